This design comes from an exercise in tuning for small area, a short achievable clock period and few clock cycles on the open sky130 flow, not from production work. The RTL was checked by simulation tests, not by an equivalence proof against the original design. Order is by start time. A run may have started before the one above it ended, and the first run may already hold edits. Not every run is shown, and edits may drop behaviour that the tests do not exercise. Power and IR drop assume default switching activity.

**flow/run.sh**
```bash
#!/bin/bash
# synth_recipe.tcl (not shown) runs the flow's synth.tcl, then flattens the netlist and writes it again
# the make line also repeats each setting of config.mk as NAME=value (left out here)
make -C /OpenROAD-flow-scripts/flow DESIGN_CONFIG=/design/flow/config.mk WORK_HOME=/design/flow/orfs CLKGATE_MAP_FILE= SYNTH_SCRIPT=/design/flow/synth_recipe.tcl finish
```
**flow/constraint.sdc**
```tcl
create_clock -name core_clock -period 22.0 [get_ports {clk}]
set_input_delay 4.4000 -clock core_clock [delete_from_list [all_inputs] [get_ports {clk}]]
set_output_delay 4.4000 -clock core_clock [all_outputs]
set_load 0.01 [all_outputs]
```
**flow/config.mk**
```make
export PLATFORM = sky130hd
export DESIGN_NAME = duck_core
export DESIGN_NICKNAME = duck_core
export VERILOG_FILES = /design/flow/design.v
export SDC_FILE = /design/flow/constraint.sdc
export NUM_CORES = 4
export LEC_CHECK = 0
export CAP_MARGIN = 20
export CORE_MARGIN = 2
export CORE_UTILIZATION = 40
export PLACE_DENSITY = 0.6
export SLEW_MARGIN = 20
```
**flow/design.v**
```verilog
module duck_alu (
    input  wire [5:0]  opcode,
    input  wire [32:0] in1,       
    input  wire [32:0] in2,       
    output reg  [31:0] result,
    output reg  [3:0]  flag       
);
    localparam OP_HALT = 6'd0, OP_LOAD = 6'd1, OP_STORE = 6'd2, OP_ADD = 6'd3,
               OP_SUB  = 6'd5, OP_MUL  = 6'd6;
    wire signed [33:0] sum  = $signed({in1[32], in1}) + $signed({in2[32], in2});
    wire signed [33:0] diff = $signed({in1[32], in1}) - $signed({in2[32], in2});
    wire signed [65:0] prod = $signed(in1) * $signed(in2);
    wire sum_ok  = (sum[33:31]  == 3'b000) || (sum[33:31]  == 3'b111);
    wire diff_ok = (diff[33:31] == 3'b000) || (diff[33:31] == 3'b111);
    wire prod_ok = (prod[65:31] == {35{1'b0}}) || (prod[65:31] == {35{1'b1}});
    reg        ok;
    reg [31:0] r;
    always @(*) begin
        ok = 1'b1;
        r  = 32'd0;
        case (opcode)
            OP_ADD, OP_LOAD, OP_STORE: begin r = sum[31:0];  ok = sum_ok;  end
            OP_SUB:                    begin r = diff[31:0]; ok = diff_ok; end
            OP_MUL:                    begin r = prod[31:0]; ok = prod_ok; end
            OP_HALT:                   begin r = 32'd0;      ok = 1'b1;    end
            default:                   begin r = 32'd0;      ok = 1'b0;    end
        endcase
        if (!ok) begin
            result = 32'd0;
            flag   = 4'b1000;
        end else begin
            result = r;
            if (r[31])             flag = 4'b0001;
            else if (r == 32'd0)   flag = 4'b0010;
            else                   flag = 4'b0100;
        end
    end
endmodule
module duck_div (
    input  wire        clk,
    input  wire        rst,
    input  wire        start,
    input  wire [32:0] in1,
    input  wire [32:0] in2,
    output reg         done,
    output reg  [31:0] result,
    output reg  [3:0]  flag
);
    reg        busy;
    reg  [5:0] count;
    reg [31:0] quo;       
    reg [33:0] rem;
    reg [32:0] dvs;       
    reg        neg;
    wire [32:0] a_abs = in1[32] ? (~in1 + 33'd1) : in1;
    wire [32:0] b_abs = in2[32] ? (~in2 + 33'd1) : in2;
    wire [33:0] rem_sh = {rem[32:0], quo[31]};
    wire [34:0] trial  = {1'b0, rem_sh} - {2'b00, dvs};
    wire        fits   = ~trial[34];
    wire [31:0] q_final = neg ? (~quo + 32'd1) : quo;
    wire        q_ovf   = ~neg & quo[31];
    always @(posedge clk) begin
        if (rst) begin
            busy   <= 1'b0;
            done   <= 1'b0;
            count  <= 6'd0;
            quo    <= 32'd0;
            rem    <= 34'd0;
            dvs    <= 33'd0;
            neg    <= 1'b0;
            result <= 32'd0;
            flag   <= 4'b0000;
        end else begin
            done <= 1'b0;
            if (start) begin
                if (in2 == 33'd0) begin
                    done   <= 1'b1;
                    result <= 32'd0;
                    flag   <= 4'b1000;
                end else begin
                    busy  <= 1'b1;
                    count <= 6'd32;
                    quo   <= a_abs[31:0];
                    rem   <= 34'd0;
                    dvs   <= b_abs;
                    neg   <= in1[32] ^ in2[32];
                end
            end else if (busy) begin
                if (count != 6'd0) begin
                    count <= count - 6'd1;
                    rem   <= fits ? trial[33:0] : rem_sh;
                    quo   <= {quo[30:0], fits};
                end else begin
                    busy <= 1'b0;
                    done <= 1'b1;
                    if (q_ovf) begin
                        result <= 32'd0;
                        flag   <= 4'b1000;
                    end else begin
                        result <= q_final;
                        if (q_final[31])           flag <= 4'b0001;
                        else if (q_final == 32'd0) flag <= 4'b0010;
                        else                       flag <= 4'b0100;
                    end
                end
            end
        end
    end
endmodule
module duck_core (
    input  wire        clk,
    input  wire        rst,           
    input  wire        start,         
    input  wire [31:0] start_addr,
    output reg         mem_en,
    output reg         mem_we,
    output reg  [9:0]  mem_addr,
    output reg  [31:0] mem_wdata,
    input  wire [31:0] mem_rdata,
    output reg         trace_valid,
    output reg  [31:0] trace_pc,
    output reg  [31:0] trace_word,
    output wire [1:0]  state,         
    output wire [3:0]  cond,
    output reg  [2:0]  fault_cause,
    output reg  [31:0] fault_addr,
    output reg  [31:0] fault_word,
    input  wire [3:0]  dbg_raddr,
    output wire [31:0] dbg_rdata
);
    localparam OP_HALT = 6'd0, OP_LOAD = 6'd1, OP_STORE = 6'd2, OP_ADD = 6'd3,
               OP_SUB  = 6'd5, OP_MUL  = 6'd6, OP_DIV   = 6'd7;
    localparam S_FETCH = 3'd0, S_DECODE = 3'd1, S_EXEC = 3'd2, S_DIV = 3'd3,
               S_MEM   = 3'd4, S_LWB    = 3'd5, S_HALTED = 3'd6, S_FAULTED = 3'd7;
    localparam F_NONE = 3'd0, F_DECODE = 3'd1, F_FETCH = 3'd2, F_LOAD = 3'd3,
               F_STORE = 3'd4;
    reg  [2:0]  st;
    reg  [31:0] pc;
    reg  [31:0] regs [1:14];
    reg  [3:0]  cond_q;
    reg  [31:0] ir;
    reg  [31:0] res_q;
    function [31:0] rf_read;
        input [3:0] idx;
        begin
            if (idx == 4'd0)       rf_read = 32'd0;
            else if (idx == 4'd15) rf_read = pc;
            else                   rf_read = regs[idx];
        end
    endfunction
    wire [5:0] ir_op   = ir[31:26];
    wire [3:0] ir_rt   = ir[21:18];
    wire [3:0] ir_rs1  = ir[17:14];
    wire [3:0] ir_rs2  = ir[13:10];
    wire [9:0] ir_off  = ir[9:0];
    wire [5:0] fw_op   = mem_rdata[31:26];
    wire [3:0] fw_pred = mem_rdata[25:22];
    wire       fw_legal = (fw_op <= 6'd3) || (fw_op == OP_SUB) ||
                          (fw_op == OP_MUL) || (fw_op == OP_DIV);
    wire addr_ok_pc  = (pc[31:10] == 22'd0);
    wire addr_ok_res = (res_q[31:10] == 22'd0);
    wire [31:0] src1 = rf_read(ir_rs1);
    wire [31:0] src2 = rf_read(ir_rs2);
    wire [32:0] op1  = {src1[31], src1};
    wire [32:0] op2  = {src2[31], src2} + {{23{ir_off[9]}}, ir_off};
    wire [31:0] alu_result;
    wire [3:0]  alu_flag;
    duck_alu u_alu (
        .opcode (ir_op),
        .in1    (op1),
        .in2    (op2),
        .result (alu_result),
        .flag   (alu_flag)
    );
    wire        div_start = (st == S_EXEC) && (ir_op == OP_DIV);
    wire        div_done;
    wire [31:0] div_result;
    wire [3:0]  div_flag;
    duck_div u_div (
        .clk    (clk),
        .rst    (rst),
        .start  (div_start),
        .in1    (op1),
        .in2    (op2),
        .done   (div_done),
        .result (div_result),
        .flag   (div_flag)
    );
    wire        wb_now  = ((st == S_EXEC) && (ir_op != OP_DIV)) ||
                          ((st == S_DIV) && div_done);
    wire [31:0] wb_res  = (st == S_DIV) ? div_result : alu_result;
    wire [3:0]  wb_flag = (st == S_DIV) ? div_flag   : alu_flag;
    assign state     = (st == S_HALTED)  ? 2'd1 :
                       (st == S_FAULTED) ? 2'd2 : 2'd0;
    assign cond      = cond_q;
    assign dbg_rdata = rf_read(dbg_raddr);
    always @(*) begin
        mem_en      = 1'b0;
        mem_we      = 1'b0;
        mem_addr    = 10'd0;
        mem_wdata   = 32'd0;
        trace_valid = 1'b0;
        trace_pc    = 32'd0;
        trace_word  = 32'd0;
        case (st)
            S_FETCH: begin
                if (addr_ok_pc) begin
                    mem_en   = 1'b1;
                    mem_addr = pc[9:0];
                end
            end
            S_DECODE: begin
                if (fw_legal) begin
                    trace_valid = 1'b1;
                    trace_pc    = pc;
                    trace_word  = mem_rdata;
                end
            end
            S_MEM: begin
                if (addr_ok_res) begin
                    mem_en    = 1'b1;
                    mem_we    = (ir_op == OP_STORE);
                    mem_addr  = res_q[9:0];
                    mem_wdata = rf_read(ir_rt);
                end
            end
            default: ;
        endcase
    end
    integer i;
    always @(posedge clk) begin
        if (rst) begin
            st          <= S_FETCH;
            pc          <= 32'd0;
            cond_q      <= 4'b1111;
            ir          <= 32'd0;
            res_q       <= 32'd0;
            fault_cause <= F_NONE;
            fault_addr  <= 32'd0;
            fault_word  <= 32'd0;
            for (i = 1; i <= 14; i = i + 1)
                regs[i] <= 32'd0;
        end else begin
            case (st)
                S_FETCH: begin
                    if (addr_ok_pc) begin
                        st <= S_DECODE;
                    end else begin
                        st          <= S_FAULTED;
                        fault_cause <= F_FETCH;
                        fault_addr  <= pc;
                        fault_word  <= 32'd0;
                    end
                end
                S_DECODE: begin
                    ir <= mem_rdata;
                    if (!fw_legal) begin
                        st          <= S_FAULTED;
                        fault_cause <= F_DECODE;
                        fault_addr  <= pc;
                        fault_word  <= mem_rdata;
                    end else if ((cond_q & fw_pred) == 4'd0) begin
                        pc <= pc + 32'd1;
                        st <= S_FETCH;
                    end else begin
                        st <= S_EXEC;
                    end
                end
                S_EXEC: begin
                    if (ir_op == OP_DIV)
                        st <= S_DIV;
                end
                S_DIV: ;
                S_MEM: begin
                    if (!addr_ok_res) begin
                        st          <= S_FAULTED;
                        fault_cause <= (ir_op == OP_STORE) ? F_STORE : F_LOAD;
                        fault_addr  <= res_q;
                        fault_word  <= 32'd0;
                    end else if (ir_op == OP_LOAD) begin
                        st <= S_LWB;
                    end else begin
                        st <= S_FETCH;
                    end
                end
                S_LWB: begin
                    if (ir_rt == 4'd15)
                        pc <= mem_rdata;
                    else if (ir_rt != 4'd0)
                        regs[ir_rt] <= mem_rdata;
                    st <= S_FETCH;
                end
                S_HALTED: begin
                    if (start) begin
                        pc <= start_addr;
                        st <= S_FETCH;
                    end
                end
                S_FAULTED: ;
                default: st <= S_FAULTED;
            endcase
            if (wb_now) begin
                res_q  <= wb_res;
                cond_q <= wb_flag;
                if (ir_rt == 4'd15)
                    pc <= wb_res + 32'd1;
                else begin
                    pc <= pc + 32'd1;
                    if (ir_rt != 4'd0)
                        regs[ir_rt] <= wb_res;
                end
                case (ir_op)
                    OP_LOAD, OP_STORE: st <= S_MEM;
                    OP_HALT:           st <= S_HALTED;
                    default:           st <= S_FETCH;
                endcase
            end
        end
    end
endmodule
```
==> run summary, run 1 <==
crit path launch type=register; average vias per placed instance=6.22; tightest hold margin=451 ps; Largest register FFs=512; DRC marker count from the first detailed-route iteration=10500; Worst R2R Path Depth=55; CTS root buffer=sky130_fd_sc_hd__clkbuf_16; standard cell core area=237000 sq um; number of clock sinks seen by CTS=832; kind of cell adding the most delay to the critical path=adder cells; number of cells produced by synthesis=9793; Netlist cell types=98; antenna violations before repair=16; average detailed-routed wire length per instance=30.5 microns; TritonCTS clock tree=done; FFs w/ async S/R, synth=0%; Mapped Area=95200 sq um; Fillers=22500; EDFF count, synth=512; Die Y=492 microns; portion of the clock cycle consumed by the worst path in the final layout=88.8%; fmax=51.2 MHz; # H-tree levels=3; width of the chip=492 microns; GPL Wtd Cong=1.01; Final setup violation count=0; total area of multi-input combinational cells=67400 sq um; Post-CTS Repair Setup Buffers=0; number of antenna-violating nets in the routed design=0; final critical delay including setup and external delays=19540 ps; final critical-path setup slack=2460 ps; number of hold violations in the final report=0; worst hold path depth=2; setup TNS=0 ps; Overflow after GRT=0; register name with the most flops=regs; critical path peak fanout=52; synthesized area divided by synthesized cell count=9.72 sq um; quantity of hold-fixing buffers added after cts=0; Sequential Area=21800 sq um; share of layout cells above drive strength 1=12.1%; area added between synthesis and finish=10.7%; post_cts resized=0; type of the most critical hold path=reg2reg; Worst path depth=55; Setup Slack @ Placement=2660 ps; number of clock buffers inserted by TritonCTS=96; stage delay of the slowest cell on the critical path=1120 ps; maxcap violations=0; worst-path cell with the longest stage delay=sky130_fd_sc_hd__fa_1; Pins Over Slew Limit=0; Data arrival, critical path=20120 ps; insertion delay to the later sink of the worst-skew pair=780 ps; highest-count cells in the layout ignoring fill and taps=1315 x sky130_fd_sc_hd__nor2_1, 1263 x sky130_fd_sc_hd__nand2_1, 1115 x sky130_fd_sc_hd__fa_1, 1077 x sky130_fd_sc_hd__inv_1, 584 x sky130_fd_sc_hd__mux4_2; Most Frequent Cell on Critical Path=sky130_fd_sc_hd__fa_1; run status=timing/DRC/antenna clean; Fin Clk Skew=91.2 ps; port buffer count=281; number of warnings issued by yosys=3; Buf+Inv Stages, Crit Path=9; sequential element share of the synthesized area=22.9%; number of search-and-repair iterations in the first detailed-routing pass=8; endpoint class of the critical path=register; most common cell after layout, fill and taps aside=sky130_fd_sc_hd__nor2_1; total I/O pin count=285; Worst Setup Path Type=reg2reg; effective utilization at floorplan=40.1%; Largest regs=regs (512), u_div.dvs (33), u_div.rem (33); count of vias placed by the detailed router=81100; worst-margin pin slew=1140 ps; global-route wire length before repair=575000 microns; worst slew margin relative to its limit=23.6%; clock input transition at the sequential cells of the worst setup and hold paths=60 ps; net total in the final layout=11300; data required time at the worst endpoint=22580 ps; full die area=242000 sq um; number of flip-flops and latches in the synthesized netlist=832; RSZ-0062 raised after global routing=no; pin count of the biggest net entering global routing=172; total wire length=397000 microns; primary flip-flop cell chosen by synthesis mapping=sky130_fd_sc_hd__edfxtp_1; Residual DRC=0; Row Count=179; overall routing resource usage=32.5%; core utilization of the finished layout=44.4%; number of global-route vias before repair=82600; largest buffer count on any clock path=3; HPWL Detailed=287000 microns
synth_stat cells, types with 37 or more instances:
library cell,number,share of area [%]
sky130_fd_sc_hd__a21oi_1,498,2.6
sky130_fd_sc_hd__nor2_1,1323,5.2
sky130_fd_sc_hd__nand2_1,1290,5.1
sky130_fd_sc_hd__xor2_1,93,0.86
sky130_fd_sc_hd__o31ai_1,38,0.30
sky130_fd_sc_hd__nor3_1,75,0.39
sky130_fd_sc_hd__fa_1,1116,23
sky130_fd_sc_hd__inv_1,1078,4.3
sky130_fd_sc_hd__nor4_1,48,0.32
sky130_fd_sc_hd__o221ai_1,47,0.43
sky130_fd_sc_hd__nand4_1,46,0.30
sky130_fd_sc_hd__dfxtp_1,320,6.7
sky130_fd_sc_hd__mux4_2,584,14
sky130_fd_sc_hd__a22oi_1,42,0.33
sky130_fd_sc_hd__nor2b_1,40,0.26
sky130_fd_sc_hd__buf_1,98,0.39
sky130_fd_sc_hd__a211oi_1,82,0.65
sky130_fd_sc_hd__nand3_1,121,0.64
sky130_fd_sc_hd__ha_1,324,4.3
sky130_fd_sc_hd__o21ai_0,252,1.3
sky130_fd_sc_hd__edfxtp_1,512,16
sky130_fd_sc_hd__nand2b_1,41,0.27
sky130_fd_sc_hd__and2_1,126,0.83
sky130_fd_sc_hd__xnor2_1,149,1.4
sky130_fd_sc_hd__and3_1,47,0.31
sky130_fd_sc_hd__a31oi_1,37,0.24
sky130_fd_sc_hd__a21o_1,76,0.60
sky130_fd_sc_hd__clkbuf_1,595,2.3
sky130_fd_sc_hd__mux2i_1,77,0.81
sky130_fd_sc_hd__o211ai_1,56,0.44
path summary, 6_finish.rpt:
path	endpoint	start	slack (ps)
worst min register to register	fault_word[23]	fault_word[23]	450
worst max-delay path	pc[26]	register	2460
worst min-delay path	fault_word[23]	fault_word[23]	450
worst max register to register	pc[26]	register	2460
kinds of logic (layout without fill, tap and decap cells):
family | after synthesis | after routing | share of synthesized area (%)
other | 1 | 69 | 0.00394
XOR/XNOR | 242 | 242 | 2.23
multiplexers | 690 | 690 | 15.0
flip-flops | 832 | 832 | 22.9
AND/OR/NAND/NOR | 3268 | 3268 | 14.5
AO/OA/AOI/OAI | 1505 | 1505 | 10.4
buffers and inverters | 1815 | 1820 | 7.30
adder cells (fa/ha/maj) | 1440 | 1440 | 27.7
final cells by class:
class                      instances  area share, %
antenna                            2        0.00475
clock buffer                     127           2.50
clock inverter                    53          0.625
inverter                        1088           3.87
multi-input combinational       7212           63.9
sequential                       832           20.7
tap                             3167           3.76
timing repair buffer             552           4.63
worst register-to-register path: cells and delay by family, from the launching register on:
kind	cells	cell delay, ps
fa+ha+maj	12	5940
compound gates	17	5150
simple gates	12	3480
buf+inv	9	2820
flops	1	920
mux	4	920
xor+xnor	1	150
routing by layer:
metal | vias to the layer above | share of wire, % | GRT usage [%]
met4 | 18 | 7.6 | 20.6
met1 | 41000 | 36 | 40.4
met5 | - | 0.044 | 0
met3 | 1356 | 11 | 7.84
met2 | 5381 | 45 | 50.9
li1 | 33300 | - | -
stage by stage:
step,instance area [sq um],instances
2_1_floorplan,95400,9859
3_3_place_gp,102000,12800
3_5_place_dp,102000,12900
4_1_cts,105000,13000
5_1_grt,105000,13000
6_report,105000,13000
Testbench counts, summed over its fixed seeds: cycles 320,588.
Power of run 1 is not shown: the default activity estimate is doubtful for this run.
==> run 2, diff against run 1 <==
==> flow/design.v (replaced) <==
module duck_alu (
    input  wire [33:0] a,         
    input  wire [33:0] b,         
    input  wire [33:0] c,         
    input  wire        cin,
    input  wire        force_v,
    output wire [33:0] sum,
    output wire        ovf,
    output wire [31:0] result,
    output wire [3:0]  flag       
);
    assign sum = a + b + c + {33'd0, cin};
    assign ovf = force_v | ~((sum[33:31] == 3'b000) | (sum[33:31] == 3'b111));
    assign result = ovf ? 32'd0 : sum[31:0];
    assign flag = ovf ? 4'b1000 :
                  sum[31] ? 4'b0001 :
                  (sum[31:0] == 32'd0) ? 4'b0010 : 4'b0100;
endmodule
module duck_div (
    input  wire        clk,
    input  wire        rst,
    input  wire        start,
    input  wire        is_div,
    input  wire [32:0] in1,
    input  wire [32:0] in2,
    input  wire        fin_ack,    
    output wire        idle,
    output wire        fin,
    output wire [32:0] mag,
    output wire        neg,
    output wire        ovf
);
    localparam S_IDLE = 2'd0, S_PREP = 2'd1, S_ITER = 2'd2, S_FIN = 2'd3;
    reg  [1:0]  st;
    reg         dv;         
    reg         ng;         
    reg         ov;         
    reg         mhi;        
    reg  [3:0]  cnt;        
    reg  [32:0] ra;         
    reg  [32:0] rb;         
    reg  [32:0] rc;         
    assign idle = (st == S_IDLE);
    assign fin  = (st == S_FIN);
    assign mag  = rc;
    assign neg  = ng;
    assign ovf  = ov;
    wire [32:0] a_abs = ra[32] ? (~ra + 33'd1) : ra;
    wire [32:0] b_abs = rb[32] ? (~rb + 33'd1) : rb;
    wire        a_lt_b = (a_abs < b_abs);
    function [5:0] msb;
        input [32:0] v;
        integer k;
        begin
            msb = 6'd0;
            for (k = 0; k < 33; k = k + 1)
                if (v[k]) msb = k[5:0];
        end
    endfunction
    wire [5:0]  sh0   = msb(a_abs) - msb(b_abs);
    wire [5:0]  sh    = sh0 | 6'd1;                
    wire [32:0] b_al  = b_abs << sh[4:0];
    wire [3:0]  d     = rb[3:0];
    wire [36:0] pp    = ({37{d[0]}} & {4'd0, ra}) +
                        ({37{d[1]}} & {3'd0, ra, 1'b0}) +
                        ({37{d[2]}} & {2'd0, ra, 2'd0}) +
                        ({37{d[3]}} & {1'd0, ra, 3'd0});
    wire [37:0] acc   = {5'd0, rc} + {1'b0, pp};
    wire [32:0] rb_n  = {4'd0, rb[32:4]};
    wire [33:0] t1 = {1'b0, ra} - {1'b0, rb};
    wire        q1 = ~t1[33];
    wire [32:0] r1 = q1 ? t1[32:0] : ra;
    wire [32:0] b1 = {1'b0, rb[32:1]};
    wire [33:0] t2 = {1'b0, r1} - {1'b0, b1};
    wire        q2 = ~t2[33];
    wire [32:0] r2 = q2 ? t2[32:0] : r1;
    always @(posedge clk) begin
        if (rst) begin
            st  <= S_IDLE;
            dv  <= 1'b0;
            ng  <= 1'b0;
            ov  <= 1'b0;
            mhi <= 1'b0;
            cnt <= 4'd0;
            ra  <= 33'd0;
            rb  <= 33'd0;
            rc  <= 33'd0;
        end else begin
            case (st)
                S_IDLE: begin
                    if (start) begin
                        st <= S_PREP;
                        dv <= is_div;
                        ra <= in1;
                        rb <= in2;
                    end
                end
                S_PREP: begin
                    ng  <= ra[32] ^ rb[32];
                    ov  <= 1'b0;
                    mhi <= 1'b0;
                    rc  <= 33'd0;
                    if (!dv) begin
                        ra <= a_lt_b ? b_abs : a_abs;
                        rb <= a_lt_b ? a_abs : b_abs;
                        st <= ((a_lt_b ? a_abs : b_abs) == 33'd0) ? S_FIN : S_ITER;
                    end else begin
                        ra  <= a_abs;
                        rb  <= b_al;
                        cnt <= sh[4:1];
                        if (b_abs == 33'd0) begin
                            ov <= 1'b1;
                            st <= S_FIN;
                        end else if (a_lt_b) begin
                            st <= S_FIN;
                        end else begin
                            st <= S_ITER;
                        end
                    end
                end
                S_ITER: begin
                    if (!dv) begin
                        rc  <= acc[32:0];
                        ov  <= ov | (acc[37:33] != 5'd0) | (mhi & (d != 4'd0));
                        mhi <= mhi | (ra[32:29] != 4'd0);
                        ra  <= {ra[28:0], 4'd0};
                        rb  <= rb_n;
                        if (rb_n == 33'd0) st <= S_FIN;
                    end else begin
                        ra  <= r2;
                        rb  <= {2'd0, rb[32:2]};
                        rc  <= {rc[30:0], q1, q2};
                        cnt <= cnt - 4'd1;
                        if (cnt == 4'd0) st <= S_FIN;
                    end
                end
                S_FIN: begin
                    if (fin_ack) st <= S_IDLE;
                end
            endcase
        end
    end
endmodule
module duck_core (
    input  wire        clk,
    input  wire        rst,           
    input  wire        start,         
    input  wire [31:0] start_addr,
    output reg         mem_en,
    output reg         mem_we,
    output reg  [9:0]  mem_addr,
    output reg  [31:0] mem_wdata,
    input  wire [31:0] mem_rdata,
    output wire        trace_valid,
    output wire [31:0] trace_pc,
    output wire [31:0] trace_word,
    output wire [1:0]  state,         
    output wire [3:0]  cond,
    output wire [2:0]  fault_cause,
    output wire [31:0] fault_addr,
    output wire [31:0] fault_word,
    input  wire [3:0]  dbg_raddr,
    output wire [31:0] dbg_rdata
);
    localparam OP_HALT = 6'd0, OP_LOAD = 6'd1, OP_STORE = 6'd2, OP_ADD = 6'd3,
               OP_SUB  = 6'd5, OP_MUL  = 6'd6, OP_DIV   = 6'd7;
    localparam ST_RUN = 2'd0, ST_HALT = 2'd1, ST_FAULT = 2'd2;
    reg  [1:0]  st;
    reg  [31:0] pc;           
    reg  [31:0] regs [1:14];
    reg  [3:0]  cond_q;
    reg  [31:0] ir;
    reg         irv;          
    reg         ifv;          
    reg  [9:0]  ifa;          
    reg         lwb;          
    reg         lredo;        
    reg         swb;          
    reg  [3:0]  ls_rt;
    reg  [31:0] res_q;        
    reg         ls_oor;       
    reg  [2:0]  fcause;
    wire running = (st == ST_RUN);
    wire [5:0] op   = ir[31:26];
    wire [3:0] pred = ir[25:22];
    wire [3:0] rt   = ir[21:18];
    wire [3:0] rs1  = ir[17:14];
    wire [3:0] rs2  = ir[13:10];
    wire [9:0] off  = ir[9:0];
    wire legal  = (op <= 6'd3) || (op == OP_SUB) || (op == OP_MUL) || (op == OP_DIV);
    wire pass   = |(cond_q & pred);
    wire is_ld  = (op == OP_LOAD);
    wire is_st  = (op == OP_STORE);
    wire is_sub = (op == OP_SUB);
    wire is_hlt = (op == OP_HALT);
    wire is_md  = (op == OP_MUL) || (op == OP_DIV);
    wire rt_reg = (rt != 4'd0) && (rt != 4'd15);
    wire [3:0] ra_idx = running ? rs1 : dbg_raddr;
    reg  [31:0] x1, x2;
    always @(*) begin
        case (ra_idx)
            4'd0:    x1 = 32'd0;
            4'd15:   x1 = pc;
            default: x1 = regs[ra_idx];
        endcase
        case (rs2)
            4'd0:    x2 = 32'd0;
            4'd15:   x2 = pc;
            default: x2 = regs[rs2];
        endcase
    end
    assign dbg_rdata = x1;
    wire lwb_rd  = pass && (ls_rt != 4'd0) && ((rs1 == ls_rt) || (rs2 == ls_rt));
    wire ex_wr   = pass && rt_reg && !is_ld && !is_md;
    wire sq_ir   = swb && (pc[9:0] == res_q[9:0]);
    wire sq_if   = swb && (ifa == res_q[9:0]);
    wire hold    = (lwb && (lredo || ls_oor || (ls_rt == 4'd15) || lwb_rd || ex_wr)) ||
                   (swb && (ls_oor || sq_ir || (is_ld && pass)));
    wire md_idle, md_fin, md_neg, md_ovf;
    wire [32:0] md_mag;
    wire issue    = running && irv && md_idle && !hold;
    wire fire     = issue && legal;
    wire ex_pass  = fire && pass;
    wire md_start = ex_pass && is_md;
    wire fin      = running && md_fin;
    wire complete = (fire && !(pass && is_md)) || fin;
    wire use_alu  = (ex_pass && !is_md) || fin;
    wire        a_on  = !fin && !is_hlt && !is_md;
    wire        c_on  = !fin && !is_hlt;
    wire        sub   = fin ? md_neg : is_sub;
    wire [33:0] bval  = fin ? {1'b0, md_mag} : is_hlt ? 34'd0 : {{2{x2[31]}}, x2};
    wire [33:0] cval0 = {{24{off[9]}}, off};
    wire [33:0] alu_a = a_on ? {{2{x1[31]}}, x1} : 34'd0;
    wire [33:0] alu_b = sub ? ~bval : bval;
    wire [33:0] alu_c = c_on ? (sub ? (~cval0 + 34'd1) : cval0) : 34'd0;
    wire [33:0] sum;
    wire        alu_ovf;
    wire [31:0] alu_res;
    wire [3:0]  alu_flag;
    duck_alu u_alu (
        .a       (alu_a),
        .b       (alu_b),
        .c       (alu_c),
        .cin     (sub),
        .force_v (fin && md_ovf),
        .sum     (sum),
        .ovf     (alu_ovf),
        .result  (alu_res),
        .flag    (alu_flag)
    );
    duck_div u_md (
        .clk     (clk),
        .rst     (rst),
        .start   (md_start),
        .is_div  (op == OP_DIV),
        .in1     ({x1[31], x1}),
        .in2     (sum[32:0]),
        .fin_ack (fin),
        .idle    (md_idle),
        .fin     (md_fin),
        .mag     (md_mag),
        .neg     (md_neg),
        .ovf     (md_ovf)
    );
    wire        wr_pc   = use_alu && (rt == 4'd15);
    wire [31:0] pc_inc  = pc + 32'd1;
    wire [31:0] pc_next = wr_pc ? (alu_res + 32'd1) : pc_inc;
    wire        lwb15   = lwb && !lredo && !ls_oor && (ls_rt == 4'd15);
    wire [31:0] pc_new  = complete ? pc_next : lwb15 ? mem_rdata : pc;
    wire        keep_ir = irv && !complete && !sq_ir && !lwb15;
    wire        accept  = ifv && !sq_if && (ifa == pc_new[9:0]) &&
                          (pc_new[31:10] == 22'd0) && !lwb15;
    wire f_ls    = running && (lwb || swb) && ls_oor && !lredo;
    wire f_fetch = running && !irv && (pc[31:10] != 22'd0) && !f_ls &&
                   !(lwb && (lredo || ls_rt == 4'd15));
    wire f_dec   = issue && !legal;
    wire [9:0] fa_base = irv ? pc_inc[9:0] : pc[9:0];
    wire       m_next  = ifv && !sq_if && (ifa == fa_base);
    wire [9:0] seq_addr = fa_base + {9'd0, m_next && (!irv || complete)};
    wire [9:0] jmp_addr = sum[9:0] + 10'd1;
    reg        fetch;
    always @(*) begin
        mem_en    = 1'b0;
        mem_we    = 1'b0;
        mem_addr  = seq_addr;
        mem_wdata = (ls_rt == 4'd0) ? 32'd0 : (ls_rt == 4'd15) ? pc : res_q;
        fetch     = 1'b0;
        if (running) begin
            if (swb) begin
                mem_en   = !ls_oor;
                mem_we   = 1'b1;
                mem_addr = res_q[9:0];
            end else if (lwb && lredo) begin
                mem_en   = 1'b1;
                mem_addr = res_q[9:0];
            end else if (ex_pass && is_ld) begin
                mem_en   = 1'b1;
                mem_addr = sum[9:0];
            end else if (wr_pc && !is_ld && !is_st) begin
                mem_en   = 1'b1;
                mem_addr = jmp_addr;
                fetch    = 1'b1;
            end else begin
                mem_en   = 1'b1;
                fetch    = 1'b1;
            end
        end
    end
    assign state       = st;
    assign cond        = cond_q;
    assign trace_valid = fire;
    assign trace_pc    = pc;
    assign trace_word  = ir;
    assign fault_cause = (st == ST_FAULT) ? fcause : 3'd0;
    assign fault_addr  = (st != ST_FAULT) ? 32'd0 :
                         fcause[2] || (fcause == 3'd3) ? res_q : pc;
    assign fault_word  = (st == ST_FAULT && fcause == 3'd1) ? ir : 32'd0;
    wire        w_lwb  = lwb && !lredo && rt_of_lwb;
    wire        rt_of_lwb = (ls_rt != 4'd0) && (ls_rt != 4'd15);
    wire        w_ex   = use_alu && rt_reg && !(ex_pass && is_ld);
    wire [3:0]  w_idx  = lwb ? ls_rt : rt;
    wire [31:0] w_data = !lwb ? alu_res : ls_oor ? res_q : mem_rdata;
    integer i;
    always @(posedge clk) begin
        if (rst) begin
            for (i = 1; i <= 14; i = i + 1)
                regs[i] <= 32'd0;
        end else if (running && (w_lwb || w_ex)) begin
            regs[w_idx] <= w_data;
        end
    end
    always @(posedge clk) begin
        if (rst) begin
            st     <= ST_RUN;
            pc     <= 32'd0;
            cond_q <= 4'b1111;
            ir     <= 32'd0;
            irv    <= 1'b0;
            ifv    <= 1'b0;
            ifa    <= 10'd0;
            lwb    <= 1'b0;
            lredo  <= 1'b0;
            swb    <= 1'b0;
            ls_rt  <= 4'd0;
            res_q  <= 32'd0;
            ls_oor <= 1'b0;
            fcause <= 3'd0;
        end else if (running) begin
            ifv <= fetch;
            ifa <= mem_addr;
            if (f_ls) begin
                st     <= ST_FAULT;
                fcause <= lwb ? 3'd3 : 3'd4;
                lwb    <= 1'b0;
                swb    <= 1'b0;
            end else if (f_fetch) begin
                st     <= ST_FAULT;
                fcause <= 3'd2;
                lwb    <= 1'b0;
                swb    <= 1'b0;
            end else if (f_dec) begin
                st     <= ST_FAULT;
                fcause <= 3'd1;
                lwb    <= 1'b0;
                swb    <= 1'b0;
            end else begin
                if (lwb && lredo) begin
                    lredo <= 1'b0;
                end else begin
                    lwb <= 1'b0;
                end
                swb <= 1'b0;
                if (lwb15)
                    pc <= mem_rdata;
                if (use_alu)
                    cond_q <= alu_flag;
                if (complete)
                    pc <= pc_next;
                if (ex_pass && (is_ld || is_st)) begin
                    lwb    <= is_ld;
                    lredo  <= is_ld && alu_ovf;
                    swb    <= is_st;
                    ls_rt  <= rt;
                    res_q  <= alu_res;
                    ls_oor <= (alu_res[31:10] != 22'd0);
                end
                if (ex_pass && is_hlt)
                    st <= ST_HALT;
                if (!keep_ir) begin
                    ir  <= mem_rdata;
                    irv <= accept;
                end
            end
        end else if (st == ST_HALT) begin
            ifv <= 1'b0;
            irv <= 1'b0;
            if (start) begin
                st <= ST_RUN;
                pc <= start_addr;
            end
        end
    end
endmodule
==> run summary, run 2 <==
clock input transition at the sequential cells of the worst setup and hold paths=60 ps (about the same); standard cell core area=152000 sq um (was 237000 sq um); worst-path cell with the longest stage delay=sky130_fd_sc_hd__o21ai_0 (was sky130_fd_sc_hd__fa_1); synthesized area divided by synthesized cell count=8.42 sq um (was 9.72 sq um); total wire length=302000 microns (was 397000 microns); critical path peak fanout=81 (was 52); kind of cell adding the most delay to the critical path=buffers and inverters (was adder cells); endpoint class of the critical path=output port (was register); insertion delay to the later sink of the worst-skew pair=780 ps (about the same); area share of the leading cell type in the synthesized netlist=25.2% (was 23.5%); Post-CTS Repair Setup Buffers=0 (unchanged); overall routing resource usage=37.4% (was 32.5%); Final setup violation count=0 (unchanged); Synth top cells by count=957 x sky130_fd_sc_hd__nor2_1, 790 x sky130_fd_sc_hd__nand2_1, 512 x sky130_fd_sc_hd__edfxtp_1 (was 1323 x sky130_fd_sc_hd__nor2_1, 1290 x sky130_fd_sc_hd__nand2_1, 1116 x sky130_fd_sc_hd__fa_1); Fin Clk Skew=99.1 ps (was 91.2 ps); run status=timing/DRC/antenna clean (unchanged); share of layout cells above drive strength 1=10.0% (was 12.1%); antenna violations before repair=22 (was 16); Fillers=14800 (was 22500); Buf+Inv Stages, Crit Path=6 (was 9); Pins Over Slew Limit=0 (unchanged); number of antenna-violating nets in the routed design=0 (unchanged); total I/O pin count=285 (unchanged); number of clock sinks seen by CTS=750 (was 832); final critical delay including setup and external delays=17430 ps (was 19540 ps); quantity of hold-fixing buffers added after cts=0 (unchanged); stage delay of the slowest cell on the critical path=960 ps (was 1120 ps); number of clock buffers inserted by TritonCTS=89 (was 96); number of search-and-repair iterations in the first detailed-routing pass=9 (was 8); EDFF count, synth=512 (unchanged); TritonCTS clock tree=done (unchanged); crit path launch type=input port (was register); cell type with the highest aggregate area in the netlist=sky130_fd_sc_hd__edfxtp_1 (was sky130_fd_sc_hd__fa_1); worst-margin pin slew=1260 ps (was 1140 ps); highest-count cells in the layout ignoring fill and taps=950 x sky130_fd_sc_hd__nor2_1, 775 x sky130_fd_sc_hd__nand2_1, 512 x sky130_fd_sc_hd__edfxtp_1, 463 x sky130_fd_sc_hd__a21oi_1, 425 x sky130_fd_sc_hd__o21ai_0 (was 1315 x sky130_fd_sc_hd__nor2_1, 1263 x sky130_fd_sc_hd__nand2_1, 1115 x sky130_fd_sc_hd__fa_1, 1077 x sky130_fd_sc_hd__inv_1, 584 x sky130_fd_sc_hd__mux4_2); portion of the clock cycle consumed by the worst path in the final layout=79.2% (was 88.8%); post_cts resized=0 (unchanged); area added between synthesis and finish=14.4% (was 10.7%); Overflow after GRT=0 (unchanged); FFs w/ async S/R, synth=0% (unchanged); HPWL Detailed=213000 microns (was 287000 microns); Die Y=394 microns (was 492 microns); most common cell after layout, fill and taps aside=sky130_fd_sc_hd__nor2_1 (unchanged); Worst Setup Path Type=in2out (was reg2reg); CTS root buffer=sky130_fd_sc_hd__clkbuf_16 (unchanged); fmax=57.4 MHz (was 51.2 MHz); primary flip-flop cell chosen by synthesis mapping=sky130_fd_sc_hd__edfxtp_1 (unchanged); register name with the most flops=regs (unchanged); Largest register FFs=512 (unchanged); number of global-route vias before repair=58300 (was 82600); number of hold violations in the final report=0 (unchanged); number of cells produced by synthesis=7232 (was 9793); average detailed-routed wire length per instance=32.1 microns (was 30.5 microns); DRC marker count from the first detailed-route iteration=9789 (was 10500); Mapped Area=60900 sq um (was 95200 sq um); data required time at the worst endpoint=17600 ps (was 22580 ps); count leader, synth=sky130_fd_sc_hd__nor2_1 (unchanged); width of the chip=394 microns (was 492 microns); pin count of the biggest net entering global routing=129 (was 172); RSZ-0062 raised after global routing=no (unchanged); type of the most critical hold path=reg2reg (unchanged); Netlist cell types=104 (was 98); final instance area=69700 sq um (was 105000 sq um); post-placement cell area=66400 sq um (was 102000 sq um); maxcap violations=0 (unchanged); number of flip-flops and latches in the synthesized netlist=750 (was 832); port buffer count=284 (was 281); full die area=155000 sq um (was 242000 sq um); number of warnings issued by yosys=2 (was 3); setup TNS=0 ps (unchanged); core utilization of the finished layout=46.0% (was 44.4%); largest buffer count on any clock path=3 (unchanged); sequential element share of the synthesized area=33.1% (was 22.9%); # H-tree levels=3 (unchanged); Data arrival, critical path=13030 ps (was 20120 ps); count of vias placed by the detailed router=62600 (was 81100); worst slew margin relative to its limit=15.4% (was 23.6%); GPL Wtd Cong=1.03 (was 1.01); Residual DRC=0 (unchanged); effective utilization at floorplan=40.2% (was 40.1%); average vias per placed instance=6.66 (was 6.22); net total in the final layout=7679 (was 11300); register-to-register setup slack=8800 ps (was 2460 ps); Row Count=143 (was 179); global-route wire length before repair=425000 microns (was 575000 microns); synth top area cells=sky130_fd_sc_hd__edfxtp_1 25%, sky130_fd_sc_hd__dfxtp_1 7.8%, sky130_fd_sc_hd__nor2_1 5.9% (was sky130_fd_sc_hd__fa_1 23%, sky130_fd_sc_hd__edfxtp_1 16%, sky130_fd_sc_hd__mux4_2 14%)
==> run 2: changes by cell type after synthesis, moves of 82 or more <==
cell                       delta
sky130_fd_sc_hd__fa_1      -1015
sky130_fd_sc_hd__xnor2_1     +89
sky130_fd_sc_hd__o22ai_1    +251
sky130_fd_sc_hd__dfxtp_1     -82
sky130_fd_sc_hd__nor3_1     +189
sky130_fd_sc_hd__mux4_2     -425
sky130_fd_sc_hd__nor2_1     -366
sky130_fd_sc_hd__o21ai_0    +184
sky130_fd_sc_hd__inv_1      -766
sky130_fd_sc_hd__nand2_1    -500
sky130_fd_sc_hd__clkbuf_1    -85
sky130_fd_sc_hd__ha_1        -94
==> run 2: logic make-up (layout without fill, tap and decap cells) <==
| family | count (synthesis) | in the layout | synth area share, % |
|---|---|---|---|
| AOI/OAI and AO/OA | 1924 | 1924 | 20.0 |
| DFF | 750 | 750 | 33.1 |
| and+or+nand+nor | 2656 | 2656 | 19.6 |
| adders and majority gates | 332 | 332 | 8.06 |
| buffers and inverters | 906 | 1026 | 5.66 |
| muxes | 344 | 344 | 9.02 |
| xor gates and xnor gates | 320 | 320 | 4.63 |
| other | 0 | 14 | 0 |
==> run 2: routing by layer <==
layer  GRT usage (%)  vias up  wire (microns)
met5               0        -             310
met2            54.1     4652          125000
met4            21.1       20           20400
met3            13.3     1067           43400
met1            48.3    30400          113000
li1                -    26500               -
==> run 2: worst paths after layout <==
| path | start | end | depth (start not counted) |
|---|---|---|---|
| worst min-delay path | u_md.mhi | u_md.mhi | 2 |
| worst min register to register | u_md.mhi | u_md.mhi | 2 |
| worst max register to register | st[1] | irv | 38 |
| worst max-delay path | dbg_raddr[1] | mem_addr[9] | 25 |
==> run 2: worst register-to-register path: cells and delay by family (launching register included) <==
kind,cells,cell delay [ps]
buffers and inverters,5,1990
adder cells (fa/ha/maj),3,1210
AO/OA/AOI/OAI,14,4700
XOR/XNOR,1,310
AND/OR/NAND/NOR,14,4310
flip-flops,1,290
multiplexers,1,270
==> run 2: area by class of cell <==
cell class / count / area, sq um / share of cell area, %
well taps: 2030 / 2540 / 3.65
inverters: 319 / 1200 / 1.72
flip-flops and latches: 750 / 20200 / 28.9
diodes: 14 / 35.0 / 0.0503
multi-input cells: 5576 / 37700 / 54.2
clock buffers: 110 / 2350 / 3.37
repair buffers: 541 / 4810 / 6.90
clock inverters: 56 / 866 / 1.24
==> run 2: metrics by stage <==
stage	hold slack [ps]	setup slack, ps	std cells
global placement	462	4970	9214
CTS	484	4980	9381
finish	485	4570	9396
floorplan	432	7690	7232
global route	511	4310	9383
detailed placement	474	5010	9215
Testbench counts for the RTL of run 2, summed over its fixed seeds: cycles 101,600.
Power of run 2 is left out: the tool's default activity adds up to more than one toggle a clock period on the data nets, which glitch-free logic cannot reach.
==> run 3, diff against run 2 <==
--- a/flow/design.v
+++ b/flow/design.v
@@ -23,14 +23,13 @@
     input  wire        is_div,
-    input  wire [32:0] in1,
-    input  wire [32:0] in2,
-    input  wire        fin_ack,    
+    input  wire [31:0] x1,        
+    input  wire [32:0] op2,       
+    input  wire [32:0] nop2,      
     output wire        idle,
-    output wire        fin,
-    output wire [32:0] mag,
-    output wire        neg,
-    output wire        ovf
+    output wire        done,      
+    output wire [31:0] result,
+    output wire [3:0]  flag
 );
-    localparam S_IDLE = 2'd0, S_PREP = 2'd1, S_ITER = 2'd2, S_FIN = 2'd3;
+    localparam S_IDLE = 2'd0, S_PREP = 2'd1, S_ITER = 2'd2;
     reg  [1:0]  st;
-    reg         dv;         
+    reg         dv;
     reg         ng;         
@@ -39,15 +38,18 @@
     reg  [3:0]  cnt;        
-    reg  [32:0] ra;         
-    reg  [32:0] rb;         
-    reg  [32:0] rc;         
+    reg  [31:0] rx;         
+    reg  [33:0] ry;         
+    reg  [32:0] rz;         
+    reg  [31:0] rq;         
     assign idle = (st == S_IDLE);
-    assign fin  = (st == S_FIN);
-    assign mag  = rc;
-    assign neg  = ng;
-    assign ovf  = ov;
-    wire [32:0] a_abs = ra[32] ? (~ra + 33'd1) : ra;
-    wire [32:0] b_abs = rb[32] ? (~rb + 33'd1) : rb;
-    wire        a_lt_b = (a_abs < b_abs);
+    wire [31:0] nx1  = ~x1 + 32'd1;
+    wire [32:0] ax   = x1[31] ? {1'b0, nx1} : {1'b0, x1};    
+    wire [32:0] ao   = op2[32] ? nop2 : op2;                 
+    wire        x_lt = (ax < ao);
+    wire [33:0] mc_s = x_lt ? (x1[31] ? {nop2[32], nop2} : {op2[32], op2})
+                            : (op2[32] ? {{2{nx1[31]}}, nx1} : {{2{x1[31]}}, x1});
+    wire        x1min = x1[31] && (x1[30:0] == 31'd0);
+    wire [33:0] mc   = (!x_lt && op2[32] && x1min) ? 34'h080000000 : mc_s;
+    wire [32:0] ml   = x_lt ? ax : ao;
     function [5:0] msb;
-        input [32:0] v;
+        input [33:0] v;
         integer k;
@@ -55,3 +57,3 @@
             msb = 6'd0;
-            for (k = 0; k < 33; k = k + 1)
+            for (k = 0; k < 34; k = k + 1)
                 if (v[k]) msb = k[5:0];
@@ -59,19 +61,47 @@
     endfunction
-    wire [5:0]  sh0   = msb(a_abs) - msb(b_abs);
-    wire [5:0]  sh    = sh0 | 6'd1;                
-    wire [32:0] b_al  = b_abs << sh[4:0];
-    wire [3:0]  d     = rb[3:0];
-    wire [36:0] pp    = ({37{d[0]}} & {4'd0, ra}) +
-                        ({37{d[1]}} & {3'd0, ra, 1'b0}) +
-                        ({37{d[2]}} & {2'd0, ra, 2'd0}) +
-                        ({37{d[3]}} & {1'd0, ra, 3'd0});
-    wire [37:0] acc   = {5'd0, rc} + {1'b0, pp};
-    wire [32:0] rb_n  = {4'd0, rb[32:4]};
-    wire [33:0] t1 = {1'b0, ra} - {1'b0, rb};
-    wire        q1 = ~t1[33];
-    wire [32:0] r1 = q1 ? t1[32:0] : ra;
-    wire [32:0] b1 = {1'b0, rb[32:1]};
-    wire [33:0] t2 = {1'b0, r1} - {1'b0, b1};
-    wire        q2 = ~t2[33];
-    wire [32:0] r2 = q2 ? t2[32:0] : r1;
+    wire [32:0] a_mag = {1'b0, rx};
+    wire [32:0] b_mag = ry[32:0];
+    wire        b_zero = (b_mag == 33'd0);
+    wire        a_lt_b = (a_mag < b_mag);
+    wire [5:0]  sft0  = msb({1'b0, a_mag}) - msb({1'b0, b_mag});
+    wire [5:0]  sft   = {sft0[5:1], 1'b1};
+    wire [3:0]  ncyc  = sft0[4:1];
+    wire [33:0] b_al = {1'b0, b_mag} << sft;
+    wire [37:0] m_a  = {{6{rx[31]}}, rx};
+    wire [37:0] m_p0 = rz[0] ? {{4{ry[33]}}, ry}       : 38'd0;
+    wire [37:0] m_p1 = rz[1] ? {{3{ry[33]}}, ry, 1'b0} : 38'd0;
+    wire [37:0] m_p2 = rz[2] ? {{2{ry[33]}}, ry, 2'b0} : 38'd0;
+    wire [37:0] m_s1 = m_a ^ m_p0 ^ m_p1;
+    wire [37:0] m_c1 = {(m_a[36:0] & m_p0[36:0]) | (m_a[36:0] & m_p1[36:0]) |
+                        (m_p0[36:0] & m_p1[36:0]), 1'b0};
+    wire [37:0] m_s2 = m_s1 ^ m_c1 ^ m_p2;
+    wire [37:0] m_c2 = {(m_s1[36:0] & m_c1[36:0]) | (m_s1[36:0] & m_p2[36:0]) |
+                        (m_c1[36:0] & m_p2[36:0]), 1'b0};
+    wire [37:0] xs3  = m_s2 + m_c2;
+    wire [34:0] d_t0 = {3'd0, rx} - {1'b0, ry};
+    wire        c0   = ~d_t0[34];
+    wire [31:0] d_r1 = c0 ? d_t0[31:0] : rx;
+    wire [34:0] d_t1 = {3'd0, d_r1} - {2'd0, ry[33:1]};
+    wire        c1   = ~d_t1[34];
+    wire [31:0] d_r2 = c1 ? d_t1[31:0] : d_r1;
+    wire [32:0] rz_n   = {3'd0, rz[32:3]};
+    wire        m_last = (rz_n == 33'd0);
+    wire        m_oor  = ~((xs3[37:31] == 7'd0) | (xs3[37:31] == 7'h7f));
+    wire        m_ov   = ov | m_oor | (mhi & (rz[2:0] != 3'd0));
+    wire        mhi_n  = mhi | ~((ry[33:30] == 4'd0) | (ry[33:30] == 4'hf));
+    wire [1:0]  dq     = {c0, c1};
+    wire [32:0] q_n    = {rz[30:0], dq};
+    wire [31:0] qm_n   = (dq != 2'd0) ? {rz[29:0], dq - 2'd1} : {rq[29:0], 2'b11};
+    wire        d_last = (cnt == 4'd0);
+    wire [31:0] d_res  = ng ? ~qm_n : q_n[31:0];
+    wire        d_ov   = q_n[31] & ~ng;
+    wire        prep_done = (st == S_PREP) && (b_zero || a_lt_b);
+    wire        iter_done = (st == S_ITER) && (dv ? d_last : m_last);
+    assign done = prep_done || iter_done;
+    wire        r_ov  = (st == S_PREP) ? b_zero : dv ? d_ov : m_ov;
+    wire [31:0] r_val = (st == S_PREP) ? 32'd0 : dv ? d_res : xs3[31:0];
+    assign result = r_ov ? 32'd0 : r_val;
+    assign flag   = r_ov ? 4'b1000 :
+                    r_val[31] ? 4'b0001 :
+                    (r_val == 32'd0) ? 4'b0010 : 4'b0100;
     always @(posedge clk) begin
@@ -84,5 +114,6 @@
             cnt <= 4'd0;
-            ra  <= 33'd0;
-            rb  <= 33'd0;
-            rc  <= 33'd0;
+            rx  <= 32'd0;
+            ry  <= 34'd0;
+            rz  <= 33'd0;
+            rq  <= 32'd0;
         end else begin
@@ -91,28 +122,15 @@
                     if (start) begin
-                        st <= S_PREP;
-                        dv <= is_div;
-                        ra <= in1;
-                        rb <= in2;
-                    end
-                end
-                S_PREP: begin
-                    ng  <= ra[32] ^ rb[32];
-                    ov  <= 1'b0;
-                    mhi <= 1'b0;
-                    rc  <= 33'd0;
-                    if (!dv) begin
-                        ra <= a_lt_b ? b_abs : a_abs;
-                        rb <= a_lt_b ? a_abs : b_abs;
-                        st <= ((a_lt_b ? a_abs : b_abs) == 33'd0) ? S_FIN : S_ITER;
-                    end else begin
-                        ra  <= a_abs;
-                        rb  <= b_al;
-                        cnt <= sh[4:1];
-                        if (b_abs == 33'd0) begin
-                            ov <= 1'b1;
-                            st <= S_FIN;
-                        end else if (a_lt_b) begin
-                            st <= S_FIN;
+                        dv  <= is_div;
+                        ng  <= x1[31] ^ op2[32];
+                        ov  <= 1'b0;
+                        mhi <= 1'b0;
+                        if (is_div) begin
+                            st <= S_PREP;
+                            rx <= ax[31:0];
+                            ry <= {1'b0, ao};
                         end else begin
                             st <= S_ITER;
+                            rx <= 32'd0;
+                            ry <= mc;
+                            rz <= ml;
                         end
@@ -120,21 +138,27 @@
                 end
+                S_PREP: begin
+                    ry  <= b_al;
+                    rz  <= 33'd0;
+                    rq  <= 32'hffffffff;
+                    cnt <= ncyc;
+                    st  <= (b_zero || a_lt_b) ? S_IDLE : S_ITER;
+                end
                 S_ITER: begin
                     if (!dv) begin
-                        rc  <= acc[32:0];
-                        ov  <= ov | (acc[37:33] != 5'd0) | (mhi & (d != 4'd0));
-                        mhi <= mhi | (ra[32:29] != 4'd0);
-                        ra  <= {ra[28:0], 4'd0};
-                        rb  <= rb_n;
-                        if (rb_n == 33'd0) st <= S_FIN;
+                        rx  <= xs3[31:0];
+                        ov  <= m_ov;
+                        mhi <= mhi_n;
+                        ry  <= {ry[30:0], 3'd0};
+                        rz  <= rz_n;
+                        if (m_last) st <= S_IDLE;
                     end else begin
-                        ra  <= r2;
-                        rb  <= {2'd0, rb[32:2]};
-                        rc  <= {rc[30:0], q1, q2};
+                        rx  <= d_r2;
+                        ry  <= {2'd0, ry[33:2]};
+                        rz  <= q_n;
+                        rq  <= qm_n;
                         cnt <= cnt - 4'd1;
-                        if (cnt == 4'd0) st <= S_FIN;
+                        if (d_last) st <= S_IDLE;
                     end
                 end
-                S_FIN: begin
-                    if (fin_ack) st <= S_IDLE;
-                end
+                default: st <= S_IDLE;
             endcase
@@ -197,17 +221,26 @@
     wire rt_reg = (rt != 4'd0) && (rt != 4'd15);
-    wire [3:0] ra_idx = running ? rs1 : dbg_raddr;
-    reg  [31:0] x1, x2;
+    reg  [15:1] sel1, sel2;
+    wire [15:1] seld;
+    reg  [31:0] x1, x2, xd;
+    integer k;
     always @(*) begin
-        case (ra_idx)
-            4'd0:    x1 = 32'd0;
-            4'd15:   x1 = pc;
-            default: x1 = regs[ra_idx];
-        endcase
-        case (rs2)
-            4'd0:    x2 = 32'd0;
-            4'd15:   x2 = pc;
-            default: x2 = regs[rs2];
-        endcase
+        x1 = sel1[15] ? pc : 32'd0;
+        x2 = sel2[15] ? pc : 32'd0;
+        xd = seld[15] ? pc : 32'd0;
+        for (k = 1; k <= 14; k = k + 1) begin
+            x1 = x1 | ({32{sel1[k]}} & regs[k]);
+            x2 = x2 | ({32{sel2[k]}} & regs[k]);
+            xd = xd | ({32{seld[k]}} & regs[k]);
+        end
     end
-    assign dbg_rdata = x1;
+    function [15:1] onehot;
+        input [3:0] idx;
+        integer j;
+        begin
+            for (j = 1; j <= 15; j = j + 1)
+                onehot[j] = (idx == j);
+        end
+    endfunction
+    assign seld = onehot(dbg_raddr);
+    assign dbg_rdata = xd;
     wire lwb_rd  = pass && (ls_rt != 4'd0) && ((rs1 == ls_rt) || (rs2 == ls_rt));
@@ -218,5 +251,7 @@
                    (swb && (ls_oor || sq_ir || (is_ld && pass)));
-    wire md_idle, md_fin, md_neg, md_ovf;
-    wire [32:0] md_mag;
-    wire issue    = running && irv && md_idle && !hold;
+    wire        md_idle, md_done;
+    wire [31:0] md_res;
+    wire [3:0]  md_flag;
+    reg         f15;          
+    wire issue    = running && irv && md_idle && !f15 && !hold;
     wire fire     = issue && legal;
@@ -224,13 +259,14 @@
     wire md_start = ex_pass && is_md;
-    wire fin      = running && md_fin;
-    wire complete = (fire && !(pass && is_md)) || fin;
-    wire use_alu  = (ex_pass && !is_md) || fin;
-    wire        a_on  = !fin && !is_hlt && !is_md;
-    wire        c_on  = !fin && !is_hlt;
-    wire        sub   = fin ? md_neg : is_sub;
-    wire [33:0] bval  = fin ? {1'b0, md_mag} : is_hlt ? 34'd0 : {{2{x2[31]}}, x2};
+    wire md_wb    = running && md_done;
+    wire complete = (fire && !(pass && is_md)) || (md_wb && (rt != 4'd15)) || f15;
+    wire use_alu  = ex_pass && !is_md;
+    wire        a_on  = !f15 && !is_hlt && !is_md;
+    wire        c_on  = !f15 && !is_hlt;
+    wire        sub   = !f15 && is_sub;
+    wire [33:0] bval  = f15 ? {{2{res_q[31]}}, res_q} : is_hlt ? 34'd0 : {{2{x2[31]}}, x2};
     wire [33:0] cval0 = {{24{off[9]}}, off};
+    wire [33:0] ncval = ~cval0 + 34'd1;
     wire [33:0] alu_a = a_on ? {{2{x1[31]}}, x1} : 34'd0;
     wire [33:0] alu_b = sub ? ~bval : bval;
-    wire [33:0] alu_c = c_on ? (sub ? (~cval0 + 34'd1) : cval0) : 34'd0;
+    wire [33:0] alu_c = c_on ? (sub ? ncval : cval0) : 34'd0;
     wire [33:0] sum;
@@ -244,3 +280,3 @@
         .cin     (sub),
-        .force_v (fin && md_ovf),
+        .force_v (1'b0),
         .sum     (sum),
@@ -250,2 +286,3 @@
     );
+    wire [33:0] nsum = ~{{2{x2[31]}}, x2} + ncval + 34'd1;
     duck_div u_md (
@@ -255,12 +292,11 @@
         .is_div  (op == OP_DIV),
-        .in1     ({x1[31], x1}),
-        .in2     (sum[32:0]),
-        .fin_ack (fin),
+        .x1      (x1),
+        .op2     (sum[32:0]),
+        .nop2    (nsum[32:0]),
         .idle    (md_idle),
-        .fin     (md_fin),
-        .mag     (md_mag),
-        .neg     (md_neg),
-        .ovf     (md_ovf)
+        .done    (md_done),
+        .result  (md_res),
+        .flag    (md_flag)
     );
-    wire        wr_pc   = use_alu && (rt == 4'd15);
+    wire        wr_pc   = (use_alu || f15) && (rt == 4'd15);
     wire [31:0] pc_inc  = pc + 32'd1;
@@ -319,5 +355,5 @@
     wire        rt_of_lwb = (ls_rt != 4'd0) && (ls_rt != 4'd15);
-    wire        w_ex   = use_alu && rt_reg && !(ex_pass && is_ld);
+    wire        w_ex   = (use_alu && !is_ld || md_wb) && rt_reg;
     wire [3:0]  w_idx  = lwb ? ls_rt : rt;
-    wire [31:0] w_data = !lwb ? alu_res : ls_oor ? res_q : mem_rdata;
+    wire [31:0] w_data = lwb ? (ls_oor ? res_q : mem_rdata) : md_wb ? md_res : alu_res;
     integer i;
@@ -337,2 +373,4 @@
             ir     <= 32'd0;
+            sel1   <= 15'd0;
+            sel2   <= 15'd0;
             irv    <= 1'b0;
@@ -347,2 +385,3 @@
             fcause <= 3'd0;
+            f15    <= 1'b0;
         end else if (running) begin
@@ -376,2 +415,7 @@
                     cond_q <= alu_flag;
+                if (md_wb)
+                    cond_q <= md_flag;
+                f15 <= md_wb && (rt == 4'd15);
+                if (md_wb)
+                    res_q <= md_res;
                 if (complete)
@@ -389,4 +433,6 @@
                 if (!keep_ir) begin
-                    ir  <= mem_rdata;
-                    irv <= accept;
+                    ir   <= mem_rdata;
+                    sel1 <= onehot(mem_rdata[17:14]);
+                    sel2 <= onehot(mem_rdata[13:10]);
+                    irv  <= accept;
                 end
==> run summary, run 3 <==
antenna violations before repair=23 (was 22); EDFF count, synth=448 (was 512); primary flip-flop cell chosen by synthesis mapping=sky130_fd_sc_hd__edfxtp_1 (unchanged); run status=timing/DRC/antenna clean (unchanged); number of hold violations in the final report=0 (unchanged); area share of the leading cell type in the synthesized netlist=21.5% (was 25.2%); Setup Slack @ Placement=9960 ps (was 5010 ps); cell type with the highest aggregate area in the netlist=sky130_fd_sc_hd__edfxtp_1 (unchanged); global-route wire length before repair=521000 microns (was 425000 microns); Worst R2R Path Depth=43 (was 38); average detailed-routed wire length per instance=38.2 microns (was 32.1 microns); largest buffer count on any clock path=3 (unchanged); total power density per cell area=104 nW/um^2; Worst Setup Path Type=reg2reg (was in2out); clock input transition at the sequential cells of the worst setup and hold paths=60 ps (about the same); sequential element share of the synthesized area=31.0% (was 33.1%); Mapped Area=62500 sq um (was 60900 sq um); critical path peak fanout=56 (was 81); number of global-route vias before repair=66000 (was 58300); overall power=7.44 mW; FFs w/ async S/R, synth=0% (unchanged); Overflow after GRT=0 (unchanged); DRC marker count from the first detailed-route iteration=12100 (was 9789); average vias per placed instance=7.03 (was 6.66); tightest hold margin=492 ps (was 485 ps); number of antenna-violating nets in the routed design=0 (unchanged); data required time at the worst endpoint=22670 ps (was 17600 ps); Fin Clk Skew=50.1 ps (was 99.1 ps); number of flip-flops and latches in the synthesized netlist=743 (was 750); setup TNS=0 ps (unchanged); GPL Wtd Cong=1.07 (was 1.03); HPWL Detailed=272000 microns (was 213000 microns); port buffer count=284 (unchanged); total I/O pin count=285 (unchanged); most common cell after layout, fill and taps aside=sky130_fd_sc_hd__nor2_1 (unchanged); share of layout cells above drive strength 1=8.38% (was 10.0%); CTS root buffer=sky130_fd_sc_hd__clkbuf_16 (unchanged); Netlist cell types=107 (was 104); Largest register FFs=448 (was 512); worst-path cell with the longest stage delay=sky130_fd_sc_hd__a31oi_1 (was sky130_fd_sc_hd__o21ai_0); number of search-and-repair iterations in the first detailed-routing pass=14 (was 9); Row Count=145 (was 143); area added between synthesis and finish=14.1% (was 14.4%); number of cells produced by synthesis=7863 (was 7232); Die Y=399 microns (was 394 microns); worst hold path depth=2 (unchanged); synthesized area divided by synthesized cell count=7.95 sq um (was 8.42 sq um); endpoint class of the critical path=register (was output port); stage delay of the slowest cell on the critical path=800 ps (was 960 ps); synth top area cells=sky130_fd_sc_hd__edfxtp_1 22%, sky130_fd_sc_hd__dfxtp_1 9.4%, sky130_fd_sc_hd__nor2_1 6.5% (was sky130_fd_sc_hd__edfxtp_1 25%, sky130_fd_sc_hd__dfxtp_1 7.8%, sky130_fd_sc_hd__nor2_1 5.9%); launching element of the worst setup path=u_md.ry[0] (was dbg_raddr[1]); maxcap violations=0 (unchanged); # H-tree levels=3 (unchanged); Pins Over Slew Limit=0 (unchanged); TritonCTS clock tree=done (unchanged); final instance area=71300 sq um (was 69700 sq um); Buf+Inv Stages, Crit Path=6 (unchanged); highest-count cells in the layout ignoring fill and taps=1062 x sky130_fd_sc_hd__nor2_1, 796 x sky130_fd_sc_hd__nand2_1, 550 x sky130_fd_sc_hd__a21oi_1, 538 x sky130_fd_sc_hd__a22oi_1, 448 x sky130_fd_sc_hd__edfxtp_1 (was 950 x sky130_fd_sc_hd__nor2_1, 775 x sky130_fd_sc_hd__nand2_1, 512 x sky130_fd_sc_hd__edfxtp_1, 463 x sky130_fd_sc_hd__a21oi_1, 425 x sky130_fd_sc_hd__o21ai_0); Fillers=15500 (was 14800); worst slew margin relative to its limit=15.1% (was 15.4%); portion of the clock cycle consumed by the worst path in the final layout=57.2% (was 79.2%); kind of cell adding the most delay to the critical path=compound AO/OA/AOI/OAI gates (was buffers and inverters); final critical delay including setup and external delays=12570 ps (was 17430 ps); count of vias placed by the detailed router=70500 (was 62600); RSZ-0062 raised after global routing=no (unchanged); standard cell core area=156000 sq um (was 152000 sq um); Data arrival, critical path=13240 ps (was 13030 ps); Most Frequent Cell on Critical Path=sky130_fd_sc_hd__a21oi_1; post_cts resized=0 (unchanged); Residual DRC=0 (unchanged); type of the most critical hold path=reg2reg (unchanged); net total in the final layout=8282 (was 7679); number of instances in the placed design=9841 (was 9215); fmax=79.5 MHz (was 57.4 MHz); overall routing resource usage=46.3% (was 37.4%); post-placement cell area=68100 sq um (was 66400 sq um); Worst path depth=43 (was 25); number of warnings issued by yosys=2 (unchanged); crit path launch type=register (was input port); worst-margin pin slew=1270 ps (was 1260 ps); origin of the critical flop-to-flop path=u_md.ry[0] (was st[1]); pin count of the biggest net entering global routing=129 (unchanged); number of clock sinks seen by CTS=743 (was 750); Post-CTS Repair Setup Buffers=0 (unchanged); total wire length=384000 microns (was 302000 microns); final critical-path setup slack=9430 ps (was 4570 ps); quantity of hold-fixing buffers added after cts=0 (unchanged); Post-Layout Cell Count=10000 (was 9396); effective utilization at floorplan=40.2% (about the same); number of clock buffers inserted by TritonCTS=93 (was 89); width of the chip=399 microns (was 394 microns); Largest regs=regs (448), u_md.ry (34), u_md.rz (33); register name with the most flops=regs (unchanged); Max rail drop VDD=0.000199 V; insertion delay to the later sink of the worst-skew pair=750 ps (was 780 ps); core utilization of the finished layout=45.8% (was 46.0%); Synth top cells by count=1078 x sky130_fd_sc_hd__nor2_1, 823 x sky130_fd_sc_hd__nand2_1, 554 x sky130_fd_sc_hd__a21oi_1 (was 957 x sky130_fd_sc_hd__nor2_1, 790 x sky130_fd_sc_hd__nand2_1, 512 x sky130_fd_sc_hd__edfxtp_1); count leader, synth=sky130_fd_sc_hd__nor2_1 (unchanged); Final setup violation count=0 (unchanged); full die area=160000 sq um (was 155000 sq um); startpoint of the worst hold path=ifv (was u_md.mhi); leakage power summed over all cells=25.8 nW
-- run 3: logic make-up after synthesis --
family / after synthesis / synth area share, %
simple gates: 2865 / 20.7
compound gates: 2323 / 25.2
buf+inv: 999 / 6.12
flops: 743 / 31.0
xor+xnor: 358 / 5.04
fa+ha+maj: 331 / 7.91
mux: 244 / 4.07
-- run 3: power breakdown --
group	switching [mW]	internal [mW]	total (mW)
registers	0.133	1.54	1.67
clock network	0.706	0.922	1.63
logic	2.82	1.33	4.14
total	3.66	3.79	7.44
-- run 3: worst paths after layout --
| path | slack [ps] | to |
|---|---|---|
| worst max-delay path | 9430 | cond_q[1] |
| worst min-delay path | 490 | ifv |
| worst max register to register | 9430 | cond_q[1] |
| worst min register to register | 490 | ifv |
-- run 3: layout make-up --
cell class	count	area, sq um	share of cell area, %
timing repair buffer	567	5000	7.00
tap	2058	2570	3.61
clock buffer	119	2560	3.58
clock inverter	54	607	0.851
inverter	354	1330	1.86
multi-input combinational	6121	39900	55.9
sequential	743	19400	27.2
antenna	18	45.0	0.0631
-- run 3: worst reg2reg max path: cells and delay by family (launching register included) --
family	cells	cell delay, ps
buf+inv	6	1690
flops	1	550
compound gates	22	6880
simple gates	9	1450
mux	2	320
fa+ha+maj	4	1630
-- run 3: layer usage --
metal  track usage [%]  up-vias  part of all wire (%)
met2              68.8     6047                    42
met1              54.0    33900                    35
met5                 0        -                 0.054
met3              16.6     1791                    14
met4              36.7       28                   9.8
li1                  -    28800                     -
Testbench counts for the RTL of run 3, summed over its fixed seeds: cycles 87,174.
==> run 4, diff against run 3 <==
--- a/flow/design.v
+++ b/flow/design.v
@@ -5,3 +5,2 @@
     input  wire        cin,
-    input  wire        force_v,
     output wire [33:0] sum,
@@ -11,4 +10,9 @@
 );
-    assign sum = a + b + c + {33'd0, cin};
-    assign ovf = force_v | ~((sum[33:31] == 3'b000) | (sum[33:31] == 3'b111));
+    wire [33:0] s = a ^ b ^ c;
+    wire [33:0] k = (a & b) | (a & c) | (b & c);
+    wire [33:0] y = {k[32:0], cin};
+    assign sum = s + y;
+    wire [31:0] zt = (s[31:0] ^ y[31:0]) ^ {s[30:0] | y[30:0], 1'b0};
+    wire        zero = ~|zt;
+    assign ovf = ~((sum[33:31] == 3'b000) | (sum[33:31] == 3'b111));
     assign result = ovf ? 32'd0 : sum[31:0];
@@ -16,3 +20,3 @@
                   sum[31] ? 4'b0001 :
-                  (sum[31:0] == 32'd0) ? 4'b0010 : 4'b0100;
+                  zero ? 4'b0010 : 4'b0100;
 endmodule
@@ -80,2 +84,4 @@
     wire [37:0] xs3  = m_s2 + m_c2;
+    wire [31:0] m_zt = (m_s2[31:0] ^ m_c2[31:0]) ^ {m_s2[30:0] | m_c2[30:0], 1'b0};
+    wire        m_zero = ~|m_zt;
     wire [34:0] d_t0 = {3'd0, rx} - {1'b0, ry};
@@ -100,8 +106,10 @@
     assign done = prep_done || iter_done;
-    wire        r_ov  = (st == S_PREP) ? b_zero : dv ? d_ov : m_ov;
-    wire [31:0] r_val = (st == S_PREP) ? 32'd0 : dv ? d_res : xs3[31:0];
-    assign result = r_ov ? 32'd0 : r_val;
-    assign flag   = r_ov ? 4'b1000 :
-                    r_val[31] ? 4'b0001 :
-                    (r_val == 32'd0) ? 4'b0010 : 4'b0100;
+    wire        prep  = (st == S_PREP);
+    wire        d_zero = (rz[30:0] == 31'd0) && (dq == 2'd0);
+    wire        r_ov  = prep ? b_zero : dv ? d_ov : m_ov;
+    wire        r_z   = prep ? 1'b1 : dv ? d_zero : m_zero;
+    wire        r_m   = prep ? 1'b0 : dv ? (ng & ~d_zero) : xs3[31];
+    wire [31:0] r_val = dv ? d_res : xs3[31:0];
+    assign result = (r_ov || prep) ? 32'd0 : r_val;
+    assign flag   = r_ov ? 4'b1000 : r_m ? 4'b0001 : r_z ? 4'b0010 : 4'b0100;
     always @(posedge clk) begin
@@ -213,10 +221,32 @@
     wire [9:0] off  = ir[9:0];
-    wire legal  = (op <= 6'd3) || (op == OP_SUB) || (op == OP_MUL) || (op == OP_DIV);
+    reg  legal, is_ld, is_st, is_sub, is_hlt, is_md, is_dv, rt15, rt_reg;
+    reg  d_aon, d_bx2, d_bres;
+    reg  [10:0] cop;          
     wire pass   = |(cond_q & pred);
-    wire is_ld  = (op == OP_LOAD);
-    wire is_st  = (op == OP_STORE);
-    wire is_sub = (op == OP_SUB);
-    wire is_hlt = (op == OP_HALT);
-    wire is_md  = (op == OP_MUL) || (op == OP_DIV);
-    wire rt_reg = (rt != 4'd0) && (rt != 4'd15);
+    function [22:0] decode;
+        input [31:0] w;
+        reg [5:0] o;
+        reg       hlt, md, sb;
+        reg [10:0] of;
+        begin
+            o   = w[31:26];
+            hlt = (o == OP_HALT);
+            md  = (o == OP_MUL) || (o == OP_DIV);
+            sb  = (o == OP_SUB);
+            of  = {w[9], w[9:0]};
+            decode[0]  = (o <= 6'd3) || sb || md;            
+            decode[1]  = (o == OP_LOAD);
+            decode[2]  = (o == OP_STORE);
+            decode[3]  = sb;
+            decode[4]  = hlt;
+            decode[5]  = md;
+            decode[6]  = (o == OP_DIV);
+            decode[7]  = (w[21:18] == 4'd15);
+            decode[8]  = (w[21:18] != 4'd15) && (w[21:18] != 4'd0);
+            decode[9]  = !hlt && !md;                       
+            decode[10] = !hlt;                               
+            decode[11] = 1'b0;                               
+            decode[22:12] = hlt ? 11'd0 : sb ? (~of + 11'd1) : of;
+        end
+    endfunction
     reg  [15:1] sel1, sel2;
@@ -260,13 +290,11 @@
     wire md_wb    = running && md_done;
-    wire complete = (fire && !(pass && is_md)) || (md_wb && (rt != 4'd15)) || f15;
+    wire complete = (fire && !(pass && is_md)) || (md_wb && !rt15) || f15;
     wire use_alu  = ex_pass && !is_md;
-    wire        a_on  = !f15 && !is_hlt && !is_md;
-    wire        c_on  = !f15 && !is_hlt;
-    wire        sub   = !f15 && is_sub;
-    wire [33:0] bval  = f15 ? {{2{res_q[31]}}, res_q} : is_hlt ? 34'd0 : {{2{x2[31]}}, x2};
+    wire [33:0] bval  = ({34{d_bx2}} & {{2{x2[31]}}, x2}) |
+                        ({34{d_bres}} & {{2{res_q[31]}}, res_q});
+    wire [33:0] alu_a = d_aon ? {{2{x1[31]}}, x1} : 34'd0;
+    wire [33:0] alu_b = is_sub ? ~bval : bval;
+    wire [33:0] alu_c = {{23{cop[10]}}, cop};
     wire [33:0] cval0 = {{24{off[9]}}, off};
     wire [33:0] ncval = ~cval0 + 34'd1;
-    wire [33:0] alu_a = a_on ? {{2{x1[31]}}, x1} : 34'd0;
-    wire [33:0] alu_b = sub ? ~bval : bval;
-    wire [33:0] alu_c = c_on ? (sub ? ncval : cval0) : 34'd0;
     wire [33:0] sum;
@@ -279,4 +307,3 @@
         .c       (alu_c),
-        .cin     (sub),
-        .force_v (1'b0),
+        .cin     (is_sub),
         .sum     (sum),
@@ -291,3 +318,3 @@
         .start   (md_start),
-        .is_div  (op == OP_DIV),
+        .is_div  (is_dv),
         .x1      (x1),
@@ -300,3 +327,3 @@
     );
-    wire        wr_pc   = (use_alu || f15) && (rt == 4'd15);
+    wire        wr_pc   = (use_alu || f15) && rt15;
     wire [31:0] pc_inc  = pc + 32'd1;
@@ -375,2 +402,3 @@
             sel2   <= 15'd0;
+            {cop, d_bres, d_bx2, d_aon, rt_reg, rt15, is_dv, is_md, is_hlt, is_sub, is_st, is_ld, legal} <= decode(32'd0);
             irv    <= 1'b0;
@@ -417,3 +445,9 @@
                     cond_q <= md_flag;
-                f15 <= md_wb && (rt == 4'd15);
+                f15 <= md_wb && rt15;
+                if (md_wb && rt15) begin
+                    d_aon  <= 1'b0;
+                    d_bx2  <= 1'b0;
+                    d_bres <= 1'b1;
+                    cop    <= 11'd0;
+                end
                 if (md_wb)
@@ -436,2 +470,3 @@
                     sel2 <= onehot(mem_rdata[13:10]);
+                    {cop, d_bres, d_bx2, d_aon, rt_reg, rt15, is_dv, is_md, is_hlt, is_sub, is_st, is_ld, legal} <= decode(mem_rdata);
                     irv  <= accept;
==> run summary, run 4 <==
run status=timing/DRC/antenna clean (unchanged); dominant combinational cell family by area after synthesis=compound AO/OA/AOI/OAI gates (unchanged); Fin Clk Skew=43.4 ps (was 50.1 ps); pin count of the biggest net entering global routing=117 (was 129); Residual DRC=0 (unchanged); total wire length=407000 microns (was 384000 microns); Data arrival, critical path=8000 ps (was 13240 ps); post_cts resized=0 (unchanged); primary flip-flop cell chosen by synthesis mapping=sky130_fd_sc_hd__edfxtp_1 (unchanged); number of flip-flops and latches in the synthesized netlist=766 (was 743); full die area=168000 sq um (was 160000 sq um); Largest regs=regs (448), u_md.ry (34), u_md.rz (33) (unchanged); data required time at the worst endpoint=17600 ps (was 22670 ps); most common cell after layout, fill and taps aside=sky130_fd_sc_hd__nand2_1 (was sky130_fd_sc_hd__nor2_1); Largest register FFs=448 (unchanged); area share of the leading cell type in the synthesized netlist=20.4% (was 21.5%); maxcap violations=0 (unchanged); Pins Over Slew Limit=0 (unchanged); DRC marker count from the first detailed-route iteration=12800 (was 12100); CTS root buffer=sky130_fd_sc_hd__clkbuf_16 (unchanged); Post-CTS Repair Setup Buffers=0 (unchanged); number of warnings issued by yosys=2 (unchanged); clock input transition at the sequential cells of the worst setup and hold paths=60 ps (about the same); FFs w/ async S/R, synth=0% (unchanged); final critical delay including setup and external delays=12400 ps (was 12570 ps); number of hold violations in the final report=0 (unchanged); Netlist cell types=96 (was 107); number of clock buffers inserted by TritonCTS=94 (was 93); Post-Layout Cell Count=10500 (was 10000); number of clock sinks seen by CTS=766 (was 743); TritonCTS clock tree=done (unchanged); synthesized area divided by synthesized cell count=8.03 sq um (was 7.95 sq um); net total in the final layout=8666 (was 8282); complex-gate fraction of the synthesized area=25.6% (was 25.2%); synth top area cells=sky130_fd_sc_hd__edfxtp_1 20%, sky130_fd_sc_hd__dfxtp_1 9.7%, sky130_fd_sc_hd__a22oi_1 6.3% (was sky130_fd_sc_hd__edfxtp_1 22%, sky130_fd_sc_hd__dfxtp_1 9.4%, sky130_fd_sc_hd__nor2_1 6.5%); crit path launch type=register (unchanged); number of instances in the placed design=10300 (was 9841); adder and majority gate portion of the synthesized area=9.02% (was 7.91%); Max rail drop VDD=0.000149 V (was 0.000199 V); average detailed-routed wire length per instance=38.9 microns (was 38.2 microns); share of layout cells above drive strength 1=8.52% (was 8.38%); portion of the clock cycle consumed by the worst path in the final layout=56.4% (was 57.2%); GPL Wtd Cong=1.07 (about the same); number of search-and-repair iterations in the first detailed-routing pass=11 (was 14); count leader, synth=sky130_fd_sc_hd__nand2_1 (was sky130_fd_sc_hd__nor2_1); worst slew margin relative to its limit=16.2% (was 15.1%); largest buffer count on any clock path=3 (unchanged); global-route wire length before repair=555000 microns (was 521000 microns); worst-margin pin slew=1260 ps (was 1270 ps); type of the most critical hold path=reg2reg (unchanged); Final setup violation count=0 (unchanged); port buffer count=284 (unchanged); number of antenna-violating nets in the routed design=0 (unchanged); area added between synthesis and finish=14.2% (was 14.1%); Die Y=410 microns (was 399 microns); RSZ-0062 raised after global routing=no (unchanged); cell type with the highest aggregate area in the netlist=sky130_fd_sc_hd__edfxtp_1 (unchanged); fmax=80.6 MHz (was 79.5 MHz); mux share of post-synthesis cell area=2.82% (was 4.07%); # H-tree levels=3 (unchanged); number of cells produced by synthesis=8213 (was 7863); total I/O pin count=285 (unchanged); average vias per placed instance=7.14 (was 7.03); standard cell core area=164000 sq um (was 156000 sq um); final instance area=75300 sq um (was 71300 sq um); Overflow after GRT=0 (unchanged); simple-gate share of the synthesized area=21.0% (was 20.7%); highest-count cells in the layout ignoring fill and taps=804 x sky130_fd_sc_hd__nand2_1, 607 x sky130_fd_sc_hd__nor3_1, 590 x sky130_fd_sc_hd__nor2_1, 548 x sky130_fd_sc_hd__a22oi_1, 499 x sky130_fd_sc_hd__a21oi_1 (was 1062 x sky130_fd_sc_hd__nor2_1, 796 x sky130_fd_sc_hd__nand2_1, 550 x sky130_fd_sc_hd__a21oi_1, 538 x sky130_fd_sc_hd__a22oi_1, 448 x sky130_fd_sc_hd__edfxtp_1); Synth top cells by count=833 x sky130_fd_sc_hd__nand2_1, 652 x sky130_fd_sc_hd__clkbuf_1, 617 x sky130_fd_sc_hd__nor3_1 (was 1078 x sky130_fd_sc_hd__nor2_1, 823 x sky130_fd_sc_hd__nand2_1, 554 x sky130_fd_sc_hd__a21oi_1); post-placement cell area=72000 sq um (was 68100 sq um); leakage power summed over all cells=27.1 nW (was 25.8 nW); EDFF count, synth=448 (unchanged); count of vias placed by the detailed router=74700 (was 70500); insertion delay to the later sink of the worst-skew pair=770 ps (was 750 ps); Mapped Area=66000 sq um (was 62500 sq um); Row Count=149 (was 145); number of global-route vias before repair=70200 (was 66000); setup TNS=0 ps (unchanged); register name with the most flops=regs (unchanged); width of the chip=410 microns (was 399 microns); effective utilization at floorplan=40.1% (was 40.2%); sequential element share of the synthesized area=30.0% (was 31.0%); total power density per cell area=110 nW/um^2 (was 104 nW/um^2); antenna violations before repair=17 (was 23); overall routing resource usage=46.5% (was 46.3%); critical path peak fanout=22 (was 56); Fillers=16400 (was 15500); HPWL Detailed=285000 microns (was 272000 microns); endpoint class of the critical path=output port (was register); xor/xnor cell area share of the yosys netlist=5.13% (was 5.04%); Worst Setup Path Type=reg2out (was reg2reg); quantity of hold-fixing buffers added after cts=0 (unchanged)
## run 4: cell types whose count changed after synthesis, moves of 36 or more
cell | previous run | this run
sky130_fd_sc_hd__nor2_1 | 1078 | 607
sky130_fd_sc_hd__nor3_1 | 168 | 617
sky130_fd_sc_hd__clkbuf_1 | 523 | 652
sky130_fd_sc_hd__ha_1 | 224 | 306
sky130_fd_sc_hd__mux2i_1 | 176 | 117
sky130_fd_sc_hd__a211oi_1 | 81 | 139
sky130_fd_sc_hd__o21ai_0 | 388 | 337
sky130_fd_sc_hd__a21oi_1 | 554 | 504
sky130_fd_sc_hd__nor2b_1 | 44 | 85
sky130_fd_sc_hd__inv_1 | 350 | 387
sky130_fd_sc_hd__nand3_1 | 169 | 205
## run 4: power by group
group          switching [mW]  internal, mW  leakage, nW  total (mW)
logic                    3.31          1.59         18.4        4.90
clock network           0.735         0.950         1.57        1.68
registers               0.137          1.59         7.21        1.73
total                    4.19          4.13         27.1        8.32
## run 4: cell families (layout without fill, tap and decap cells)
family                     Yosys count  after routing
adders and majority gates          412            412
muxes                              172            172
other                                0             10
DFF                                766            766
AOI/OAI and AO/OA                 2428           2428
xor gates and xnor gates           386            386
buffers and inverters             1112           1163
and+or+nand+nor                   2937           2937
## run 4: worst paths after layout
check | endpoint | slack [ps] | start | cells after the start
max | mem_addr[9] | 9600 | sel1[7] | 19
min | cop[7] | 460 | cop[7] | 2
max reg2reg | u_md.ry[12] | 10150 | sel2[3] | 30
min reg2reg | cop[7] | 460 | cop[7] | 2
## run 4: per-layer routing
| metal | track usage, % | vias up | part of all wire, % |
|---|---|---|---|
| met5 | 0.546 | - | 0.053 |
| li1 | - | 30500 | - |
| met2 | 68.7 | 6286 | 42 |
| met4 | 38.0 | 16 | 10 |
| met1 | 53.6 | 36000 | 35 |
| met3 | 17.2 | 1850 | 14 |
## run 4: area by class of cell
type	instances	area, sq um	area share (%)
sequential	766	19800	26.3
tap	2189	2740	3.64
multi-input combinational	6335	42800	56.8
clock buffer	122	2570	3.41
inverter	393	1480	1.96
clock inverter	55	674	0.896
antenna	10	25.0	0.0332
timing repair buffer	593	5180	6.88
## run 4: worst max-delay path, stage by stage, from the launching register on
cell and delay [ps]:
sky130_fd_sc_hd__dfxtp_1 620, sky130_fd_sc_hd__buf_4 470, sky130_fd_sc_hd__a22oi_1 240, sky130_fd_sc_hd__nand3_1 100
sky130_fd_sc_hd__nor3_1 700, sky130_fd_sc_hd__clkinv_1 540, sky130_fd_sc_hd__nand2_1 290, sky130_fd_sc_hd__fa_1 460
sky130_fd_sc_hd__inv_1 80, sky130_fd_sc_hd__ha_1 330, sky130_fd_sc_hd__a2111o_1 400, sky130_fd_sc_hd__a41o_2 300
sky130_fd_sc_hd__a21bo_2 210, sky130_fd_sc_hd__xor2_1 580, sky130_fd_sc_hd__buf_4 380, sky130_fd_sc_hd__xor2_1 380
sky130_fd_sc_hd__a21oi_1 150, sky130_fd_sc_hd__a211oi_1 350, sky130_fd_sc_hd__nor2_1 100, sky130_fd_sc_hd__clkdlybuf4s50_1 510
## run 4: stage by stage
| stage | setup WS (ps) | hold WS (ps) | util (%) | power (mW) |
|---|---|---|---|---|
| after detailed placement | 10200 | 447 | 43.8 | 6.44 |
| after floorplan | 11830 | 425 | - | 4.68 |
| final | 9600 | 460 | 45.8 | 8.32 |
| after CTS | 10020 | 461 | 45.7 | 8.11 |
| after global routing | 9560 | 487 | 45.8 | 8.59 |
| after global placement | 10240 | 443 | 43.7 | 6.43 |
Testbench counts for the RTL of run 4, summed over its fixed seeds: cycles 87,174.
==> run 5, diff against run 4 <==
--- a/flow/design.v
+++ b/flow/design.v
@@ -42,2 +42,4 @@
     reg  [3:0]  cnt;        
+    reg  [4:0]  sh;         
+    reg         elt;        
     reg  [31:0] rx;         
@@ -50,3 +52,3 @@
     wire [32:0] ao   = op2[32] ? nop2 : op2;                 
-    wire        x_lt = (ax < ao);
+    wire        x_lt = (ax[32:6] == 27'd0);
     wire [33:0] mc_s = x_lt ? (x1[31] ? {nop2[32], nop2} : {op2[32], op2})
@@ -65,10 +67,5 @@
     endfunction
-    wire [32:0] a_mag = {1'b0, rx};
+    wire [5:0]  sft0  = msb({1'b0, ax}) - msb({1'b0, ao});
     wire [32:0] b_mag = ry[32:0];
-    wire        b_zero = (b_mag == 33'd0);
-    wire        a_lt_b = (a_mag < b_mag);
-    wire [5:0]  sft0  = msb({1'b0, a_mag}) - msb({1'b0, b_mag});
-    wire [5:0]  sft   = {sft0[5:1], 1'b1};
-    wire [3:0]  ncyc  = sft0[4:1];
-    wire [33:0] b_al = {1'b0, b_mag} << sft;
+    wire [33:0] b_al  = {1'b0, b_mag} << sh;
     wire [37:0] m_a  = {{6{rx[31]}}, rx};
@@ -86,8 +83,16 @@
     wire        m_zero = ~|m_zt;
-    wire [34:0] d_t0 = {3'd0, rx} - {1'b0, ry};
-    wire        c0   = ~d_t0[34];
-    wire [31:0] d_r1 = c0 ? d_t0[31:0] : rx;
-    wire [34:0] d_t1 = {3'd0, d_r1} - {2'd0, ry[33:1]};
-    wire        c1   = ~d_t1[34];
-    wire [31:0] d_r2 = c1 ? d_t1[31:0] : d_r1;
+    wire        prep  = (st == S_PREP);
+    wire [33:0] dy    = prep ? b_al : ry;
+    wire [32:0] dz    = prep ? 33'd0 : rz;
+    wire [31:0] dqm   = prep ? 32'hffffffff : rq;
+    wire [3:0]  dcnt  = cnt;
+    wire [34:0] dv_1  = {1'b0, dy};
+    wire [34:0] dv_h  = {2'b0, dy[33:1]};
+    wire [34:0] d_t0  = {3'd0, rx} - dv_1;             
+    wire [34:0] d_ta  = {3'd0, rx} - dv_h;             
+    wire [34:0] d_tb  = {3'd0, rx} - dv_1 - dv_h;      
+    wire        c0    = ~d_t0[34];
+    wire        c1    = c0 ? ~d_tb[34] : ~d_ta[34];
+    wire [31:0] d_r2  = c0 ? (c1 ? d_tb[31:0] : d_t0[31:0])
+                           : (c1 ? d_ta[31:0] : rx);
     wire [32:0] rz_n   = {3'd0, rz[32:3]};
@@ -98,17 +103,18 @@
     wire [1:0]  dq     = {c0, c1};
-    wire [32:0] q_n    = {rz[30:0], dq};
-    wire [31:0] qm_n   = (dq != 2'd0) ? {rz[29:0], dq - 2'd1} : {rq[29:0], 2'b11};
-    wire        d_last = (cnt == 4'd0);
+    wire [32:0] q_n    = {dz[30:0], dq};
+    wire [31:0] qm_n   = (dq != 2'd0) ? {dz[29:0], dq - 2'd1} : {dqm[29:0], 2'b11};
+    wire        d_last = (dcnt == 4'd0);
     wire [31:0] d_res  = ng ? ~qm_n : q_n[31:0];
     wire        d_ov   = q_n[31] & ~ng;
-    wire        prep_done = (st == S_PREP) && (b_zero || a_lt_b);
+    wire        p_early   = ov || elt;
+    wire        prep_done = prep && (p_early || d_last);
     wire        iter_done = (st == S_ITER) && (dv ? d_last : m_last);
     assign done = prep_done || iter_done;
-    wire        prep  = (st == S_PREP);
-    wire        d_zero = (rz[30:0] == 31'd0) && (dq == 2'd0);
-    wire        r_ov  = prep ? b_zero : dv ? d_ov : m_ov;
-    wire        r_z   = prep ? 1'b1 : dv ? d_zero : m_zero;
-    wire        r_m   = prep ? 1'b0 : dv ? (ng & ~d_zero) : xs3[31];
+    wire        d_zero = (dz[30:0] == 31'd0) && (dq == 2'd0);
+    wire        pz    = prep && p_early;
+    wire        r_ov  = pz ? ov : dv ? d_ov : m_ov;
+    wire        r_z   = pz ? 1'b1 : dv ? d_zero : m_zero;
+    wire        r_m   = pz ? 1'b0 : dv ? (ng & ~d_zero) : xs3[31];
     wire [31:0] r_val = dv ? d_res : xs3[31:0];
-    assign result = (r_ov || prep) ? 32'd0 : r_val;
+    assign result = (r_ov || pz) ? 32'd0 : r_val;
     assign flag   = r_ov ? 4'b1000 : r_m ? 4'b0001 : r_z ? 4'b0010 : 4'b0100;
@@ -122,2 +128,4 @@
             cnt <= 4'd0;
+            sh  <= 5'd0;
+            elt <= 1'b0;
             rx  <= 32'd0;
@@ -135,5 +143,9 @@
                         if (is_div) begin
-                            st <= S_PREP;
-                            rx <= ax[31:0];
-                            ry <= {1'b0, ao};
+                            st  <= S_PREP;
+                            rx  <= ax[31:0];
+                            ry  <= {1'b0, ao};
+                            ov  <= (ao == 33'd0);
+                            elt <= sft0[5];
+                            cnt <= sft0[4:1];
+                            sh  <= {sft0[4:1], 1'b1};
                         end else begin
@@ -147,7 +159,8 @@
                 S_PREP: begin
-                    ry  <= b_al;
-                    rz  <= 33'd0;
-                    rq  <= 32'hffffffff;
-                    cnt <= ncyc;
-                    st  <= (b_zero || a_lt_b) ? S_IDLE : S_ITER;
+                    rx  <= d_r2;
+                    ry  <= {2'd0, dy[33:2]};
+                    rz  <= q_n;
+                    rq  <= qm_n;
+                    cnt <= dcnt - 4'd1;
+                    st  <= (p_early || d_last) ? S_IDLE : S_ITER;
                 end
@@ -163,3 +176,3 @@
                         rx  <= d_r2;
-                        ry  <= {2'd0, ry[33:2]};
+                        ry  <= {2'd0, dy[33:2]};
                         rz  <= q_n;
@@ -333,4 +346,10 @@
     wire        keep_ir = irv && !complete && !sq_ir && !lwb15;
-    wire        accept  = ifv && !sq_if && (ifa == pc_new[9:0]) &&
-                          (pc_new[31:10] == 22'd0) && !lwb15;
+    wire [9:0]  ifa_m1  = ifa - 10'd1;
+    wire        j_hit   = alu_ovf ? (ifa == 10'd1) :
+                          (ifa_m1 == sum[9:0]) &&
+                          (((sum[31:10] == 22'd0) && (sum[9:0] != 10'h3ff)) ||
+                           (sum[31:0] == 32'hffffffff));
+    wire        n_hit   = (ifa == pc_new[9:0]) && (pc_new[31:10] == 22'd0);
+    wire        accept  = ifv && !sq_if && !lwb15 &&
+                          ((complete && wr_pc) ? j_hit : n_hit);
     wire f_ls    = running && (lwb || swb) && ls_oor && !lredo;
@@ -341,4 +360,9 @@
     wire       m_next  = ifv && !sq_if && (ifa == fa_base);
-    wire [9:0] seq_addr = fa_base + {9'd0, m_next && (!irv || complete)};
-    wire [9:0] jmp_addr = sum[9:0] + 10'd1;
+    reg        bv;
+    reg  [9:0] bpc, btg;
+    reg        pt;            
+    wire       seq_adv = m_next && (!irv || complete);
+    wire       guess   = seq_adv && bv && (bpc == ifa);
+    wire [9:0] seq_addr = guess ? btg : fa_base + {9'd0, seq_adv};
+    wire [9:0] jmp_addr = pt ? (ifa + 10'd1) : (sum[9:0] + 10'd1);
     reg        fetch;
@@ -393,2 +417,20 @@
         end
+    end
+    wire        jins = running && use_alu && rt15 && !is_ld && !is_st && !is_hlt &&
+                       !alu_ovf && (sum[31:10] == 22'd0) && (sum[9:0] < pc[9:0]);
+    always @(posedge clk) begin
+        if (rst) begin
+            bv  <= 1'b0;
+            bpc <= 10'd0;
+            btg <= 10'd0;
+            pt  <= 1'b0;
+        end else begin
+            pt <= running && guess && !swb && !(lwb && lredo) && !(ex_pass && is_ld) &&
+                  !(wr_pc && !is_ld && !is_st);
+            if (jins) begin
+                bv  <= 1'b1;
+                bpc <= pc[9:0];
+                btg <= sum[9:0] + 10'd1;
+            end
+        end
     end
==> flow/flow/run.sh (new file) <==
#!/bin/bash
set -euo pipefail
export BUFFER_PORTS_ARGS="-buffer_cell sky130_fd_sc_hd__buf_2"
export SETUP_SLACK_MARGIN=11.5
bash standard.sh > standard_flow.log 2>&1
==> flow/standard.sh (new file) <==
#!/bin/bash
# synth_recipe.tcl (not shown) runs the flow's synth.tcl, then flattens the netlist and writes it again
# the make line also repeats each setting of config.mk as NAME=value (left out here)
make -C /OpenROAD-flow-scripts/flow DESIGN_CONFIG=/design/flow/config.mk WORK_HOME=/design/flow/orfs CLKGATE_MAP_FILE= SYNTH_SCRIPT=/design/flow/synth_recipe.tcl "${@:-finish}"
removed: flow/run.sh
==> run summary, run 5 <==
final critical-path setup slack=11380 ps (was 9600 ps); area share of the leading cell type in the synthesized netlist=19.4% (was 20.4%); GPL Wtd Cong=1.05 (was 1.07); worst hold path depth=2 (unchanged); total area of multi-input combinational cells=46200 sq um (was 42800 sq um); worst slew margin relative to its limit=8.21% (was 16.2%); EDFF count, synth=448 (unchanged); antenna violations before repair=30 (was 17); area added between synthesis and finish=14.0% (was 14.2%); number of flip-flops and latches in the synthesized netlist=794 (was 766); Max rail drop VDD=0.000165 V (was 0.000149 V); Synth top cells by count=879 x sky130_fd_sc_hd__nor2_1, 812 x sky130_fd_sc_hd__nand2_1, 597 x sky130_fd_sc_hd__clkbuf_1 (was 833 x sky130_fd_sc_hd__nand2_1, 652 x sky130_fd_sc_hd__clkbuf_1, 617 x sky130_fd_sc_hd__nor3_1); crit path launch type=input port (was register); critical path peak fanout=32 (was 22); cell type with the highest aggregate area in the netlist=sky130_fd_sc_hd__edfxtp_1 (unchanged); total I/O pin count=285 (unchanged); Overflow after GRT=0 (unchanged); Netlist cell types=110 (was 96); Data arrival, critical path=6220 ps (was 8000 ps); number of clock buffers inserted by TritonCTS=98 (was 94); Worst R2R Path Depth=30 (unchanged); portion of the clock cycle consumed by the worst path in the final layout=48.3% (was 56.4%); CTS root buffer=sky130_fd_sc_hd__clkbuf_16 (unchanged); full die area=177000 sq um (was 168000 sq um); primary flip-flop cell chosen by synthesis mapping=sky130_fd_sc_hd__edfxtp_1 (unchanged); TritonCTS clock tree=done (unchanged); RSZ-0062 raised after global routing=yes (was no); FFs w/ async S/R, synth=0% (unchanged); standard cell core area=172000 sq um (was 164000 sq um); data required time at the worst endpoint=17600 ps (about the same); synthesized area divided by synthesized cell count=8.05 sq um (was 8.03 sq um); global-route met2 utilization=66.9% (was 68.7%); worst-margin pin slew=1370 ps (was 1260 ps); Pins Over Slew Limit=0 (unchanged); # H-tree levels=3 (unchanged); GR Util met3=18.0% (was 17.2%); register-to-register setup slack=11580 ps (was 10150 ps); clock input transition at the sequential cells of the worst setup and hold paths=60 ps (about the same); global routing met1 resource utilization=58.3% (was 53.6%); number of search-and-repair iterations in the first detailed-routing pass=14 (was 11); port buffer count=284 (unchanged); number of cells produced by synthesis=8632 (was 8213); total power density per cell area=104 nW/um^2 (was 110 nW/um^2); overall routing resource usage=47.5% (was 46.5%); effective utilization at floorplan=40.4% (was 40.1%); tightest hold margin=457 ps (was 460 ps); Largest regs=regs (448), u_md.ry (34), u_md.rz (33) (unchanged); DRC marker count from the first detailed-route iteration=15200 (was 12800); quantity of hold-fixing buffers added after cts=0 (unchanged); overall power=8.22 mW (was 8.32 mW); origin of the critical flop-to-flop path=sel2[14] (was sel2[3]); most common cell after layout, fill and taps aside=sky130_fd_sc_hd__nor2_1 (was sky130_fd_sc_hd__nand2_1); highest-count cells in the layout ignoring fill and taps=857 x sky130_fd_sc_hd__nor2_1, 778 x sky130_fd_sc_hd__nand2_1, 542 x sky130_fd_sc_hd__a22oi_1, 541 x sky130_fd_sc_hd__a21oi_1, 448 x sky130_fd_sc_hd__edfxtp_1 (was 804 x sky130_fd_sc_hd__nand2_1, 607 x sky130_fd_sc_hd__nor3_1, 590 x sky130_fd_sc_hd__nor2_1, 548 x sky130_fd_sc_hd__a22oi_1, 499 x sky130_fd_sc_hd__a21oi_1); Row Count=152 (was 149); pin count of the biggest net entering global routing=85 (was 117); average vias per placed instance=7.22 (was 7.14); largest buffer count on any clock path=3 (unchanged); global-route layer with the greatest usage=met2 (unchanged); run status=timing/DRC/antenna clean (unchanged); synth top area cells=sky130_fd_sc_hd__edfxtp_1 19%, sky130_fd_sc_hd__dfxtp_1 10%, sky130_fd_sc_hd__a22oi_1 5.9% (was sky130_fd_sc_hd__edfxtp_1 20%, sky130_fd_sc_hd__dfxtp_1 9.7%, sky130_fd_sc_hd__a22oi_1 6.3%); leakage power summed over all cells=29.1 nW (was 27.1 nW); fmax=94.1 MHz (was 80.6 MHz); maxcap violations=0 (unchanged); Setup Slack @ Placement=11080 ps (was 10200 ps); number of instances in the placed design=10800 (was 10300); Residual DRC=0 (unchanged); global-route wire length before repair=591000 microns (was 555000 microns); launching element of the worst setup path=dbg_raddr[0] (was sel1[7]); final critical delay including setup and external delays=10620 ps (was 12400 ps); number of hold violations in the final report=0 (unchanged); net total in the final layout=9147 (was 8666); register name with the most flops=regs (unchanged); setup TNS=0 ps (unchanged); type of the most critical hold path=reg2reg (unchanged); Fillers=16900 (was 16400); Critical Path End=dbg_rdata[16] (was mem_addr[9]); Fin Clk Skew=72.9 ps (was 43.4 ps); Largest register FFs=448 (unchanged); number of global-route vias before repair=72200 (was 70200); width of the chip=421 microns (was 410 microns); Final setup violation count=0 (unchanged); Die Y=421 microns (was 410 microns); sequential element share of the synthesized area=29.3% (was 30.0%); count of vias placed by the detailed router=79900 (was 74700); endpoint of the most critical register-to-register path=irv (was u_md.ry[12]); share of layout cells above drive strength 1=13.5% (was 8.52%); HPWL Detailed=305000 microns (was 285000 microns); Worst Setup Path Type=in2out (was reg2out); endpoint class of the critical path=output port (unchanged); Mapped Area=69500 sq um (was 66000 sq um); count leader, synth=sky130_fd_sc_hd__nor2_1 (was sky130_fd_sc_hd__nand2_1); number of warnings issued by yosys=2 (unchanged); number of antenna-violating nets in the routed design=0 (unchanged); Post-Layout Cell Count=11100 (was 10500); average detailed-routed wire length per instance=39.7 microns (was 38.9 microns); Sequential Area=20400 sq um (was 19800 sq um); number of clock sinks seen by CTS=794 (was 766); insertion delay to the later sink of the worst-skew pair=840 ps (was 770 ps); total wire length=439000 microns (was 407000 microns)
==> run 5: cells by family after synthesis <==
logic type / Yosys count / share of synthesized area (%)
buffers and inverters: 1080 / 6.05
XOR/XNOR: 444 / 5.61
AND/OR/NAND/NOR: 3011 / 20.4
adder cells (fa/ha/maj): 426 / 8.82
flip-flops: 794 / 29.3
AO/OA/AOI/OAI: 2663 / 26.2
multiplexers: 214 / 3.56
==> run 5: cell type report <==
| type | count | share of cell area, % |
|---|---|---|
| clock inverter | 60 | 0.853 |
| antenna | 24 | 0.0758 |
| multi-input combinational | 6758 | 58.3 |
| inverter | 347 | 1.66 |
| tap | 2310 | 3.65 |
| sequential | 794 | 25.8 |
| clock buffer | 123 | 3.45 |
| timing repair buffer | 651 | 6.23 |
==> run 5: how the worst min path moves through the flow <==
| stage | start | to | slack (ps) |
|---|---|---|---|
| after floorplan | cop[1] | cop[1] | 430 |
| after global placement | u_md.rq[22] | u_md.rq[22] | 440 |
| after detailed placement | u_md.rq[29] | u_md.rq[29] | 450 |
| after CTS | u_md.rq[29] | u_md.rq[29] | 450 |
| after global routing | u_md.rq[28] | u_md.rq[28] | 500 |
| final | u_md.rq[29] | u_md.rq[29] | 460 |
==> run 5: repair_timing <==
action / CTS / global route
endpoints found under the hold margin: 0 / 0
setup buffers: 17 / 35
endpoints found under the setup margin: 43 / 25
gates resized for setup: 162 / 98
pin swaps: 26 / 42
cloned: 5 / 6
==> run 5: metrics by stage <==
step	instance area, sq um	utilization, %
5_1_grt	79200	46.0
3_5_place_dp	73900	42.9
3_3_place_gp	73900	42.9
2_1_floorplan	69500	-
6_report	79200	46.0
4_1_cts	78300	45.5
==> run 5: power by group <==
part	switching (mW)	internal (mW)
clock network	0.784	0.991
logic	3.15	1.45
registers	0.191	1.65
total	4.12	4.10
==> run 5: critical path, stage by stage <==
cell and delay (ps):
sky130_fd_sc_hd__buf_12 110, sky130_fd_sc_hd__nand2b_4 190, sky130_fd_sc_hd__nor2_4 50, sky130_fd_sc_hd__clkbuf_8 310
sky130_fd_sc_hd__a222oi_1 350, sky130_fd_sc_hd__and3_1 210, sky130_fd_sc_hd__nand4_1 280, sky130_fd_sc_hd__buf_2 250
==> run 5: layer usage <==
metal  part of all wire (%)  vias to the layer above
met5                  0.040                        -
met4                    9.5                       22
met3                     15                     1893
met2                     40                     7218
met1                     36                    38600
li1                       -                    32100
Testbench counts for the RTL of run 5, summed over its fixed seeds: cycles 77,691.
==> run 6, diff against run 5 <==
==> flow/flow/run.sh (replaced) <==
#!/bin/bash
set -euo pipefail
export BUFFER_PORTS_ARGS="-buffer_cell sky130_fd_sc_hd__buf_2"
export SETUP_SLACK_MARGIN=12.5
bash standard.sh > standard_flow.log 2>&1
==> run summary, run 6 <==
Row Count=152 (unchanged); number of hold violations in the final report=0 (unchanged); cell type with the highest aggregate area in the netlist=sky130_fd_sc_hd__edfxtp_1 (unchanged); highest-count cells in the layout ignoring fill and taps=850 x sky130_fd_sc_hd__nor2_1, 774 x sky130_fd_sc_hd__nand2_1, 539 x sky130_fd_sc_hd__a21oi_1, 524 x sky130_fd_sc_hd__a22oi_1, 453 x sky130_fd_sc_hd__buf_4 (was 857 x sky130_fd_sc_hd__nor2_1, 778 x sky130_fd_sc_hd__nand2_1, 542 x sky130_fd_sc_hd__a22oi_1, 541 x sky130_fd_sc_hd__a21oi_1, 448 x sky130_fd_sc_hd__edfxtp_1); number of warnings issued by yosys=2 (unchanged); Comb pwr share=57.1% (was 55.9%); largest buffer count on any clock path=3 (unchanged); run status=timing/DRC/antenna clean (unchanged); average vias per placed instance=7.22 (about the same); portion of the clock cycle consumed by the worst path in the final layout=49.4% (was 48.3%); RSZ-0062 raised after global routing=yes (unchanged); net switching power=4.32 mW (was 4.12 mW); overall routing resource usage=48.7% (was 47.5%); most common cell after layout, fill and taps aside=sky130_fd_sc_hd__nor2_1 (unchanged); total power density per cell area=104 nW/um^2 (about the same); number of global-route vias before repair=73700 (was 72200); effective utilization at floorplan=40.4% (unchanged); Netlist cell types=110 (unchanged); Synth top cells by count=879 x sky130_fd_sc_hd__nor2_1, 812 x sky130_fd_sc_hd__nand2_1, 597 x sky130_fd_sc_hd__clkbuf_1 (unchanged); count of vias placed by the detailed router=81600 (was 79900); data required time at the worst endpoint=17600 ps (about the same); DRC marker count from the first detailed-route iteration=16500 (was 15200); maxcap violations=0 (unchanged); Max rail drop VDD=0.000147 V (was 0.000165 V); Sequential Power Share=21.4% (was 22.5%); Post-Layout Cell Count=11300 (was 11100); worst-margin pin slew=1340 ps (was 1370 ps); TritonCTS clock tree=done (unchanged); Final setup violation count=0 (unchanged); final critical delay including setup and external delays=10870 ps (was 10620 ps); fmax=92.0 MHz (was 94.1 MHz); Largest regs=regs (448), u_md.ry (34), u_md.rz (33) (unchanged); leakage power summed over all cells=30.5 nW (was 29.1 nW); global-route wire length before repair=605000 microns (was 591000 microns); Pins Over Slew Limit=0 (unchanged); crit path launch type=input port (unchanged); area share of the leading cell type in the synthesized netlist=19.4% (unchanged); number of instances in the placed design=10800 (about the same); area added between synthesis and finish=18.4% (was 14.0%); worst slew margin relative to its limit=10.9% (was 8.21%); HPWL Detailed=306000 microns (was 305000 microns); endpoint class of the critical path=output port (unchanged); number of antenna-violating nets in the routed design=0 (unchanged); port buffer count=284 (unchanged); Data arrival, critical path=6470 ps (was 6220 ps); total wire length=448000 microns (was 439000 microns); number of clock buffers inserted by TritonCTS=99 (was 98); Largest register FFs=448 (unchanged); share of layout cells above drive strength 1=16.8% (was 13.5%); number of cells produced by synthesis=8632 (unchanged); synthesized area divided by synthesized cell count=8.05 sq um (unchanged); GPL Wtd Cong=1.07 (was 1.05); standard cell core area=172000 sq um (unchanged); CTS root buffer=sky130_fd_sc_hd__clkbuf_16 (unchanged); setup TNS=0 ps (unchanged); antenna violations before repair=37 (was 30); insertion delay to the later sink of the worst-skew pair=830 ps (was 840 ps); average detailed-routed wire length per instance=39.7 microns (about the same); Die Y=421 microns (unchanged); type of the most critical hold path=reg2reg (unchanged); Overflow after GRT=0 (unchanged); overall power=8.52 mW (was 8.22 mW); Fillers=16600 (was 16900); full die area=177000 sq um (unchanged); sequential element share of the synthesized area=29.3% (unchanged); net total in the final layout=9368 (was 9147); FFs w/ async S/R, synth=0% (unchanged); clock input transition at the sequential cells of the worst setup and hold paths=70 ps (was 60 ps); EDFF count, synth=448 (unchanged); # H-tree levels=3 (unchanged); total I/O pin count=285 (unchanged); number of clock sinks seen by CTS=794 (unchanged); number of flip-flops and latches in the synthesized netlist=794 (unchanged); Residual DRC=0 (unchanged); switching share of power=50.7% (was 50.2%); Mapped Area=69500 sq um (unchanged); register name with the most flops=regs (unchanged); Fin Clk Skew=69.8 ps (was 72.9 ps); Worst Setup Path Type=in2out (unchanged); synth top area cells=sky130_fd_sc_hd__edfxtp_1 19%, sky130_fd_sc_hd__dfxtp_1 10%, sky130_fd_sc_hd__a22oi_1 5.9% (unchanged); critical path peak fanout=32 (unchanged); number of search-and-repair iterations in the first detailed-routing pass=20 (was 14); Int Power=4.20 mW (was 4.10 mW); count leader, synth=sky130_fd_sc_hd__nor2_1 (unchanged); width of the chip=421 microns (unchanged); clock network power share=21.5% (was 21.6%); primary flip-flop cell chosen by synthesis mapping=sky130_fd_sc_hd__edfxtp_1 (unchanged); pin count of the biggest net entering global routing=95 (was 85)
## run 6: cell types whose count changed in the layout (fill, tap and decap cells not counted), moves of 17 or more
cell                       change
sky130_fd_sc_hd__a22oi_2      +18
sky130_fd_sc_hd__buf_12       +18
sky130_fd_sc_hd__buf_4       +156
sky130_fd_sc_hd__a22oi_1      -18
sky130_fd_sc_hd__a221oi_1     -17
sky130_fd_sc_hd__a221oi_2     +17
sky130_fd_sc_hd__buf_6        +40
## run 6: path summary, 6_finish.rpt
kind,cells after the start,startpoint,end,slack (ps)
setup / recovery,8,dbg_raddr[3],dbg_rdata[27],11130
hold / removal,2,u_md.rq[22],u_md.rq[22],460
setup reg to reg,69,sel2[10],ifa[7],11160
hold reg to reg,2,u_md.rq[22],u_md.rq[22],460
## run 6: power by group through the flow
stage                     Sequential [mW]  Combinational [mW]  Clock [mW]
final                                1.83                4.86        1.83
after global routing                 1.82                5.04        1.87
after CTS                            1.81                4.57        1.81
after detailed placement             1.84                4.43           0
after global placement               1.84                4.40           0
after floorplan                      1.76                2.78           0
## run 6: area by class of cell
cell class	instances	area, sq um	area share (%)
diodes	32	80.1	0.0973
clock buffers	125	2680	3.25
clock inverters	63	830	1.01
inverters	347	1330	1.62
multi-input cells	6759	46900	57.0
flip-flops and latches	794	20400	24.8
well taps	2310	2890	3.51
repair buffers	870	7180	8.72
## run 6: per-layer routing
metal  vias to the layer above  routed length, microns  global-route usage, %
li1                      32600                       -                      -
met1                     39400                  161000                   60.1
met2                      7496                  174000                   66.7
met3                      2023                   69300                   19.9
met4                        36                   43400                   37.5
met5                         -                     372                  0.219
## run 6: what timing repair did
action / in CTS / in global routing
setup buffers: 158 / 89
gates resized for setup: 313 / 151
setup endpoints to repair: 57 / 123
hold buffers: 0 / 0
pin swaps: 92 / 99
cloned: 20 / 3
## run 6: worst max-delay path, cell delays in order
cell and delay, ps:
sky130_fd_sc_hd__buf_12 90, sky130_fd_sc_hd__nand2b_4 180, sky130_fd_sc_hd__nor2_4 50, sky130_fd_sc_hd__buf_12 210, sky130_fd_sc_hd__a22o_1 290, sky130_fd_sc_hd__a221oi_2 190
sky130_fd_sc_hd__nand4_1 630, sky130_fd_sc_hd__buf_2 380
## run 6: through the flow
step	setup WS [ps]	utilization [%]	area [sq um]	hold WS, ps
4_1_cts	11540	47.0	80800	457
6_report	11130	47.8	82300	458
2_1_floorplan	12230	-	69900	425
5_1_grt	11220	47.8	82200	471
3_5_place_dp	10740	43.1	74200	444
3_3_place_gp	10780	43.1	74100	438
## run 6: cell families (layout without fill, tap and decap cells)
logic type	Yosys count	count (layout)	synth area share (%)
simple gates	3011	3011	20.4
compound gates	2663	2664	26.2
buf+inv	1080	1405	6.05
flops	794	794	29.3
xor+xnor	444	444	5.61
fa+ha+maj	426	426	8.82
mux	214	214	3.56
other cells	0	32	0
==> run 7, diff against run 6 <==
--- a/flow/design.v
+++ b/flow/design.v
@@ -77,5 +77,9 @@
                         (m_p0[36:0] & m_p1[36:0]), 1'b0};
-    wire [37:0] m_s2 = m_s1 ^ m_c1 ^ m_p2;
-    wire [37:0] m_c2 = {(m_s1[36:0] & m_c1[36:0]) | (m_s1[36:0] & m_p2[36:0]) |
+    wire [37:0] m_p3 = rz[3] ? {{1{ry[33]}}, ry, 3'b0} : 38'd0;
+    wire [37:0] m_s1b = m_s1 ^ m_c1 ^ m_p2;
+    wire [37:0] m_c1b = {(m_s1[36:0] & m_c1[36:0]) | (m_s1[36:0] & m_p2[36:0]) |
                         (m_c1[36:0] & m_p2[36:0]), 1'b0};
+    wire [37:0] m_s2 = m_s1b ^ m_c1b ^ m_p3;
+    wire [37:0] m_c2 = {(m_s1b[36:0] & m_c1b[36:0]) | (m_s1b[36:0] & m_p3[36:0]) |
+                        (m_c1b[36:0] & m_p3[36:0]), 1'b0};
     wire [37:0] xs3  = m_s2 + m_c2;
@@ -97,7 +101,7 @@
                            : (c1 ? d_ta[31:0] : rx);
-    wire [32:0] rz_n   = {3'd0, rz[32:3]};
+    wire [32:0] rz_n   = {4'd0, rz[32:4]};
     wire        m_last = (rz_n == 33'd0);
     wire        m_oor  = ~((xs3[37:31] == 7'd0) | (xs3[37:31] == 7'h7f));
-    wire        m_ov   = ov | m_oor | (mhi & (rz[2:0] != 3'd0));
-    wire        mhi_n  = mhi | ~((ry[33:30] == 4'd0) | (ry[33:30] == 4'hf));
+    wire        m_ov   = ov | m_oor | (mhi & (rz[3:0] != 4'd0));
+    wire        mhi_n  = mhi | ~((ry[33:29] == 5'd0) | (ry[33:29] == 5'h1f));
     wire [1:0]  dq     = {c0, c1};
@@ -171,3 +175,3 @@
                         mhi <= mhi_n;
-                        ry  <= {ry[30:0], 3'd0};
+                        ry  <= {ry[29:0], 4'd0};
                         rz  <= rz_n;
==> flow/flow/run.sh (replaced) <==
#!/bin/bash
set -euo pipefail
export BUFFER_PORTS_ARGS="-buffer_cell sky130_fd_sc_hd__buf_2"
export SETUP_SLACK_MARGIN=11.5
bash standard.sh > standard_flow.log 2>&1
==> run summary, run 7 <==
Worst R2R Path Depth=34 (was 69); number of flip-flops and latches in the synthesized netlist=794 (unchanged); most common cell after layout, fill and taps aside=sky130_fd_sc_hd__nand2_1 (was sky130_fd_sc_hd__nor2_1); Row Count=154 (was 152); total wire length=447000 microns (was 448000 microns); Fin Clk Skew=46.9 ps (was 69.8 ps); number of search-and-repair iterations in the first detailed-routing pass=14 (was 20); fmax=93.9 MHz (was 92.0 MHz); area added between synthesis and finish=13.8% (was 18.4%); run status=timing/DRC/antenna clean (unchanged); clock network power share=30.7% (was 21.5%); number of clock buffers inserted by TritonCTS=97 (was 99); Overflow after GRT=0 (unchanged); standard cell core area=176000 sq um (was 172000 sq um); number of antenna-violating nets in the routed design=0 (unchanged); effective utilization at floorplan=40.3% (was 40.4%); data required time at the worst endpoint=17600 ps (about the same); crit path launch type=input port (unchanged); width of the chip=426 microns (was 421 microns); average detailed-routed wire length per instance=39.6 microns (was 39.7 microns); largest buffer count on any clock path=3 (unchanged); cell type with the highest aggregate area in the netlist=sky130_fd_sc_hd__edfxtp_1 (unchanged); primary flip-flop cell chosen by synthesis mapping=sky130_fd_sc_hd__edfxtp_1 (unchanged); sequential element share of the synthesized area=28.7% (was 29.3%); antenna violations before repair=43 (was 37); RSZ-0062 raised after global routing=yes (unchanged); net total in the final layout=9368 (unchanged); FFs w/ async S/R, synth=0% (unchanged); overall routing resource usage=47.2% (was 48.7%); Data arrival, critical path=6250 ps (was 6470 ps); HPWL Detailed=318000 microns (was 306000 microns); Residual DRC=0 (unchanged); average vias per placed instance=7.11 (was 7.22); hold path endpoint=ir[26] (was u_md.rq[22]); DRC marker count from the first detailed-route iteration=14400 (was 16500); Setup Slack @ Placement=10870 ps (was 10740 ps); switching share of power=43.7% (was 50.7%); CTS root buffer=sky130_fd_sc_hd__clkbuf_16 (unchanged); endpoint class of the critical path=output port (unchanged); # H-tree levels=3 (unchanged); worst-margin pin slew=1420 ps (was 1340 ps); Mapped Area=71100 sq um (was 69500 sq um); number of cells produced by synthesis=8787 (was 8632); synthesized area divided by synthesized cell count=8.09 sq um (was 8.05 sq um); leakage power summed over all cells=30.8 nW (was 30.5 nW); full die area=181000 sq um (was 177000 sq um); maxcap violations=0 (unchanged); Worst Setup Path Type=in2out (unchanged); kind of cell adding the most delay to the critical path=simple AND/OR/NAND/NOR gates (unchanged); total power density per cell area=72.1 nW/um^2 (was 104 nW/um^2); highest-count cells in the layout ignoring fill and taps=835 x sky130_fd_sc_hd__nand2_1, 692 x sky130_fd_sc_hd__nor2_1, 597 x sky130_fd_sc_hd__a21oi_1, 538 x sky130_fd_sc_hd__a22oi_1, 531 x sky130_fd_sc_hd__nor3_1 (was 850 x sky130_fd_sc_hd__nor2_1, 774 x sky130_fd_sc_hd__nand2_1, 539 x sky130_fd_sc_hd__a21oi_1, 524 x sky130_fd_sc_hd__a22oi_1, 453 x sky130_fd_sc_hd__buf_4); number of warnings issued by yosys=2 (unchanged); Most Frequent Cell on Critical Path=sky130_fd_sc_hd__buf_12 (unchanged); number of clock sinks seen by CTS=794 (unchanged); Final setup violation count=0 (unchanged); setup TNS=0 ps (unchanged); count of vias placed by the detailed router=80200 (was 81600); stage delay of the slowest cell on the critical path=370 ps (was 630 ps); cells along the critical path=buf_12, nand2b_4, buf_4, nor2_4, buf_12, a222oi_1, and3_1, nand4_1, buf_2 (was buf_12, nand2b_4, nor2_4, buf_12, a22o_1, a221oi_2, nand4_1, buf_2); quantity of hold-fixing buffers added after cts=0 (unchanged); type of the most critical hold path=reg2reg (unchanged); Netlist cell types=116 (was 110); startpoint of the worst hold path=ir[26] (was u_md.rq[22]); endpoint of the most critical register-to-register path=u_md.rx[30] (was ifa[7]); register name with the most flops=regs (unchanged); number of global-route vias before repair=73700 (about the same); origin of the critical flop-to-flop path=u_md.sh[3] (was sel2[10]); Largest register FFs=448 (unchanged); Die Y=426 microns (was 421 microns); clock input transition at the sequential cells of the worst setup and hold paths=60 ps (was 70 ps); final critical-path setup slack=11350 ps (was 11130 ps); Fillers=17500 (was 16600); Synth top cells by count=855 x sky130_fd_sc_hd__nand2_1, 709 x sky130_fd_sc_hd__nor2_1, 607 x sky130_fd_sc_hd__a21oi_1 (was 879 x sky130_fd_sc_hd__nor2_1, 812 x sky130_fd_sc_hd__nand2_1, 597 x sky130_fd_sc_hd__clkbuf_1); register-to-register setup slack=11810 ps (was 11160 ps); Post-Layout Cell Count=11300 (about the same); critical path peak fanout=13 (was 32); Buf+Inv Stages, Crit Path=4 (was 3); worst-path cell with the longest stage delay=sky130_fd_sc_hd__nand4_1 (unchanged); total I/O pin count=285 (unchanged); TritonCTS clock tree=done (unchanged); worst hold path depth=2 (unchanged); number of hold violations in the final report=0 (unchanged); final critical delay including setup and external delays=10650 ps (was 10870 ps); portion of the clock cycle consumed by the worst path in the final layout=48.4% (was 49.4%); port buffer count=284 (unchanged); EDFF count, synth=448 (unchanged); count leader, synth=sky130_fd_sc_hd__nand2_1 (was sky130_fd_sc_hd__nor2_1); GPL Wtd Cong=1.07 (about the same); share of layout cells above drive strength 1=13.4% (was 16.8%); Sequential Area=20500 sq um (was 20400 sq um); insertion delay to the later sink of the worst-skew pair=820 ps (was 830 ps); number of instances in the placed design=11000 (was 10800); Comb pwr share=39.9% (was 57.1%); pin count of the biggest net entering global routing=176 (was 95); worst slew margin relative to its limit=5.52% (was 10.9%); Sequential Power Share=29.4% (was 21.4%); area share of the leading cell type in the synthesized netlist=18.9% (was 19.4%); Max rail drop VDD=0.0000726 V (was 0.000147 V); Largest regs=regs (448), u_md.ry (34), u_md.rz (33) (unchanged); net switching power=2.55 mW (was 4.32 mW); synth top area cells=sky130_fd_sc_hd__edfxtp_1 19%, sky130_fd_sc_hd__dfxtp_1 9.7%, sky130_fd_sc_hd__a22oi_1 5.7% (was sky130_fd_sc_hd__edfxtp_1 19%, sky130_fd_sc_hd__dfxtp_1 10%, sky130_fd_sc_hd__a22oi_1 5.9%); Int Power=3.28 mW (was 4.20 mW); global-route wire length before repair=603000 microns (was 605000 microns); Pins Over Slew Limit=0 (unchanged); total area of multi-input combinational cells=47100 sq um (was 46900 sq um)
-- run 7: cell count changes in the layout (fill, tap and decap cells not counted), sizes merged, moves of 59 or more --
| cell | delta |
|---|---|
| nor3 | +191 |
| buf | -170 |
| nor2 | -155 |
| and3 | +84 |
| o21ai | -77 |
| and2 | +67 |
| a21oi | +59 |
| inv | +59 |
-- run 7: stage by stage --
stage | cell area (sq um) | power (mW) | hold WS [ps] | utilization, %
5_1_grt | 80900 | 5.92 | 496 | 45.9
3_5_place_dp | 75500 | 3.89 | 464 | 42.8
2_1_floorplan | 71100 | 2.90 | 432 | -
6_report | 80900 | 5.84 | 483 | 45.9
4_1_cts | 79800 | 5.66 | 473 | 45.3
3_3_place_gp | 75500 | 3.89 | 462 | 42.8
-- run 7: cells by family after synthesis --
| kind of cell | share of synthesized area [%] |
|---|---|
| fa+ha+maj | 9.57 |
| flops | 28.7 |
| mux | 3.03 |
| buf+inv | 6.41 |
| simple gates | 21.7 |
| xor+xnor | 5.81 |
| compound gates | 24.8 |
-- run 7: final cells by class --
class	count	area share, %
clock inverters	66	1.05
clock buffers	114	3.18
diodes	19	0.0588
repair buffers	701	6.68
flip-flops and latches	794	25.3
inverters	407	1.90
multi-input cells	6837	58.2
well taps	2340	3.62
-- run 7: worst register-to-register path, delay by kind of cell, from the launching register on --
| kind | cells | cell delay [ps] |
|---|---|---|
| flops | 1 | 310 |
| fa+ha+maj | 2 | 670 |
| simple gates | 9 | 1710 |
| buf+inv | 4 | 1530 |
| compound gates | 19 | 5810 |
-- run 7: how the worst max path moves through the flow --
| stage | depth (start not counted) | slack, ps | end | start |
|---|---|---|---|---|
| final | 9 | 11350 | dbg_rdata[7] | dbg_raddr[2] |
| after global routing | 9 | 11390 | dbg_rdata[28] | dbg_raddr[2] |
| after CTS | 9 | 11430 | dbg_rdata[8] | dbg_raddr[3] |
| after detailed placement | 9 | 10870 | dbg_rdata[8] | dbg_raddr[3] |
| after global placement | 9 | 10910 | dbg_rdata[8] | dbg_raddr[3] |
| after floorplan | 6 | 11840 | dbg_rdata[2] | dbg_raddr[2] |
-- run 7: metal layers --
layer	wire length (microns)	part of all wire, %	vias to the layer above	GRT usage, %
li1	-	-	32600	-
met1	166000	37	39000	59.6
met2	183000	41	6813	68.3
met3	60900	14	1785	15.6
met4	37500	8.4	38	31.1
met5	273	0.061	-	0
-- run 7: timing repair --
action                                  in CTS  in global routing
cloned                                       8                  6
endpoints found under the setup margin      42                 54
setup buffers                               19                 59
resized for setup                          124                 85
pin swaps                                   27                 34
-- run 7: power by group through the flow --
| stage | Sequential [mW] | Clock (mW) | Combinational, mW |
|---|---|---|---|
| after floorplan | 1.69 | 0 | 1.21 |
| after global placement | 1.74 | 0 | 2.15 |
| after detailed placement | 1.74 | 0 | 2.15 |
| after CTS | 1.71 | 1.78 | 2.18 |
| after global routing | 1.71 | 1.84 | 2.38 |
| final | 1.71 | 1.79 | 2.33 |
Testbench counts for the RTL of run 7, summed over its fixed seeds: cycles 76,508.
==> run 8, diff against run 7 <==
--- a/flow/design.v
+++ b/flow/design.v
@@ -77,9 +77,5 @@
                         (m_p0[36:0] & m_p1[36:0]), 1'b0};
-    wire [37:0] m_p3 = rz[3] ? {{1{ry[33]}}, ry, 3'b0} : 38'd0;
-    wire [37:0] m_s1b = m_s1 ^ m_c1 ^ m_p2;
-    wire [37:0] m_c1b = {(m_s1[36:0] & m_c1[36:0]) | (m_s1[36:0] & m_p2[36:0]) |
+    wire [37:0] m_s2 = m_s1 ^ m_c1 ^ m_p2;
+    wire [37:0] m_c2 = {(m_s1[36:0] & m_c1[36:0]) | (m_s1[36:0] & m_p2[36:0]) |
                         (m_c1[36:0] & m_p2[36:0]), 1'b0};
-    wire [37:0] m_s2 = m_s1b ^ m_c1b ^ m_p3;
-    wire [37:0] m_c2 = {(m_s1b[36:0] & m_c1b[36:0]) | (m_s1b[36:0] & m_p3[36:0]) |
-                        (m_c1b[36:0] & m_p3[36:0]), 1'b0};
     wire [37:0] xs3  = m_s2 + m_c2;
@@ -101,7 +97,7 @@
                            : (c1 ? d_ta[31:0] : rx);
-    wire [32:0] rz_n   = {4'd0, rz[32:4]};
+    wire [32:0] rz_n   = {3'd0, rz[32:3]};
     wire        m_last = (rz_n == 33'd0);
     wire        m_oor  = ~((xs3[37:31] == 7'd0) | (xs3[37:31] == 7'h7f));
-    wire        m_ov   = ov | m_oor | (mhi & (rz[3:0] != 4'd0));
-    wire        mhi_n  = mhi | ~((ry[33:29] == 5'd0) | (ry[33:29] == 5'h1f));
+    wire        m_ov   = ov | m_oor | (mhi & (rz[2:0] != 3'd0));
+    wire        mhi_n  = mhi | ~((ry[33:30] == 4'd0) | (ry[33:30] == 4'hf));
     wire [1:0]  dq     = {c0, c1};
@@ -175,3 +171,3 @@
                         mhi <= mhi_n;
-                        ry  <= {ry[29:0], 4'd0};
+                        ry  <= {ry[30:0], 3'd0};
                         rz  <= rz_n;
--- a/flow/config.mk
+++ b/flow/config.mk
@@ -10,2 +10,3 @@
 export CORE_UTILIZATION = 40
+export GPL_TIMING_DRIVEN = 1
 export PLACE_DENSITY = 0.6
==> run summary, run 8 <==
port buffer count=284 (unchanged); number of flip-flops and latches in the synthesized netlist=794 (unchanged); cells along the critical path=buf_12, nand2b_4, nor2_4, clkbuf_8, a222oi_1, and3_1, nand4_1, buf_2 (was buf_12, nand2b_4, buf_4, nor2_4, buf_12, a222oi_1, and3_1, nand4_1, buf_2); maxcap violations=0 (unchanged); Max rail drop VDD=0.000165 V (was 0.0000726 V); Fin Clk Skew=72.9 ps (was 46.9 ps); post-placement cell area=73900 sq um (was 75500 sq um); Data arrival, critical path=6220 ps (was 6250 ps); HPWL Detailed=305000 microns (was 318000 microns); Buf+Inv Stages, Crit Path=3 (was 4); number of hold violations in the final report=0 (unchanged); Worst path depth=8 (was 9); number of clock buffers inserted by TritonCTS=98 (was 97); total I/O pin count=285 (unchanged); Int Power=4.10 mW (was 3.28 mW); share of layout cells above drive strength 1=13.5% (was 13.4%); count leader, synth=sky130_fd_sc_hd__nor2_1 (was sky130_fd_sc_hd__nand2_1); DRC marker count from the first detailed-route iteration=15200 (was 14400); Largest regs=regs (448), u_md.ry (34), u_md.rz (33) (unchanged); effective utilization at floorplan=40.4% (was 40.3%); stage delay of the slowest cell on the critical path=350 ps (was 370 ps); Post-Layout Cell Count=11100 (was 11300); number of instances in the placed design=10800 (was 11000); final instance area=79200 sq um (was 80900 sq um); fmax=94.1 MHz (was 93.9 MHz); CTS root buffer=sky130_fd_sc_hd__clkbuf_16 (unchanged); Setup Slack @ Placement=11080 ps (was 10870 ps); net total in the final layout=9147 (was 9368); number of clock sinks seen by CTS=794 (unchanged); worst slew margin relative to its limit=8.21% (was 5.52%); run status=timing/DRC/antenna clean (unchanged); endpoint class of the critical path=output port (unchanged); setup TNS=0 ps (unchanged); GPL Wtd Cong=1.05 (was 1.07); pin count of the biggest net entering global routing=85 (was 176); data required time at the worst endpoint=17600 ps (about the same); synth top area cells=sky130_fd_sc_hd__edfxtp_1 19%, sky130_fd_sc_hd__dfxtp_1 10%, sky130_fd_sc_hd__a22oi_1 5.9% (was sky130_fd_sc_hd__edfxtp_1 19%, sky130_fd_sc_hd__dfxtp_1 9.7%, sky130_fd_sc_hd__a22oi_1 5.7%); number of antenna-violating nets in the routed design=0 (unchanged); insertion delay to the later sink of the worst-skew pair=840 ps (was 820 ps); Pins Over Slew Limit=0 (unchanged); global-route wire length before repair=591000 microns (was 603000 microns); sequential element share of the synthesized area=29.3% (was 28.7%); overall routing resource usage=47.5% (was 47.2%); final critical-path setup slack=11380 ps (was 11350 ps); number of global-route vias before repair=72200 (was 73700); FFs w/ async S/R, synth=0% (unchanged); worst-path cell with the longest stage delay=sky130_fd_sc_hd__a222oi_1 (was sky130_fd_sc_hd__nand4_1); highest-count cells in the layout ignoring fill and taps=857 x sky130_fd_sc_hd__nor2_1, 778 x sky130_fd_sc_hd__nand2_1, 542 x sky130_fd_sc_hd__a22oi_1, 541 x sky130_fd_sc_hd__a21oi_1, 448 x sky130_fd_sc_hd__edfxtp_1 (was 835 x sky130_fd_sc_hd__nand2_1, 692 x sky130_fd_sc_hd__nor2_1, 597 x sky130_fd_sc_hd__a21oi_1, 538 x sky130_fd_sc_hd__a22oi_1, 531 x sky130_fd_sc_hd__nor3_1); total wire length=439000 microns (was 447000 microns); Netlist cell types=110 (was 116); worst hold path depth=2 (unchanged); type of the most critical hold path=reg2reg (unchanged); Mapped Area=69500 sq um (was 71100 sq um); kind of cell adding the most delay to the critical path=simple AND/OR/NAND/NOR gates (unchanged); Worst Setup Path Type=in2out (unchanged); final critical delay including setup and external delays=10620 ps (was 10650 ps); tightest hold margin=457 ps (was 483 ps); portion of the clock cycle consumed by the worst path in the final layout=48.3% (was 48.4%); width of the chip=421 microns (was 426 microns); clock input transition at the sequential cells of the worst setup and hold paths=60 ps (about the same); total power density per cell area=104 nW/um^2 (was 72.1 nW/um^2); antenna violations before repair=30 (was 43); count of vias placed by the detailed router=79900 (was 80200); area added between synthesis and finish=14.0% (was 13.8%); Die Y=421 microns (was 426 microns); net switching power=4.12 mW (was 2.55 mW); average detailed-routed wire length per instance=39.7 microns (was 39.6 microns); largest buffer count on any clock path=3 (unchanged); average vias per placed instance=7.22 (was 7.11); Synth top cells by count=879 x sky130_fd_sc_hd__nor2_1, 812 x sky130_fd_sc_hd__nand2_1, 597 x sky130_fd_sc_hd__clkbuf_1 (was 855 x sky130_fd_sc_hd__nand2_1, 709 x sky130_fd_sc_hd__nor2_1, 607 x sky130_fd_sc_hd__a21oi_1); area share of the leading cell type in the synthesized netlist=19.4% (was 18.9%); Worst R2R Path Depth=30 (was 34); Overflow after GRT=0 (unchanged); total area of multi-input combinational cells=46200 sq um (was 47100 sq um); clock network power share=21.6% (was 30.7%); full die area=177000 sq um (was 181000 sq um); leakage power summed over all cells=29.1 nW (was 30.8 nW); synthesized area divided by synthesized cell count=8.05 sq um (was 8.09 sq um); Sequential Power Share=22.5% (was 29.4%); Residual DRC=0 (unchanged); Comb pwr share=55.9% (was 39.9%); register name with the most flops=regs (unchanged); Fillers=16900 (was 17500); cell type with the highest aggregate area in the netlist=sky130_fd_sc_hd__edfxtp_1 (unchanged); worst-margin pin slew=1370 ps (was 1420 ps); number of search-and-repair iterations in the first detailed-routing pass=14 (unchanged); RSZ-0062 raised after global routing=yes (unchanged); Row Count=152 (was 154); EDFF count, synth=448 (unchanged); most common cell after layout, fill and taps aside=sky130_fd_sc_hd__nor2_1 (was sky130_fd_sc_hd__nand2_1); primary flip-flop cell chosen by synthesis mapping=sky130_fd_sc_hd__edfxtp_1 (unchanged); quantity of hold-fixing buffers added after cts=0 (unchanged); number of warnings issued by yosys=2 (unchanged); standard cell core area=172000 sq um (was 176000 sq um); Sequential Area=20400 sq um (was 20500 sq um); TritonCTS clock tree=done (unchanged); # H-tree levels=3 (unchanged); number of cells produced by synthesis=8632 (was 8787); Largest register FFs=448 (unchanged); crit path launch type=input port (unchanged); Final setup violation count=0 (unchanged); critical path peak fanout=32 (was 13); switching share of power=50.2% (was 43.7%)
## run 8: changes by cell type in the layout (fill, tap and decap cells not counted), moves of 57 or more
cell,change
sky130_fd_sc_hd__and3_1,-84
sky130_fd_sc_hd__inv_1,-57
sky130_fd_sc_hd__nand2_1,-57
sky130_fd_sc_hd__nor2_1,+165
sky130_fd_sc_hd__nor3_1,-194
sky130_fd_sc_hd__o21ai_0,+71
## run 8: power groups by stage
stage	sequential, mW	clock, mW	combinational [mW]
6_report	1.84	1.78	4.60
5_1_grt	1.84	1.82	4.81
4_1_cts	1.83	1.76	4.37
3_5_place_dp	1.86	0	4.33
3_3_place_gp	1.86	0	4.29
2_1_floorplan	1.76	0	2.78
## run 8: final timing paths
check	to	slack, ps	startpoint
min	u_md.rq[29]	460	u_md.rq[29]
min reg2reg	u_md.rq[29]	460	u_md.rq[29]
max	dbg_rdata[16]	11380	dbg_raddr[0]
max reg2reg	irv	11580	sel2[14]
## run 8: stage by stage
stage	util (%)	total power, mW
after detailed placement	42.9	6.18
after global routing	46.0	8.47
after floorplan	-	4.53
after CTS	45.5	7.96
after global placement	42.9	6.15
final	46.0	8.22
## run 8: what timing repair did
action	4_1_cts	5_1_grt
setup buffers	17	35
cloned	5	6
hold endpoints to repair	0	0
pin swaps	26	42
endpoints found under the setup margin	43	25
gates resized for setup	162	98
## run 8: layer usage
metal | vias to the layer above | share of wire, % | GRT usage, % | routed length, microns
li1 | 32100 | - | - | -
met1 | 38600 | 36 | 58.3 | 158000
met2 | 7218 | 40 | 66.9 | 175000
met3 | 1893 | 15 | 18.0 | 64600
met4 | 22 | 9.5 | 36.5 | 41900
met5 | - | 0.040 | 0 | 175
## run 8: worst register-to-register path: cells and delay by family, from the launching register on
| kind | cells | cell delay (ps) |
|---|---|---|
| and+or+nand+nor | 11 | 4470 |
| AOI/OAI and AO/OA | 11 | 3080 |
| adders and majority gates | 3 | 1280 |
| buffers and inverters | 3 | 590 |
| DFF | 1 | 460 |
| muxes | 1 | 230 |
| xor gates and xnor gates | 1 | 160 |
## run 8: logic make-up (layout without fill, tap and decap cells)
group           Yosys count  in the layout  share of synthesized area [%]
buf+inv                1080           1181                           6.05
other cells               0             24                              0
compound gates         2663           2663                           26.2
xor+xnor                444            444                           5.61
flops                   794            794                           29.3
simple gates           3011           3011                           20.4
fa+ha+maj               426            426                           8.82
mux                     214            214                           3.56
## run 8: cell type report
cell class	instances	area share, %
Multi-Input combinational cell	6758	58.3
Clock buffer	123	3.45
Tap cell	2310	3.65
Inverter	347	1.66
Antenna cell	24	0.0758
Sequential cell	794	25.8
Clock inverter	60	0.853
Timing Repair Buffer	651	6.23
Testbench counts for the RTL of run 8, summed over its fixed seeds: cycles 77,691.

==> afterwards: timing with drivers on the ports <==
The results above use ideal ports. As a check the final layouts listed here were re-extracted and re-timed, cells and wires unchanged.
Step 1 (the two cells are an assumption about what drives the block):
set clk [get_ports {clk}]
set_driving_cell -lib_cell sky130_fd_sc_hd__clkbuf_16 $clk
set_driving_cell -lib_cell sky130_fd_sc_hd__buf_2 [delete_from_list [all_inputs] $clk]
Step 2 also shifts input and output timing later by t, the mid clock arrival at the registers, as if the neighbouring blocks saw the same clock.
Slacks: ideal / step 1 / step 2; pairs: ideal / step 1.
run | shift t [ns] | slack for setup (ns) | pins driven straight from the clock port
run 1 | 0.829 | 2.465 / 2.465 / 2.465 | 1
run 2 | 0.817 | 4.567 / 4.521 / 4.521 | 1
run 3 | 0.812 | 9.427 / 9.427 / 9.427 | 1
run 4 | 0.835 | 9.597 / 9.510 / 9.914 | 1
run 5 | 0.899 | 11.378 / 11.297 / 11.297 | 1
run 6 | 0.888 | 11.126 / 11.064 / 11.064 | 1
run 7 | 0.885 | 11.347 / 11.284 / 11.284 | 1
run 8 | 0.899 | 11.378 / 11.297 / 11.297 | 1
After both steps setup and hold are still met in every run listed.
